Context: an optimization exercise on an open-source flow, tuned for small area, a short achievable clock period and few clock cycles per item. The choices shown serve that exercise and are no tape-out recipe. In this exercise RTL edits were held to simulation tests only and were not proved equivalent to the original. Runs are listed by start time; runs that overlapped did not see each other's results, and the first one shown may already differ from the original design. Some runs may be left out. An edit can pass the tests and still lose a function that they never use. No activity file was given, so power comes from the tool's default toggle rates.

==> config.mk <==
export PLATFORM = sky130hd
export DESIGN_NAME = gf251_encode
export DESIGN_NICKNAME = gf251_encode
export VERILOG_FILES = /design/flow/design.v
export SDC_FILE = /design/flow/constraint.sdc
export NUM_CORES = 4
export LEC_CHECK = 0
export CAP_MARGIN = 20
export CORE_MARGIN = 2
export CORE_UTILIZATION = 40
export PLACE_DENSITY = 0.6
export SLEW_MARGIN = 20
==> constraint.sdc <==
create_clock -name core_clock -period 22.0 [get_ports {clk}]
set_input_delay 4.4000 -clock core_clock [delete_from_list [all_inputs] [get_ports {clk}]]
set_output_delay 4.4000 -clock core_clock [all_outputs]
set_load 0.01 [all_outputs]
==> design.v <==
module gf251_mul (
    input  wire [7:0] a,
    input  wire [7:0] b,
    output wire [7:0] p
);
    wire [15:0] prod = a * b;
    wire [15:0] rem  = prod % 16'd251;
    assign p = rem[7:0];
endmodule
module gf251_encode (
    input  wire         clk,
    input  wire         rst,
    input  wire         start,
    input  wire [3:0]   k,
    input  wire [7:0]   n,
    input  wire [7:0]   r,
    input  wire [111:0] px,         
    output wire         ready,
    output wire         out_valid,
    input  wire         out_ready,
    output wire         out_last,
    output wire         out_err,
    output wire [7:0]   out_m,      
    output wire [7:0]   out_d       
);
    localparam S_IDLE = 3'd0;
    localparam S_B0   = 3'd1;
    localparam S_B1   = 3'd2;
    localparam S_HF   = 3'd3;
    localparam S_HG   = 3'd4;
    localparam S_OUT  = 3'd5;
    localparam S_ERR  = 3'd6;
    reg [2:0] state;
    reg [3:0] kk;
    reg [7:0] nn;
    reg [7:0] rr;
    reg [7:0] f [0:7];
    reg [7:0] g [0:7];
    reg [7:0] j;
    reg [2:0] i;
    reg [7:0] acc;
    reg [7:0] m_r;
    reg [7:0] d_r;
    function [7:0] norm8(input [7:0] v);
        begin
            norm8 = (v >= 8'd251) ? v - 8'd251 : v;
        end
    endfunction
    function [7:0] fadd(input [7:0] a, input [7:0] b);
        reg [8:0] s;
        begin
            s = a + b;
            fadd = (s >= 9'd251) ? s - 9'd251 : s[7:0];
        end
    endfunction
    function [7:0] fsub(input [7:0] a, input [7:0] b);
        begin
            fsub = (a >= b) ? a - b : a + 8'd251 - b;
        end
    endfunction
    wire [7:0] pxn [0:13];
    genvar t;
    generate
        for (t = 0; t < 14; t = t + 1) begin : g_norm
            assign pxn[t] = norm8(px[8*t +: 8]);
        end
    endgenerate
    reg  [7:0] mul_a;
    reg  [7:0] mul_b;
    wire [7:0] mul_p;
    gf251_mul u_mul (.a(mul_a), .b(mul_b), .p(mul_p));
    always @(*) begin
        mul_a = acc;
        mul_b = j;
        case (state)
            S_B0: begin mul_a = rr; mul_b = f[0]; end
            S_B1: begin mul_a = rr; mul_b = f[1]; end
            default: ;
        endcase
    end
    wire [7:0] horner_f = fadd(mul_p, f[i]);
    wire [7:0] horner_g = fadd(mul_p, g[i]);
    wire       last_i   = ({1'b0, i} == kk - 4'd1);
    integer q;
    always @(posedge clk) begin
        if (rst) begin
            state <= S_IDLE;
        end else begin
            case (state)
                S_IDLE: if (start) begin
                    kk <= k;
                    nn <= n;
                    rr <= r;
                    f[0] <= (pxn[0] == 8'd0) ? 8'd1 : pxn[0];
                    f[1] <= (pxn[1] == 8'd0) ? 8'd1 : pxn[1];
                    for (q = 2; q < 8; q = q + 1) begin
                        f[q] <= pxn[q];
                        g[q] <= (k + q - 2 < 14) ? pxn[k + q - 2] : 8'd0;
                    end
                    if (k < 4'd3 || k > 4'd8 || n < {4'd0, k} || n > 8'd250)
                        state <= S_ERR;
                    else
                        state <= S_B0;
                end
                S_B0: begin
                    g[0] <= fsub(8'd0, mul_p);
                    state <= S_B1;
                end
                S_B1: begin
                    g[1] <= fsub(8'd0, mul_p);
                    j <= 8'd1;
                    i <= 3'd0;
                    acc <= 8'd0;
                    state <= S_HF;
                end
                S_HF: begin
                    if (last_i) begin
                        m_r <= horner_f;
                        acc <= 8'd0;
                        i <= 3'd0;
                        state <= S_HG;
                    end else begin
                        acc <= horner_f;
                        i <= i + 3'd1;
                    end
                end
                S_HG: begin
                    if (last_i) begin
                        d_r <= horner_g;
                        acc <= 8'd0;
                        i <= 3'd0;
                        state <= S_OUT;
                    end else begin
                        acc <= horner_g;
                        i <= i + 3'd1;
                    end
                end
                S_OUT: if (out_ready) begin
                    if (j == nn) begin
                        state <= S_IDLE;
                    end else begin
                        j <= j + 8'd1;
                        state <= S_HF;
                    end
                end
                S_ERR: if (out_ready) state <= S_IDLE;
                default: state <= S_IDLE;
            endcase
        end
    end
    assign ready     = (state == S_IDLE);
    assign out_valid = (state == S_OUT) || (state == S_ERR);
    assign out_last  = (state == S_ERR) || (j == nn);
    assign out_err   = (state == S_ERR);
    assign out_m     = m_r;
    assign out_d     = d_r;
endmodule
==> run.sh <==
#!/bin/bash
# synth_recipe.tcl (not shown) runs the flow's synth.tcl, then flattens the netlist and writes it again
# the make line also repeats each setting of config.mk as NAME=value (left out here)
make -C /OpenROAD-flow-scripts/flow DESIGN_CONFIG=/design/flow/config.mk WORK_HOME=/design/flow/orfs CLKGATE_MAP_FILE= SYNTH_SCRIPT=/design/flow/synth_recipe.tcl finish
==> reports/metrics.yaml, run 1 <==
synth.net_count: 2621
grt_pass1_vias: 20700
numCtsBuffers: 17
r2r_start: "state[0]"
area_delta_synth_final_pct: 14.8
drc_errors: 0
finalCriticalPeriod_ns: 18.86
cp-end-kind: "flip-flop"
fin_cells: 3113
setup_tns_ns: 0
synth_warnings: 3
worstSkewPairLatency_ns: 0.46
root_buffer: "clkbuf_16"
first_pass_iters: 8
fillers: 4708
grt_pass1_wl_um: 134000
vias: 21300
r2r_cells: 56
ys_seq_elements: 186
worstHoldStart: "j[7]"
clk_pin_slew_ns: 0.08
synth_fa_ha_area_share_pct: 9.92
whs_endpoint: "j[7]"
critPathMaxStageDelay_ns: 0.88
die_area_um2: 50600
r2r-end: "acc[1]"
wl_um: 91500
drt_iter0_markers: 2597
crit_start: "state[0]"
wl_per_cell_um: 29.4
yosysTopAreaCell: "edfxtp_1"
drt-vias-per-instance: 6.83
nets: 2751
start_util_pct: 40.7
cts_tree: "built"
synth_ff_type: "edfxtp_1"
gp_congestion: 1.05
synth_comb_area_leader: "compound AO/OA/AOI/OAI gates"
cts_setup_buffers: 0
yosys.area_share.xor_xnor_pct: 4.52
arrival_ns: 19.08
synthesis.area_um2: 19500
hold_class: "flip-flop to flip-flop"
max-cap-violations: 0
cp.required_ns: 22.21
post_cts_resized: 0
synth_edf_count: 183
synth_top_area_share_pct: 28.1
slowest_stage: "a21oi_1"
synth-compound-area-share_pct: 27.2
maxSlewViolCount: 0
final_util_pct: 46.8
synthTopCellsByArea: "edfxtp_1 28%, o22ai_1 8.6%, ha_1 6.0%"
fp.dieH_um: 225
antenna_found_initial: 5
fmax_mhz: 53.0
synthArstFlopShare_pct: 0
hold_viol_final: 0
htree_levels: 4
hold_depth: 2
worst_path_most_repeated_cell: "inv_1"
coreArea_um2: 47900
r2r_setup_slack_ns: 3.14
post-route-period-util_pct: 85.7
grt_remaining_overflow: 0
skew_ns: 0.0115
holdBufCountCts: 0
ys_types: 115
io_pins: 156
synthCells: 2353
ant_nets: 0
rows: 80
grt_max_degree: 84
rsz0062_at_grt: "false"
avgSynthCellArea_um2: 8.30
ys_seq_area_share_pct: 28.4
worst-path-max-fanout: 26
critPathKind: "flip-flop to flip-flop"
clockBufferDepth: 2
slew-limit-headroom_pct: 15.2
dp_hpwl_um: 70200
synth_mux_area_share_pct: 3.79
port_buffers: 155
drive_above_1_share_pct: 8.37
synth-simple-area-share_pct: 21.5
worstMarginPinSlew_ns: 1.26
status: "no timing/DRC/antenna violations"
cts_num_sinks: 186
startpoint_type: "flip-flop"
placed_cells_incl_taps: 3079
finalSetupViolCount: 0
dieWidth_um: 225
grt_use_total_pct: 35.6
[cells in the mapped netlist (all sizes together), types with 15 or more instances]
cell    instances
o211ai         27
o21ai          87
nand2b         15
xnor2          62
a211oi         24
nand2         232
fa             38
and3           27
and2           32
a21oi          81
xor2           38
or2            48
ha             94
nor2          267
or3            17
buf            22
nand3          56
a31oi          46
o221ai         25
inv           143
a221oi         30
mux2           32
nand4          17
mux2i          38
clkbuf         65
edfxtp        183
nor4           47
o22ai         267
nor3           78
a21o           15
a222oi         16
[per-layer routing]
layer | global-route usage [%] | vias up | wire (um)
met5 | 0 | - | 17
met4 | 24.7 | 2 | 7340
met3 | 7.04 | 428 | 7970
met2 | 60.1 | 1448 | 42700
met1 | 40.7 | 10000 | 33400
li1 | - | 9349 | -
[worst max path at each step]
stage	endpoint	cells past startpoint	slack, ns
floorplan	acc[4]	62	6.30
global placement	acc[1]	56	3.97
detailed placement	acc[1]	56	3.46
CTS	acc[1]	56	3.42
global route	acc[1]	56	1.63
finish	acc[1]	56	3.14
[per-stage QoR]
step | area, um2 | hold WS [ns] | setup WS (ns)
2_1_floorplan | 19500 | 0.624 | 6.30
3_3_place_gp | 21800 | 0.726 | 3.97
3_5_place_dp | 21800 | 0.735 | 3.46
4_1_cts | 22400 | 0.751 | 3.42
5_1_grt | 22400 | 0.777 | 1.63
6_report | 22400 | 0.750 | 3.14
[flip-flops by register name (all words and copies together), names as in the netlist, 4 cells and up]
name  cells
acc       8
d_r       8
f        64
g        64
j         8
kk        4
m_r       8
nn        8
rr        8
[critical path: cells and delay by family, from the launching register on]
kind            cells  cell delay (ns)
compound gates     20             5.61
xor+xnor            4             1.41
fa+ha+maj           8             3.50
buf+inv             5             0.39
flops               1             0.83
mux                 5             2.27
simple gates       14             4.52
[cell families (layout without fill, tap and decap cells)]
family / Yosys count / in the layout
AO/OA/AOI/OAI: 757 / 757
AND/OR/NAND/NOR: 878 / 878
buffers and inverters: 230 / 373
flip-flops: 186 / 186
multiplexers: 70 / 70
XOR/XNOR: 100 / 100
other: 0 / 2
adder cells (fa/ha/maj): 132 / 132
[layout make-up]
class,count,area [um2],area share (%)
well taps,615,769,3.43
inverters,143,537,2.39
clock buffers,17,425,1.90
diodes,2,5.00,0.0223
multi-input cells,1937,13100,58.4
flip-flops and latches,186,5560,24.8
clock inverters,15,154,0.686
repair buffers,198,1870,8.36
[cell usage in the layout, fill, tap and decap left out, types with 26 or more instances in the layout]
cell             instances
a21oi_1                 77
a221oi_1                29
a31oi_1                 45
and2_1                  32
buf_4                   43
clkdlybuf4s50_1        155
edfxtp_1               183
fa_1                    38
ha_1                    94
inv_1                  141
mux2_2                  31
mux2i_1                 37
nand2_1                232
nand3_1                 56
nor2_1                 266
nor3_1                  74
nor4_1                  46
o211ai_1                26
o21ai_0                 57
o22ai_1                267
or2_2                   44
xnor2_1                 62
xor2_1                  37
Testbench counts, summed over its fixed seeds: cycles 43,554, items 3,482.
Power of run 1 is not shown: default switching activity piles up to over one toggle a cycle in this logic, so the estimate is an artifact.
==> run 2, diff against run 1 <==
==> design.v (replaced) <==
module gf251_mul (
    input  wire [7:0] a,
    input  wire [7:0] b,
    output wire [7:0] p
);
    wire [15:0] prod = a * b;
    wire [10:0] q    = prod[15:8] * 3'd5 + prod[7:0];    
    wire [8:0]  s    = q[10:8] * 3'd5 + q[7:0];           
    assign p = (s >= 9'd251) ? s - 9'd251 : s[7:0];
endmodule
module gf251_encode (
    input  wire         clk,
    input  wire         rst,
    input  wire         start,
    input  wire [3:0]   k,
    input  wire [7:0]   n,
    input  wire [7:0]   r,
    input  wire [111:0] px,         
    output wire         ready,
    output wire         out_valid,
    input  wire         out_ready,
    output wire         out_last,
    output wire         out_err,
    output wire [7:0]   out_m,      
    output wire [7:0]   out_d       
);
    function [7:0] norm8(input [7:0] v);
        begin
            norm8 = (v >= 8'd251) ? v - 8'd251 : v;
        end
    endfunction
    function [7:0] fadd(input [7:0] a, input [7:0] b);
        reg [8:0] s;
        begin
            s = a + b;
            fadd = (s >= 9'd251) ? s - 9'd251 : s[7:0];
        end
    endfunction
    function [7:0] cmul(input [7:0] x, input [2:0] c);
        reg [10:0] p;
        reg [8:0]  q;
        begin
            p = x * c;
            q = p[10:8] * 3'd5 + p[7:0];
            cmul = (q >= 9'd251) ? q - 9'd251 : q[7:0];
        end
    endfunction
    reg        pend;        
    reg [1:0]  pc;          
    reg [7:0]  P [0:13];
    reg [7:0]  R;           
    reg [7:0]  B0;
    reg [3:0]  KK;
    reg [7:0]  NN;
    reg        bad;
    wire [7:0] mul_p;
    gf251_mul u_mul (.a(R), .b(pc[1] ? P[1] : P[0]), .p(mul_p));
    localparam E_IDLE = 3'd0;
    localparam E_CONV = 3'd1;
    localparam E_STEP = 3'd2;
    localparam E_OUT  = 3'd3;
    localparam E_ERR  = 3'd4;
    reg [2:0]  est;
    reg [2:0]  s;
    reg [3:0]  ek;
    reg [7:0]  cnt;
    reg [7:0]  F [0:7];
    reg [7:0]  G [0:7];
    reg        o_valid, o_last, o_err;
    wire xfer     = o_valid & out_ready;
    wire eng_free = (est == E_IDLE) || (xfer && o_last);
    wire launch   = pend && (pc == 2'd3) && eng_free;
    wire last_s   = ({1'b0, s} == ek - 4'd1);
    wire release_p = (launch && bad) || (est == E_CONV && last_s);
    wire estep    = (est == E_STEP) || (est == E_OUT && out_ready);
    wire conv     = (est == E_CONV);
    wire [7:0] sumF [0:6];
    wire [7:0] sumG [0:6];
    genvar t;
    generate
        for (t = 0; t < 7; t = t + 1) begin : g_sum
            assign sumF[t] = fadd(F[t], F[t+1]);
            assign sumG[t] = fadd(G[t], G[t+1]);
        end
    endgenerate
    wire [3:0] gidx  = ek + {1'b0, s} - 4'd2;
    wire [7:0] feedF = norm8(P[s]);
    wire [7:0] feedG = (s == 3'd0) ? B0 : (s == 3'd1) ? R : norm8(P[gidx]);
    assign ready = ~pend;
    integer q;
    always @(posedge clk) begin
        if (!pend) begin
            for (q = 0; q < 14; q = q + 1) P[q] <= px[8*q +: 8];
            R  <= r;
            KK <= k;
            NN <= n;
        end else begin
            case (pc)
                2'd0: begin
                    P[0] <= (norm8(P[0]) == 8'd0) ? 8'd1 : norm8(P[0]);
                    P[1] <= (norm8(P[1]) == 8'd0) ? 8'd1 : norm8(P[1]);
                    R    <= 8'd251 - R;
                    bad  <= (KK < 4'd3) || (KK > 4'd8) || (NN < {4'd0, KK}) || (NN > 8'd250);
                end
                2'd1: B0 <= mul_p;
                2'd2: R  <= mul_p;
                default: ;
            endcase
        end
        if (conv) begin
            F[0] <= feedF;
            G[0] <= feedG;
            for (q = 1; q < 8; q = q + 1) begin
                F[q] <= (s == 3'd0) ? 8'd0 : cmul(sumF[q-1], q);
                G[q] <= (s == 3'd0) ? 8'd0 : cmul(sumG[q-1], q);
            end
        end else if (estep) begin
            for (q = 0; q < 7; q = q + 1) begin
                F[q] <= sumF[q];
                G[q] <= sumG[q];
            end
        end
        if (launch) begin
            ek  <= KK;
            cnt <= NN;
            s   <= 3'd0;
        end else if (conv) begin
            s <= s + 3'd1;
        end else if (est == E_STEP || xfer) begin
            cnt <= cnt - 8'd1;
        end
        if (rst) begin
            pend    <= 1'b0;
            pc      <= 2'd0;
            est     <= E_IDLE;
            o_valid <= 1'b0;
            o_last  <= 1'b0;
            o_err   <= 1'b0;
        end else begin
            if (!pend) begin
                pend <= start;
                pc   <= 2'd0;
            end else begin
                if (pc != 2'd3) pc <= pc + 2'd1;
                if (release_p) pend <= 1'b0;
            end
            if (launch) begin
                est     <= bad ? E_ERR : E_CONV;
                o_valid <= bad;
                o_err   <= bad;
                o_last  <= bad;
            end else begin
                case (est)
                    E_CONV: if (last_s) est <= E_STEP;
                    E_STEP: begin
                        est     <= E_OUT;
                        o_valid <= 1'b1;
                        o_last  <= (cnt == 8'd1);
                    end
                    E_OUT: if (out_ready) begin
                        if (o_last) begin
                            est     <= E_IDLE;
                            o_valid <= 1'b0;
                        end
                        o_last <= (cnt == 8'd1);
                    end
                    E_ERR: if (out_ready) begin
                        est     <= E_IDLE;
                        o_valid <= 1'b0;
                        o_err   <= 1'b0;
                    end
                    default: est <= E_IDLE;
                endcase
            end
        end
    end
    assign out_valid = o_valid;
    assign out_last  = o_last;
    assign out_err   = o_err;
    assign out_m     = F[0];
    assign out_d     = G[0];
endmodule
==> run 2 against run 1 <==
  * Die area up 59%
  * Synthesized cell count up 43%
  * Design area up 57%
  * Clock skew up 0.0094 ns
  * Worst hold slack worse by 0.26 ns
  * Worst setup slack better by 7.9 ns
  * Largest cell class unchanged
  * Highest routed layer unchanged
==> reports/metrics.yaml, run 2 <==
largestRegisters: "P (112), F (64), G (64)"
post-route-period-util_pct: 49.6
ant_nets: 0
htree_levels: 2
slowest_stage: "mux2i_1"
mostFrequentLayoutCells: "390 x ha_1, 300 x inv_1, 281 x edfxtp_1, 262 x a21oi_1, 220 x xnor2_1"
yosys-top-cells-count: "390 x ha_1, 302 x inv_1, 281 x edfxtp_1, 262 x a21oi_1, 220 x xnor2_1"
fillers: 7512
largest_reg_flops: 112
cts_num_sinks: 293
port_buffers: 155
r2r_cells: 43
ys_seq_elements: 293
worstHoldStart: "o_err"
synth-simple-area-share_pct: 13.8
skew_ns: 0.0209
cp-end-kind: "flip-flop"
dp_hpwl_um: 63400
ys_seq_area_share_pct: 27.8
worstMarginPinSlew_ns: 1.02
critPathKind: "flip-flop to flip-flop"
maxSlewViolCount: 0
synthArstFlopShare_pct: 0
cp_num_buf_inv: 6
pre_cts_slack_ns: 11.13
grt_pass1_vias: 24400
cp.required_ns: 22.27
drt_iter0_markers: 1943
synthTopCellsByArea: "edfxtp_1 27%, ha_1 16%, fa_1 6.2%"
synth.net_count: 3985
grt_max_degree: 76
drive_above_1_share_pct: 3.99
wl_per_cell_um: 17.9
largest-register: "P"
fp.dieH_um: 283
synth_edf_count: 281
r2r_setup_slack_ns: 11.08
wl_um: 81600
avgSynthCellArea_um2: 9.29
nets: 4099
hold_depth: 2
r2r-end: "R[1]"
fin_cells: 4545
arrival_ns: 11.19
area_delta_synth_final_pct: 12.6
synth_warnings: 4
stdcell_area_um2: 35100
drt-vias-per-instance: 5.53
numCtsBuffers: 38
placed_cell_area_um2: 33900
finalCriticalPeriod_ns: 10.92
synth-compound-area-share_pct: 19.2
worstSkewPairLatency_ns: 0.56
grt_remaining_overflow: 0
die_area_um2: 80300
holdBufCountCts: 0
cts_setup_buffers: 0
vias: 25100
synth_fa_ha_area_share_pct: 21.9
fmax_mhz: 91.6
worst_slack_ns: 11.08
cp.depth: 43
status: "no timing/DRC/antenna violations"
worst-path-max-fanout: 12
io_pins: 156
num_antenna_cells: 0
hold_class: "flip-flop to flip-flop"
yosys.area_share.xor_xnor_pct: 9.96
antenna_found_initial: 2
worst_path_most_repeated_cell: "a21oi_1"
yosysTopAreaCell: "edfxtp_1"
grt_pass1_wl_um: 130000
rows: 102
clk_pin_slew_ns: 0.07
rsz0062_at_grt: "false"
post_cts_resized: 0
synth_comb_area_leader: "adder cells"
root_buffer: "clkbuf_16"
grt_use_total_pct: 19.8
gp_congestion: 0.896
synth_top_area_share_pct: 27.0
first_pass_iters: 6
crit_family: "adder cells"
hold_viol_final: 0
yosysMostFrequentCell: "ha_1"
ys_types: 97
synth_ff_type: "edfxtp_1"
synthCells: 3362
final_common_cell: "ha_1"
drc_errors: 0
r2r_start: "pc[1]"
startpoint_type: "flip-flop"
dieWidth_um: 283
critPathMaxStageDelay_ns: 0.69
whs_endpoint: "o_err"
synth_mux_area_share_pct: 2.53
cts_tree: "built"
synthesis.area_um2: 31200
max-cap-violations: 0
clockBufferDepth: 3
setup_tns_ns: 0
start_util_pct: 40.4
slew-limit-headroom_pct: 31.0
finalSetupViolCount: 0
coreArea_um2: 77300
placed_cells_incl_taps: 4476
==> run 2: tightest hold or removal path, cell delays in order (launching register included) <==
cell     delay, ns
dfxtp_1       0.32
nand3_1       0.06
a21oi_1       0.06
==> run 2: final cells by class <==
cell class	instances	area [um2]	share of cell area [%]
multi-input combinational	2667	21100	59.9
sequential	293	8680	24.7
timing repair buffer	173	1690	4.80
tap	1040	1300	3.70
inverter	303	1140	3.24
clock buffer	44	995	2.83
clock inverter	25	283	0.804
==> run 2: kinds of logic after synthesis <==
| family | after synthesis |
|---|---|
| adders and majority gates | 487 |
| muxes | 75 |
| and+or+nand+nor | 864 |
| xor gates and xnor gates | 350 |
| AOI/OAI and AO/OA | 891 |
| DFF | 293 |
| buffers and inverters | 402 |
==> run 2: how the worst max path moves through the flow <==
stage / startpoint / to
after floorplan: out_ready / F[0][0]
after global placement: pc[1] / R[1]
after detailed placement: pc[1] / R[1]
after CTS: pc[1] / R[1]
after global routing: pc[1] / R[1]
final: pc[1] / R[1]
==> run 2: layer usage <==
metal / part of all wire, % / global-route usage (%) / up-vias
met5: 0.032 / 0 / -
met4: 2.6 / 5.69 / 4
met3: 5.3 / 2.42 / 126
met2: 45 / 32.4 / 715
met1: 47 / 27.4 / 11800
li1: - / - / 12500
==> run 2: stage by stage <==
step	hold WS (ns)	util (%)
final	0.487	45.4
after global routing	0.512	45.4
after CTS	0.490	45.4
after detailed placement	0.474	43.8
after global placement	0.463	43.8
after floorplan	0.475	-
Testbench counts for the RTL of run 2, summed over its fixed seeds: cycles 5,583, items 3,482.
Power of run 2 is left out for the same reason.
==> run 3, diff against run 2 <==
==> design.v (replaced) <==
module gf251_mul (
    input  wire [15:0] prod,
    output wire [7:0]  p
);
    wire [10:0] q = prod[15:8] * 3'd5 + prod[7:0];    
    wire [8:0]  s = q[10:8] * 3'd5 + q[7:0];           
    assign p = (s >= 9'd251) ? s - 9'd251 : s[7:0];
endmodule
module gf251_encode (
    input  wire         clk,
    input  wire         rst,
    input  wire         start,
    input  wire [3:0]   k,
    input  wire [7:0]   n,
    input  wire [7:0]   r,
    input  wire [111:0] px,         
    output wire         ready,
    output wire         out_valid,
    input  wire         out_ready,
    output wire         out_last,
    output wire         out_err,
    output wire [7:0]   out_m,      
    output wire [7:0]   out_d       
);
    function [7:0] norm8(input [7:0] v);
        begin
            norm8 = (v >= 8'd251) ? v - 8'd251 : v;
        end
    endfunction
    function [8:0] lfold(input [9:0] u);
        begin
            lfold = u[7:0] + u[9:8] * 3'd5;
        end
    endfunction
    function [7:0] canon(input [9:0] u);
        begin
            canon = (u >= 10'd502) ? u - 10'd502 : (u >= 10'd251) ? u - 10'd251 : u[7:0];
        end
    endfunction
    function [8:0] cmul(input [9:0] u, input [2:0] c);
        reg [12:0] v;
        begin
            v = u * c;
            cmul = v[7:0] + v[12:8] * 3'd5;
        end
    endfunction
    reg        rdy;         
    wire       pend = ~rdy;  
    reg [2:0]  pc;          
    reg [15:0] PR;          
    reg [7:0]  P [0:13];
    reg [7:0]  R;           
    reg [7:0]  B0;
    reg [3:0]  KK;
    reg [7:0]  NN;
    reg        bad;
    wire [7:0]  mul_p;
    wire [15:0] mul_prod = R * (pc[1] ? P[1] : P[0]);
    gf251_mul u_mul (.prod(PR), .p(mul_p));
    localparam E_IDLE = 3'd0;
    localparam E_CONV = 3'd1;
    localparam E_STEP = 3'd2;
    localparam E_OUT  = 3'd3;
    localparam E_ERR  = 3'd4;
    reg [2:0]  est;
    reg [2:0]  s;
    reg [3:0]  ek;
    reg [7:0]  cnt;
    reg [8:0]  F [0:7];     
    reg [8:0]  G [0:7];
    reg        o_valid, o_last, o_err;
    wire xfer     = o_valid & out_ready;
    wire eng_free = (est == E_IDLE) || (xfer && o_last);
    wire launch   = pend && pc[2] && eng_free;
    wire last_s   = ({1'b0, s} == ek - 4'd1);
    wire release_p = (launch && bad) || (est == E_CONV && last_s);
    wire estep    = (est == E_STEP) || (est == E_OUT && out_ready);
    wire conv     = (est == E_CONV);
    wire [9:0] sumF [0:6];    
    wire [9:0] sumG [0:6];
    genvar t;
    generate
        for (t = 0; t < 7; t = t + 1) begin : g_sum
            assign sumF[t] = {1'b0, F[t]} + {1'b0, F[t+1]};
            assign sumG[t] = {1'b0, G[t]} + {1'b0, G[t+1]};
        end
    endgenerate
    wire [7:0] nextF0 = canon(sumF[0]);
    wire [7:0] nextG0 = canon(sumG[0]);
    wire [3:0] gidx  = ek + {1'b0, s} - 4'd2;
    wire [7:0] feedF = norm8(P[s]);
    wire [7:0] feedG = norm8(P[gidx]);
    assign ready = rdy;
    integer q;
    always @(posedge clk) begin
        if (!pend) begin
            for (q = 0; q < 14; q = q + 1) P[q] <= px[8*q +: 8];
            R  <= r;
            KK <= k;
            NN <= n;
        end else begin
            case (pc)
                3'd0: begin
                    P[0] <= (norm8(P[0]) == 8'd0) ? 8'd1 : norm8(P[0]);
                    P[1] <= (norm8(P[1]) == 8'd0) ? 8'd1 : norm8(P[1]);
                    R    <= 8'd251 - R;
                    bad  <= (KK < 4'd3) || (KK > 4'd8) || (NN < {4'd0, KK}) || (NN > 8'd250);
                end
                3'd1: PR <= mul_prod;
                3'd2: begin
                    B0 <= mul_p;
                    PR <= mul_prod;
                end
                3'd3: R  <= mul_p;
                default: ;
            endcase
        end
        if (launch) begin
            F[0] <= {1'b0, P[1]};
            F[1] <= {1'b0, P[0]};
            G[0] <= {1'b0, R};
            G[1] <= {1'b0, B0};
            for (q = 2; q < 8; q = q + 1) begin
                F[q] <= 9'd0;
                G[q] <= 9'd0;
            end
        end else if (conv) begin
            F[0] <= {1'b0, feedF};
            G[0] <= {1'b0, feedG};
            F[1] <= {1'b0, nextF0};
            G[1] <= {1'b0, nextG0};
            for (q = 2; q < 8; q = q + 1) begin
                F[q] <= cmul(sumF[q-1], q);
                G[q] <= cmul(sumG[q-1], q);
            end
        end else if (estep) begin
            F[0] <= {1'b0, nextF0};
            G[0] <= {1'b0, nextG0};
            for (q = 1; q < 7; q = q + 1) begin
                F[q] <= lfold(sumF[q]);
                G[q] <= lfold(sumG[q]);
            end
        end
        if (launch) begin
            ek  <= KK;
            cnt <= NN;
            s   <= 3'd2;
        end else if (conv) begin
            s <= s + 3'd1;
        end else if (est == E_STEP || xfer) begin
            cnt <= cnt - 8'd1;
        end
        if (rst) begin
            pc      <= 3'd0;
            rdy     <= 1'b1;
            est     <= E_IDLE;
            o_valid <= 1'b0;
            o_last  <= 1'b0;
            o_err   <= 1'b0;
        end else begin
            if (!pend) begin
                rdy  <= ~start;
                pc   <= 3'd0;
            end else begin
                if (!pc[2]) pc <= pc + 3'd1;
                if (release_p) begin
                    rdy  <= 1'b1;
                end
            end
            if (launch) begin
                est     <= bad ? E_ERR : E_CONV;
                o_valid <= bad;
                o_err   <= bad;
                o_last  <= bad;
            end else begin
                case (est)
                    E_CONV: if (last_s) est <= E_STEP;
                    E_STEP: begin
                        est     <= E_OUT;
                        o_valid <= 1'b1;
                        o_last  <= (cnt == 8'd1);
                    end
                    E_OUT: if (out_ready) begin
                        if (o_last) begin
                            est     <= E_IDLE;
                            o_valid <= 1'b0;
                        end
                        o_last <= (cnt == 8'd1);
                    end
                    E_ERR: if (out_ready) begin
                        est     <= E_IDLE;
                        o_valid <= 1'b0;
                        o_err   <= 1'b0;
                    end
                    default: est <= E_IDLE;
                endcase
            end
        end
    end
    assign out_valid = o_valid;
    assign out_last  = o_last;
    assign out_err   = o_err;
    assign out_m     = F[0][7:0];
    assign out_d     = G[0][7:0];
endmodule
==> run 3 against run 2 <==
  * Still clean
  * Synthesized cell count up 5.2%
  * Maximum frequency up 46%
  * Wire length up 6.7%
  * Die area up 5.7%
  * Area after synthesis up 5.8%
  * Sequential cell count up 31
  * Non-clock buffer count down 2
  * Design area up 5.5%
  * Critical path depth down 34
  * Final cell count up 4.2%
  * Critical endpoint is now F[1][4]
==> reports/metrics.yaml, run 3 <==
critPathMaxStageDelay_ns: 0.74
holdBufCountCts: 0
path_cells: "clkdlybuf4s50_1 -> nand3_1 -> o31ai_1 -> nand3_4 -> inv_4 -> buf_4 -> nor2_2 -> nand2_1 -> buf_4"
worst_path_most_repeated_cell: "buf_4"
finalSetupViolCount: 0
clockBufferDepth: 3
fmax_mhz: 134
drive_above_1_share_pct: 3.49
hold_depth: 2
largestRegisters: "P (112), F (71), G (71)"
r2r-end: "F[7][7]"
io_pins: 156
grt_pass1_vias: 25900
ant_nets: 0
mostFrequentLayoutCells: "545 x ha_1, 350 x inv_1, 306 x a21oi_1, 256 x nand2_1, 224 x xnor2_1"
drc_errors: 0
wl_per_cell_um: 18.4
drt_iter0_markers: 1617
worstHoldStart: "G[7][5]"
clk_pin_slew_ns: 0.05
arrival_ns: 7.68
rows: 105
finalCriticalPeriod_ns: 7.46
cts_num_sinks: 324
cp.required_ns: 22.22
post_cts_resized: 0
gp_congestion: 0.872
port_buffers: 155
avgSynthCellArea_um2: 9.34
numCtsBuffers: 42
worst-path-max-fanout: 67
setup_tns_ns: 0
vias: 25700
rsz0062_at_grt: "false"
r2r_start: "F[6][0]"
synth_warnings: 4
die_area_um2: 84900
grt_max_degree: 85
critPathKind: "input pin to flip-flop"
max-cap-violations: 0
startpoint_type: "input pin"
grt_pass1_wl_um: 141000
post-route-period-util_pct: 33.9
num_antenna_cells: 0
largest-register: "P"
synthesis.area_um2: 33000
status: "no timing/DRC/antenna violations"
fp.dieH_um: 291
slew-limit-headroom_pct: 25.7
worstSkewPairLatency_ns: 0.60
nets: 4450
ys_types: 90
placed_cells_incl_taps: 4658
synth_top_area_share_pct: 20.6
skew_ns: 0.0348
fin_cells: 4734
final_common_cell: "ha_1"
cts_tree: "built"
dieWidth_um: 291
maxSlewViolCount: 0
cp-end-kind: "flip-flop"
synthTopCellsByArea: "ha_1 21%, edfxtp_1 18%, fa_1 8.3%"
cts_setup_buffers: 0
first_pass_iters: 6
r2r_cells: 31
synth.net_count: 4354
yosysTopAreaCell: "ha_1"
synthArstFlopShare_pct: 0
start_util_pct: 40.3
wl_um: 87000
r2r_setup_slack_ns: 15.21
grt_remaining_overflow: 0
dp_hpwl_um: 67200
synth_edf_count: 201
yosys-top-cells-count: "545 x ha_1, 350 x inv_1, 307 x a21oi_1, 257 x nand2_1, 224 x xnor2_1"
yosysMostFrequentCell: "ha_1"
drt-vias-per-instance: 5.44
area_delta_synth_final_pct: 12.3
ys_seq_area_share_pct: 25.7
ys_seq_elements: 324
hold_class: "flip-flop to flip-flop"
antenna_found_initial: 1
worstMarginPinSlew_ns: 1.11
hold_viol_final: 0
whs_endpoint: "G[7][5]"
slowest_stage: "buf_4"
coreArea_um2: 82000
synth_ff_type: "edfxtp_1"
root_buffer: "clkbuf_16"
htree_levels: 2
synthCells: 3536
largest_reg_flops: 112
grt_use_total_pct: 20.5
==> run 3: cell types whose count changed in the layout (fill, tap and decap cells not counted), moves of 27 or more <==
cell | previous run | this run
nor2b_1 | 105 | 78
a21o_1 | 75 | 123
dfxtp_1 | 11 | 122
nor3_1 | 66 | 32
ha_1 | 390 | 545
fa_1 | 97 | 137
a21oi_1 | 262 | 306
edfxtp_1 | 281 | 201
xor2_1 | 127 | 92
nand3_1 | 75 | 34
nor2_1 | 207 | 178
nand2_1 | 199 | 256
inv_1 | 300 | 350
==> run 3: worst max-delay path, delay by kind of cell <==
kind,cells,cell delay (ns)
AO/OA/AOI/OAI,1,0.12
buffers and inverters,4,2.28
AND/OR/NAND/NOR,4,0.82
==> run 3: metal layers <==
layer / up-vias / track usage, % / wire length, um
li1: 12800 / - / -
met2: 579 / 35.7 / 41800
met3: 136 / 2.37 / 3780
met1: 12200 / 26.7 / 39100
met5: - / 0 / 15
met4: 2 / 5.85 / 2410
==> run 3: through the flow <==
step | instance area [um2] | util (%) | setup WS (ns) | hold WS [ns]
2_1_floorplan | 33000 | - | 14.80 | 0.436
3_3_place_gp | 35600 | 43.5 | 14.00 | 0.449
3_5_place_dp | 35600 | 43.5 | 13.96 | 0.455
4_1_cts | 37100 | 45.2 | 14.56 | 0.463
5_1_grt | 37100 | 45.2 | 14.33 | 0.484
6_report | 37100 | 45.2 | 14.54 | 0.459
==> run 3: how the worst max path moves through the flow <==
stage          endpoint  cells past startpoint      start
6_report        F[1][4]                      9  out_ready
3_5_place_dp    G[0][1]                      9  out_ready
3_3_place_gp    G[0][2]                      9  out_ready
4_1_cts         F[1][4]                      9  out_ready
2_1_floorplan     ready                      0        rdy
5_1_grt         F[1][4]                      9  out_ready
==> run 3: cells by family (layout without fill, tap and decap cells) <==
| logic type | after synthesis | in the layout | share of synthesized area [%] |
|---|---|---|---|
| buf+inv | 470 | 598 | 5.44 |
| simple gates | 732 | 732 | 10.5 |
| flops | 324 | 324 | 25.7 |
| mux | 56 | 56 | 1.87 |
| xor+xnor | 318 | 318 | 8.52 |
| compound gates | 954 | 954 | 19.0 |
| fa+ha+maj | 682 | 682 | 28.9 |
==> run 3: final cells by class <==
cell class | count | area, um2
Fill cell | 7889 | 44900
Timing Repair Buffer | 171 | 1670
Clock inverter | 21 | 305
Multi-Input combinational cell | 2742 | 22800
Inverter | 351 | 1320
Tap cell | 1070 | 1340
Clock buffer | 55 | 1150
Sequential cell | 324 | 8500
Testbench counts for the RTL of run 3, summed over its fixed seeds: cycles 4,966, items 3,482.
Power of run 3 is left out for the same reason.
==> run 4, diff against run 3 <==
--- a/design.v
+++ b/design.v
@@ -73,7 +73,7 @@
     wire eng_free = (est == E_IDLE) || (xfer && o_last);
     wire launch   = pend && pc[2] && eng_free;
     wire last_s   = ({1'b0, s} == ek - 4'd1);
-    wire release_p = (launch && bad) || (est == E_CONV && last_s);
+    wire release_p = (launch && (bad || KK == 4'd3)) || (est == E_CONV && last_s);
     wire estep    = (est == E_STEP) || (est == E_OUT && out_ready);
     wire conv     = (est == E_CONV);
     wire [9:0] sumF [0:6];    
@@ -87,8 +87,9 @@
     endgenerate
     wire [7:0] nextF0 = canon(sumF[0]);
     wire [7:0] nextG0 = canon(sumG[0]);
-    wire [3:0] gidx  = ek + {1'b0, s} - 4'd2;
-    wire [7:0] feedF = norm8(P[s]);
+    wire [3:0] gidx  = launch ? KK : ek + {1'b0, s} - 4'd2;
+    wire [2:0] fidx  = launch ? 3'd2 : s;
+    wire [7:0] feedF = norm8(P[fidx]);
     wire [7:0] feedG = norm8(P[gidx]);
     assign ready = rdy;
     integer q;
@@ -116,11 +117,13 @@
             endcase
         end
         if (launch) begin
-            F[0] <= {1'b0, P[1]};
-            F[1] <= {1'b0, P[0]};
-            G[0] <= {1'b0, R};
-            G[1] <= {1'b0, B0};
-            for (q = 2; q < 8; q = q + 1) begin
+            F[0] <= {1'b0, feedF};
+            F[1] <= {1'b0, P[0]} + {1'b0, P[1]};
+            F[2] <= {P[0], 1'b0};
+            G[0] <= {1'b0, feedG};
+            G[1] <= {1'b0, B0} + {1'b0, R};
+            G[2] <= {B0, 1'b0};
+            for (q = 3; q < 8; q = q + 1) begin
                 F[q] <= 9'd0;
                 G[q] <= 9'd0;
             end
@@ -144,7 +147,7 @@
         if (launch) begin
             ek  <= KK;
             cnt <= NN;
-            s   <= 3'd2;
+            s   <= 3'd3;
         end else if (conv) begin
             s <= s + 3'd1;
         end else if (est == E_STEP || xfer) begin
@@ -168,7 +171,7 @@
                 end
             end
             if (launch) begin
-                est     <= bad ? E_ERR : E_CONV;
+                est     <= bad ? E_ERR : (KK == 4'd3) ? E_STEP : E_CONV;
                 o_valid <= bad;
                 o_err   <= bad;
                 o_last  <= bad;
==> run 4 against run 3 <==
  * Via count increased by 2.3%
  * Still clean
  * Critical endpoint is now G[0][1]
  * Sequential cell count unchanged
  * Core utilization decreased by 0.14 points
==> reports/metrics.yaml, run 4 <==
status: "no timing/DRC/antenna violations"
antenna_found_initial: 0
setup_tns_ns: 0
largest-register: "P"
yosys-top-cells-count: "556 x ha_1, 384 x inv_1, 304 x a21oi_1, 283 x nand2_1, 230 x xnor2_1"
worstHoldStart: "F[7][4]"
wl_um: 91700
synth.net_count: 4488
worst_path_most_repeated_cell: "mux2i_1"
path_cells: "clkdlybuf4s50_1 -> nand3_1 -> a21o_4 -> buf_4 -> mux2i_1 -> a222oi_1 -> o221a_2 -> and3_1 -> inv_1 -> ha_1 -> nand2b_1 -> nand3b_4 -> mux2i_1 -> a21oi_1"
synthTopCellsByArea: "ha_1 21%, edfxtp_1 19%, fa_1 8.2%"
slowest_stage: "buf_4"
rsz0062_at_grt: "false"
avgSynthCellArea_um2: 9.22
io_pins: 156
hold_depth: 2
startpoint_type: "input pin"
max-cap-violations: 0
die_area_um2: 86700
worst-path-max-fanout: 57
skew_ns: 0.0410
rows: 106
coreArea_um2: 83600
whs_endpoint: "F[7][4]"
drive_above_1_share_pct: 3.35
worstMarginPinSlew_ns: 1.03
ys_seq_elements: 324
hold_viol_final: 0
grt_max_degree: 93
worstSkewPairLatency_ns: 0.60
dp_hpwl_um: 72700
cp-end-kind: "flip-flop"
numCtsBuffers: 40
synth_warnings: 4
synthesis.area_um2: 33700
vias: 26300
critPathKind: "input pin to flip-flop"
post-route-period-util_pct: 38.1
mostFrequentLayoutCells: "556 x ha_1, 383 x inv_1, 304 x a21oi_1, 283 x nand2_1, 230 x xnor2_1"
synth_edf_count: 219
finalSetupViolCount: 0
cts_tree: "built"
fin_cells: 4874
cts_setup_buffers: 0
clk_pin_slew_ns: 0.07
slew-limit-headroom_pct: 31.5
finalCriticalPeriod_ns: 8.38
synthCells: 3657
drc_errors: 0
largestRegisters: "P (112), F (71), G (71)"
clockBufferDepth: 3
port_buffers: 155
final_common_cell: "ha_1"
synth_top_area_share_pct: 20.6
r2r_setup_slack_ns: 15.25
synth_ff_type: "edfxtp_1"
arrival_ns: 8.70
grt_remaining_overflow: 0
wl_per_cell_um: 18.8
drt-vias-per-instance: 5.40
grt_pass1_vias: 26300
cts_num_sinks: 324
r2r_cells: 24
largest_reg_flops: 112
fmax_mhz: 119
htree_levels: 2
grt_use_total_pct: 21.3
r2r-end: "R[4]"
maxSlewViolCount: 0
dieWidth_um: 294
placed_cells_incl_taps: 4800
r2r_start: "PR[9]"
holdBufCountCts: 0
yosysMostFrequentCell: "ha_1"
ys_seq_area_share_pct: 25.7
critPathMaxStageDelay_ns: 0.71
ant_nets: 0
gp_congestion: 0.932
post_cts_resized: 0
area_delta_synth_final_pct: 11.7
start_util_pct: 40.4
root_buffer: "clkbuf_16"
drt_iter0_markers: 1765
cp.required_ns: 22.32
synthArstFlopShare_pct: 0
yosysTopAreaCell: "ha_1"
ys_types: 89
first_pass_iters: 6
hold_class: "flip-flop to flip-flop"
num_antenna_cells: 0
nets: 4593
fp.dieH_um: 294
grt_pass1_wl_um: 147000
[run 4: cell types whose count changed after synthesis, sizes merged, moves of 11 or more]
cell    previous run  this run
a21o             123       134
dfxtp            123       105
o221ai            26         3
and3              19         7
o21bai            71        87
nand2            257       283
inv              350       384
a22oi             13        34
nand2b            28        43
ha               545       556
edfxtp           201       219
o21ai            151       173
mux2              25        14
nor2             180       226
[run 4: critical path: cells and delay by family]
family,cells,cell delay (ns)
compound gates,4,1.33
buf+inv,3,1.34
mux,2,0.61
simple gates,4,0.78
fa+ha+maj,1,0.19
[run 4: logic make-up after synthesis]
logic type / Yosys count / synth area share, %
AND/OR/NAND/NOR: 798 / 11.0
AO/OA/AOI/OAI: 959 / 18.2
flip-flops: 324 / 25.7
XOR/XNOR: 333 / 8.75
buffers and inverters: 494 / 5.68
multiplexers: 54 / 1.76
adder cells (fa/ha/maj): 695 / 28.9
[run 4: how the worst max path moves through the flow]
stage | start | endpoint | slack (ns) | cells past startpoint
2_1_floorplan | out_ready | F[0][0] | 14.75 | 10
3_3_place_gp | out_ready | G[0][1] | 13.10 | 14
3_5_place_dp | out_ready | G[0][1] | 13.11 | 14
4_1_cts | out_ready | G[0][1] | 13.75 | 14
5_1_grt | out_ready | G[0][1] | 13.46 | 14
6_report | out_ready | G[0][1] | 13.62 | 14
[run 4: area by class of cell]
type,instances,area (um2)
repair buffers,171,1670
flip-flops and latches,324,8680
clock inverters,22,250
inverters,386,1450
multi-input cells,2839,23200
fillers,8065,45900
well taps,1080,1350
clock buffers,52,1100
[run 4: stage by stage]
| step | hold WS (ns) | util, % | instance area [um2] | worst slack, ns |
|---|---|---|---|---|
| finish | 0.455 | 45.1 | 37700 | 13.62 |
| CTS | 0.458 | 45.1 | 37700 | 13.75 |
| global route | 0.485 | 45.1 | 37700 | 13.46 |
| global placement | 0.447 | 43.5 | 36300 | 13.10 |
| detailed placement | 0.452 | 43.5 | 36300 | 13.11 |
| floorplan | 0.424 | - | 33700 | 14.75 |
[run 4: routing by layer]
layer | track usage (%) | wire (um) | share of wire [%] | vias to the layer above
met1 | 28.8 | 42300 | 46 | 12500
met3 | 1.93 | 3640 | 4.0 | 131
met2 | 36.5 | 43500 | 47 | 561
met5 | 0 | 0 | 0 | -
li1 | - | - | - | 13100
met4 | 5.41 | 2200 | 2.4 | 0
Testbench counts for the RTL of run 4, summed over its fixed seeds: cycles 4,646, items 3,482.
Power of run 4 is left out for the same reason.
==> run 5, diff against run 4 <==
--- a/design.v
+++ b/design.v
@@ -1,9 +1,8 @@
 module gf251_mul (
-    input  wire [15:0] prod,
+    input  wire [10:0] q,
     output wire [7:0]  p
 );
-    wire [10:0] q = prod[15:8] * 3'd5 + prod[7:0];    
-    wire [8:0]  s = q[10:8] * 3'd5 + q[7:0];           
+    wire [8:0] s = q[10:8] * 3'd5 + q[7:0];           
     assign p = (s >= 9'd251) ? s - 9'd251 : s[7:0];
 endmodule
 module gf251_encode (
@@ -44,19 +43,22 @@
             cmul = v[7:0] + v[12:8] * 3'd5;
         end
     endfunction
-    reg        rdy;         
-    wire       pend = ~rdy;  
-    reg [2:0]  pc;          
-    reg [15:0] PR;          
+    reg        rdy;           
+    wire       pend = ~rdy;   
+    reg [2:0]  pc;            
+    reg [15:0] PR;            
+    reg [10:0] PQ;            
     reg [7:0]  P [0:13];
-    reg [7:0]  R;           
+    reg [7:0]  R;             
     reg [7:0]  B0;
     reg [3:0]  KK;
     reg [7:0]  NN;
     reg        bad;
+    wire       prep_done = (pc == 3'd5);
+    wire [15:0] mul_prod = R * ((pc == 3'd1) ? P[0] : P[1]);
+    wire [10:0] mul_q    = PR[15:8] * 3'd5 + PR[7:0];           
     wire [7:0]  mul_p;
-    wire [15:0] mul_prod = R * (pc[1] ? P[1] : P[0]);
-    gf251_mul u_mul (.prod(PR), .p(mul_p));
+    gf251_mul u_mul (.q(PQ), .p(mul_p));
     localparam E_IDLE = 3'd0;
     localparam E_CONV = 3'd1;
     localparam E_STEP = 3'd2;
@@ -65,17 +67,22 @@
     reg [2:0]  est;
     reg [2:0]  s;
     reg [3:0]  ek;
-    reg [7:0]  cnt;
-    reg [8:0]  F [0:7];     
+    reg [7:0]  cnt;           
+    reg        is_last;       
+    reg [8:0]  F [0:7];       
     reg [8:0]  G [0:7];
-    reg        o_valid, o_last, o_err;
-    wire xfer     = o_valid & out_ready;
-    wire eng_free = (est == E_IDLE) || (xfer && o_last);
-    wire launch   = pend && pc[2] && eng_free;
+    reg        v0, v1;
+    reg [7:0]  m0, d0, m1, d1;
+    reg        l0, e0, l1, e1;
+    wire pop      = v0 & out_ready;
+    wire push     = ((est == E_OUT) || (est == E_ERR)) && !v1;
+    wire eng_free = (est == E_IDLE) || (push && is_last);
+    wire launch   = pend && prep_done && eng_free;
     wire last_s   = ({1'b0, s} == ek - 4'd1);
     wire release_p = (launch && (bad || KK == 4'd3)) || (est == E_CONV && last_s);
-    wire estep    = (est == E_STEP) || (est == E_OUT && out_ready);
+    wire estep    = (est == E_STEP) || (est == E_OUT && push);
     wire conv     = (est == E_CONV);
+    wire perr     = (est == E_ERR);
     wire [9:0] sumF [0:6];    
     wire [9:0] sumG [0:6];
     genvar t;
@@ -109,10 +116,14 @@
                 end
                 3'd1: PR <= mul_prod;
                 3'd2: begin
+                    PQ <= mul_q;
+                    PR <= mul_prod;
+                end
+                3'd3: begin
                     B0 <= mul_p;
-                    PR <= mul_prod;
-                end
-                3'd3: R  <= mul_p;
+                    PQ <= mul_q;
+                end
+                3'd4: R  <= mul_p;
                 default: ;
             endcase
         end
@@ -145,64 +156,65 @@
             end
         end
         if (launch) begin
-            ek  <= KK;
-            cnt <= NN;
-            s   <= 3'd3;
-        end else if (conv) begin
-            s <= s + 3'd1;
-        end else if (est == E_STEP || xfer) begin
-            cnt <= cnt - 8'd1;
+            ek      <= KK;
+            cnt     <= NN;
+            is_last <= (NN == 8'd1);
+            s       <= 3'd3;
+        end else begin
+            if (conv) s <= s + 3'd1;
+            if (push) begin
+                cnt     <= cnt - 8'd1;
+                is_last <= (cnt == 8'd2);
+            end
+        end
+        if (!v0 || pop) begin
+            if (v1) begin
+                m0 <= m1; d0 <= d1; l0 <= l1; e0 <= e1;
+            end else begin
+                m0 <= F[0][7:0]; d0 <= G[0][7:0]; l0 <= is_last | perr; e0 <= perr;
+            end
+        end
+        if (!v1) begin
+            m1 <= F[0][7:0]; d1 <= G[0][7:0]; l1 <= is_last | perr; e1 <= perr;
         end
         if (rst) begin
-            pc      <= 3'd0;
-            rdy     <= 1'b1;
-            est     <= E_IDLE;
-            o_valid <= 1'b0;
-            o_last  <= 1'b0;
-            o_err   <= 1'b0;
+            rdy <= 1'b1;
+            pc  <= 3'd0;
+            est <= E_IDLE;
+            v0  <= 1'b0;
+            v1  <= 1'b0;
         end else begin
             if (!pend) begin
-                rdy  <= ~start;
-                pc   <= 3'd0;
+                rdy <= ~start;
+                pc  <= 3'd0;
             end else begin
-                if (!pc[2]) pc <= pc + 3'd1;
-                if (release_p) begin
-                    rdy  <= 1'b1;
-                end
-            end
+                if (!prep_done) pc <= pc + 3'd1;
+                if (release_p) rdy <= 1'b1;
+            end
+            case ({v1, v0})
+                2'b00: v0 <= push;
+                2'b01: begin
+                    if (push && !pop) v1 <= 1'b1;
+                    if (!push && pop) v0 <= 1'b0;
+                end
+                default: if (pop) v1 <= 1'b0;
+            endcase
             if (launch) begin
-                est     <= bad ? E_ERR : (KK == 4'd3) ? E_STEP : E_CONV;
-                o_valid <= bad;
-                o_err   <= bad;
-                o_last  <= bad;
+                est <= bad ? E_ERR : (KK == 4'd3) ? E_STEP : E_CONV;
             end else begin
                 case (est)
                     E_CONV: if (last_s) est <= E_STEP;
-                    E_STEP: begin
-                        est     <= E_OUT;
-                        o_valid <= 1'b1;
-                        o_last  <= (cnt == 8'd1);
-                    end
-                    E_OUT: if (out_ready) begin
-                        if (o_last) begin
-                            est     <= E_IDLE;
-                            o_valid <= 1'b0;
-                        end
-                        o_last <= (cnt == 8'd1);
-                    end
-                    E_ERR: if (out_ready) begin
-                        est     <= E_IDLE;
-                        o_valid <= 1'b0;
-                        o_err   <= 1'b0;
-                    end
+                    E_STEP: est <= E_OUT;
+                    E_OUT:  if (push && is_last) est <= E_IDLE;
+                    E_ERR:  if (push) est <= E_IDLE;
                     default: est <= E_IDLE;
                 endcase
             end
         end
     end
-    assign out_valid = o_valid;
-    assign out_last  = o_last;
-    assign out_err   = o_err;
-    assign out_m     = F[0][7:0];
-    assign out_d     = G[0][7:0];
+    assign out_valid = v0;
+    assign out_last  = l0;
+    assign out_err   = e0;
+    assign out_m     = m0;
+    assign out_d     = d0;
 endmodule
==> run 5 against run 4 <==
  * Global-route usage grew 0.61 points
  * Clock-buffer cell count grew 7
  * Sequential share of layout area grew 0.99 points
  * Still clean on timing, DRC and antenna
  * Critical path type is now flip-flop to flip-flop
  * Die area grew 9.1%
  * Clock skew shrank 0.0056 ns
  * Maximum frequency grew 30%
  * Design area grew 9.6%
==> reports/metrics.yaml, run 5 <==
status: "no timing/DRC/antenna violations"
rows: 111
clockBufferDepth: 3
fp.dieH_um: 307
antenna_found_initial: 2
slew-limit-headroom_pct: 24.9
coreArea_um2: 91500
io_pins: 156
finalSetupViolCount: 0
grt_use_total_pct: 21.9
worst_path_most_repeated_cell: "a21oi_1"
dieWidth_um: 307
cp-end-kind: "flip-flop"
rsz0062_at_grt: "false"
grt_max_degree: 82
synthCells: 3934
hold_class: "flip-flop to flip-flop"
post_cts_resized: 0
slowest_stage: "fa_1"
hold_viol_final: 0
nets: 4862
startpoint_type: "flip-flop"
vias: 29300
final_common_cell: "ha_1"
cp.required_ns: 22.42
largest-register: "P"
largest_reg_flops: 112
critPathMaxStageDelay_ns: 0.52
htree_levels: 2
finalCriticalPeriod_ns: 6.43
yosys-top-cells-count: "560 x ha_1, 400 x inv_1, 286 x a21oi_1, 249 x edfxtp_1, 235 x nor2_1"
numCtsBuffers: 48
cts_tree: "built"
stdcell_area_um2: 41300
post-route-period-util_pct: 29.2
skew_ns: 0.0354
ant_nets: 0
num_antenna_cells: 0
fmax_mhz: 155
critPathKind: "flip-flop to flip-flop"
synthesis.area_um2: 36800
worst-path-max-fanout: 6
worstSkewPairLatency_ns: 0.60
max-cap-violations: 0
avgSynthCellArea_um2: 9.36
cts_setup_buffers: 0
synthArstFlopShare_pct: 0
synth_top_area_share_pct: 20.3
wl_um: 104000
setup_tns_ns: 0
yosysTopAreaCell: "edfxtp_1"
largestRegisters: "P (112), F (71), G (71)"
synth_edf_count: 249
mostFrequentLayoutCells: "560 x ha_1, 400 x inv_1, 285 x a21oi_1, 249 x edfxtp_1, 234 x xnor2_1"
clk_pin_slew_ns: 0.06
root_buffer: "clkbuf_16"
drc_errors: 0
placed_cell_area_um2: 39600
yosysMostFrequentCell: "ha_1"
wl_per_cell_um: 19.8
port_buffers: 155
maxSlewViolCount: 0
arrival_ns: 6.86
cts_num_sinks: 371
holdBufCountCts: 0
grt_pass1_vias: 29100
area_delta_synth_final_pct: 12.1
die_area_um2: 94500
ys_types: 111
grt_remaining_overflow: 0
ys_seq_elements: 371
first_pass_iters: 8
gp_congestion: 0.965
synth_warnings: 4
grt_pass1_wl_um: 164000
drt-vias-per-instance: 5.57
synthTopCellsByArea: "edfxtp_1 20%, ha_1 19%, fa_1 7.1%"
start_util_pct: 40.2
drt_iter0_markers: 2005
ys_seq_area_share_pct: 26.9
synth_ff_type: "edfxtp_1"
drive_above_1_share_pct: 5.03
dp_hpwl_um: 80700
synth.net_count: 4760
worstMarginPinSlew_ns: 1.12
==> run 5: worst paths after layout <==
path	slack [ns]	depth (start not counted)	from	to
min reg2reg	0.46	2	F[7][0]	F[7][0]
max	15.57	29	F[6][0]	F[7][7]
min	0.46	2	F[7][0]	F[7][0]
max reg2reg	15.57	29	F[6][0]	F[7][7]
==> run 5: cell families after synthesis <==
group / count (synthesis) / share of synthesized area (%)
multiplexers: 90 / 2.63
flip-flops: 371 / 26.9
buffers and inverters: 540 / 5.64
AND/OR/NAND/NOR: 828 / 11.1
XOR/XNOR: 332 / 8.05
adder cells (fa/ha/maj): 693 / 26.2
AO/OA/AOI/OAI: 1080 / 19.5
==> run 5: stage by stage <==
stage / util, % / setup WS (ns) / instances / hold WS (ns)
floorplan: - / 14.89 / 3934 / 0.421
global placement: 43.3 / 15.69 / 5172 / 0.447
detailed placement: 43.3 / 15.57 / 5172 / 0.454
CTS: 45.1 / 15.52 / 5262 / 0.466
global route: 45.1 / 15.02 / 5262 / 0.487
finish: 45.1 / 15.57 / 5262 / 0.465
==> run 5: area by class of cell <==
type | count | area (um2)
Clock inverter | 31 | 335
Sequential cell | 371 | 9920
Inverter | 405 | 1520
Timing Repair Buffer | 187 | 1790
Tap cell | 1186 | 1480
Multi-Input combinational cell | 3023 | 24900
Clock buffer | 59 | 1340
Fill cell | 8768 | 50200
==> run 5: worst max-delay path, delay by kind of cell, from the launching register on <==
family,cells,cell delay (ns)
adders and majority gates,7,2.57
AOI/OAI and AO/OA,13,2.23
xor gates and xnor gates,3,0.58
DFF,1,0.33
buffers and inverters,4,0.29
and+or+nand+nor,2,0.25
==> run 5: routing by layer <==
layer	share of wire (%)	track usage, %	wire length [um]	up-vias
li1	-	-	-	14400
met1	45	29.9	47000	13900
met2	45	35.6	47100	894
met3	6.2	3.17	6480	203
met4	3.3	7.07	3470	2
met5	0.012	0	13	-
Testbench counts for the RTL of run 5, summed over its fixed seeds: cycles 4,690, items 3,482.
Power of run 5 is left out for the same reason.
==> run 6, diff against run 5 <==
--- a/design.v
+++ b/design.v
@@ -1,9 +1,12 @@
 module gf251_mul (
-    input  wire [10:0] q,
-    output wire [7:0]  p
+    input  wire [8:0] acc,
+    input  wire [7:0] a,
+    input  wire [1:0] d,
+    output wire [8:0] p
 );
-    wire [8:0] s = q[10:8] * 3'd5 + q[7:0];           
-    assign p = (s >= 9'd251) ? s - 9'd251 : s[7:0];
+    wire [11:0] v = {1'b0, acc, 2'b00} + (d[1] ? {3'b000, a, 1'b0} : 12'd0)
+                  + (d[0] ? {4'b0000, a} : 12'd0);                  
+    assign p = v[7:0] + {v[11:8], 2'b00} + v[11:8];               
 endmodule
 module gf251_encode (
     input  wire         clk,
@@ -36,35 +39,31 @@
             canon = (u >= 10'd502) ? u - 10'd502 : (u >= 10'd251) ? u - 10'd251 : u[7:0];
         end
     endfunction
-    function [8:0] cmul(input [9:0] u, input [2:0] c);
-        reg [12:0] v;
-        begin
-            v = u * c;
-            cmul = v[7:0] + v[12:8] * 3'd5;
+    function [8:0] pfold(input [12:0] v);
+        begin
+            pfold = v[7:0] + {v[12:8], 2'b00} + v[12:8];
         end
     endfunction
     reg        rdy;           
+    reg        busy;          
     wire       pend = ~rdy;   
     reg [2:0]  pc;            
-    reg [15:0] PR;            
-    reg [10:0] PQ;            
     reg [7:0]  P [0:13];
     reg [7:0]  R;             
-    reg [7:0]  B0;
+    reg [8:0]  B0;            
+    reg [8:0]  B1;            
     reg [3:0]  KK;
     reg [7:0]  NN;
     reg        bad;
     wire       prep_done = (pc == 3'd5);
-    wire [15:0] mul_prod = R * ((pc == 3'd1) ? P[0] : P[1]);
-    wire [10:0] mul_q    = PR[15:8] * 3'd5 + PR[7:0];           
-    wire [7:0]  mul_p;
-    gf251_mul u_mul (.q(PQ), .p(mul_p));
-    localparam E_IDLE = 3'd0;
-    localparam E_CONV = 3'd1;
-    localparam E_STEP = 3'd2;
-    localparam E_OUT  = 3'd3;
-    localparam E_ERR  = 3'd4;
-    reg [2:0]  est;
+    wire [8:0]  mac0, mac1;
+    gf251_mul u_mac0 (.acc(B0), .a(P[0]), .d(R[7:6]), .p(mac0));
+    gf251_mul u_mac1 (.acc(B1), .a(P[1]), .d(R[7:6]), .p(mac1));
+    localparam E_IDLE = 2'd0;
+    localparam E_CONV = 2'd1;
+    localparam E_OUT  = 2'd2;
+    localparam E_ERR  = 2'd3;
+    reg [1:0]  est;
     reg [2:0]  s;
     reg [3:0]  ek;
     reg [7:0]  cnt;           
@@ -80,7 +79,7 @@
     wire launch   = pend && prep_done && eng_free;
     wire last_s   = ({1'b0, s} == ek - 4'd1);
     wire release_p = (launch && (bad || KK == 4'd3)) || (est == E_CONV && last_s);
-    wire estep    = (est == E_STEP) || (est == E_OUT && push);
+    wire estep    = (est == E_OUT) && push;
     wire conv     = (est == E_CONV);
     wire perr     = (est == E_ERR);
     wire [9:0] sumF [0:6];    
@@ -92,13 +91,40 @@
             assign sumG[t] = {1'b0, G[t]} + {1'b0, G[t+1]};
         end
     endgenerate
+    wire [12:0] cprodF [2:7];
+    wire [12:0] cprodG [2:7];
+    generate
+        for (t = 2; t < 8; t = t + 1) begin : g_cm
+            wire [12:0] fa = {4'd0, F[t-1]}, fb = {4'd0, F[t]};
+            wire [12:0] ga = {4'd0, G[t-1]}, gb = {4'd0, G[t]};
+            if (t == 2) begin : c2
+                assign cprodF[t] = (fa << 1) + (fb << 1);
+                assign cprodG[t] = (ga << 1) + (gb << 1);
+            end else if (t == 3) begin : c3
+                assign cprodF[t] = (fa << 1) + (fb << 1) + fa + fb;
+                assign cprodG[t] = (ga << 1) + (gb << 1) + ga + gb;
+            end else if (t == 4) begin : c4
+                assign cprodF[t] = (fa << 2) + (fb << 2);
+                assign cprodG[t] = (ga << 2) + (gb << 2);
+            end else if (t == 5) begin : c5
+                assign cprodF[t] = (fa << 2) + (fb << 2) + fa + fb;
+                assign cprodG[t] = (ga << 2) + (gb << 2) + ga + gb;
+            end else if (t == 6) begin : c6
+                assign cprodF[t] = (fa << 2) + (fb << 2) + (fa << 1) + (fb << 1);
+                assign cprodG[t] = (ga << 2) + (gb << 2) + (ga << 1) + (gb << 1);
+            end else begin : c7
+                assign cprodF[t] = (fa << 3) + (fb << 3) - fa - fb;
+                assign cprodG[t] = (ga << 3) + (gb << 3) - ga - gb;
+            end
+        end
+    endgenerate
     wire [7:0] nextF0 = canon(sumF[0]);
     wire [7:0] nextG0 = canon(sumG[0]);
     wire [3:0] gidx  = launch ? KK : ek + {1'b0, s} - 4'd2;
     wire [2:0] fidx  = launch ? 3'd2 : s;
     wire [7:0] feedF = norm8(P[fidx]);
     wire [7:0] feedG = norm8(P[gidx]);
-    assign ready = rdy;
+    assign ready = ~busy;
     integer q;
     always @(posedge clk) begin
         if (!pend) begin
@@ -112,19 +138,16 @@
                     P[0] <= (norm8(P[0]) == 8'd0) ? 8'd1 : norm8(P[0]);
                     P[1] <= (norm8(P[1]) == 8'd0) ? 8'd1 : norm8(P[1]);
                     R    <= 8'd251 - R;
+                    B0   <= 9'd0;
+                    B1   <= 9'd0;
                     bad  <= (KK < 4'd3) || (KK > 4'd8) || (NN < {4'd0, KK}) || (NN > 8'd250);
                 end
-                3'd1: PR <= mul_prod;
-                3'd2: begin
-                    PQ <= mul_q;
-                    PR <= mul_prod;
-                end
-                3'd3: begin
-                    B0 <= mul_p;
-                    PQ <= mul_q;
-                end
-                3'd4: R  <= mul_p;
-                default: ;
+                3'd5: ;
+                default: begin
+                    B0 <= mac0;
+                    B1 <= mac1;
+                    R  <= {R[5:0], 2'b00};
+                end
             endcase
         end
         if (launch) begin
@@ -132,8 +155,8 @@
             F[1] <= {1'b0, P[0]} + {1'b0, P[1]};
             F[2] <= {P[0], 1'b0};
             G[0] <= {1'b0, feedG};
-            G[1] <= {1'b0, B0} + {1'b0, R};
-            G[2] <= {B0, 1'b0};
+            G[1] <= lfold({1'b0, B0} + {1'b0, B1});
+            G[2] <= lfold({B0, 1'b0});
             for (q = 3; q < 8; q = q + 1) begin
                 F[q] <= 9'd0;
                 G[q] <= 9'd0;
@@ -144,8 +167,8 @@
             F[1] <= {1'b0, nextF0};
             G[1] <= {1'b0, nextG0};
             for (q = 2; q < 8; q = q + 1) begin
-                F[q] <= cmul(sumF[q-1], q);
-                G[q] <= cmul(sumG[q-1], q);
+                F[q] <= pfold(cprodF[q]);
+                G[q] <= pfold(cprodG[q]);
             end
         end else if (estep) begin
             F[0] <= {1'b0, nextF0};
@@ -171,25 +194,30 @@
             if (v1) begin
                 m0 <= m1; d0 <= d1; l0 <= l1; e0 <= e1;
             end else begin
-                m0 <= F[0][7:0]; d0 <= G[0][7:0]; l0 <= is_last | perr; e0 <= perr;
+                m0 <= nextF0; d0 <= nextG0; l0 <= is_last | perr; e0 <= perr;
             end
         end
         if (!v1) begin
-            m1 <= F[0][7:0]; d1 <= G[0][7:0]; l1 <= is_last | perr; e1 <= perr;
+            m1 <= nextF0; d1 <= nextG0; l1 <= is_last | perr; e1 <= perr;
         end
         if (rst) begin
-            rdy <= 1'b1;
-            pc  <= 3'd0;
+            rdy  <= 1'b1;
+            busy <= 1'b0;
+            pc   <= 3'd0;
             est <= E_IDLE;
             v0  <= 1'b0;
             v1  <= 1'b0;
         end else begin
             if (!pend) begin
-                rdy <= ~start;
-                pc  <= 3'd0;
+                rdy  <= ~start;
+                busy <= start;
+                pc   <= 3'd0;
             end else begin
                 if (!prep_done) pc <= pc + 3'd1;
-                if (release_p) rdy <= 1'b1;
+                if (release_p) begin
+                    rdy  <= 1'b1;
+                    busy <= 1'b0;
+                end
             end
             case ({v1, v0})
                 2'b00: v0 <= push;
@@ -200,11 +228,10 @@
                 default: if (pop) v1 <= 1'b0;
             endcase
             if (launch) begin
-                est <= bad ? E_ERR : (KK == 4'd3) ? E_STEP : E_CONV;
+                est <= bad ? E_ERR : (KK == 4'd3) ? E_OUT : E_CONV;
             end else begin
                 case (est)
-                    E_CONV: if (last_s) est <= E_STEP;
-                    E_STEP: est <= E_OUT;
+                    E_CONV: if (last_s) est <= E_OUT;
                     E_OUT:  if (push && is_last) est <= E_IDLE;
                     E_ERR:  if (push) est <= E_IDLE;
                     default: est <= E_IDLE;
==> run 6 against run 5 <==
  * Final cell count decreased by 2.9%
  * Sequential share of layout area fell by 0.65 points
  * Worst setup slack better by 0.28 ns
  * Via count is 7.5% lower
  * Still clean on timing, DRC and antenna
  * Register-to-register slack improved by 0.44 ns
  * Worst hold slack lost 0.0046 ns
  * First-iteration DRC count is 10% lower
  * Die area decreased by 2.2%
==> reports/metrics.yaml, run 6 <==
status: "no timing/DRC/antenna violations"
grt_use_total_pct: 20.4
placed_cells_incl_taps: 5024
finalSetupViolCount: 0
grt_pass1_vias: 27100
cp_num_buf_inv: 1
ys_types: 89
htree_levels: 2
gp_congestion: 0.884
r2r_setup_slack_ns: 16.01
synthTopCellsByArea: "edfxtp_1 19%, ha_1 18%, fa_1 12%"
wl_um: 93800
dp_hpwl_um: 72400
cts_tree: "built"
synth_edf_count: 233
avgSynthCellArea_um2: 9.51
ys_seq_area_share_pct: 26.2
clk_pin_slew_ns: 0.06
skew_ns: 0.0359
area_delta_synth_final_pct: 11.9
hold_depth: 2
synth_ff_type: "edfxtp_1"
start_util_pct: 40.2
numCtsBuffers: 45
synthArstFlopShare_pct: 0
coreArea_um2: 89600
first_pass_iters: 5
mostFrequentLayoutCells: "522 x inv_1, 520 x ha_1, 281 x a21oi_1, 244 x nand2_1, 233 x edfxtp_1"
synthCells: 3786
startpoint_type: "flip-flop"
cp.required_ns: 17.60
grt_max_degree: 91
hold_viol_final: 0
r2r_start: "s[1]"
critPathMaxStageDelay_ns: 0.72
yosys.area_share.xor_xnor_pct: 7.96
drc_errors: 0
grt_pass1_wl_um: 151000
synth_mux_area_share_pct: 1.40
root_buffer: "clkbuf_16"
drive_above_1_share_pct: 3.69
final_common_cell: "inv_1"
synthesis.area_um2: 36000
slew-limit-headroom_pct: 29.7
synth-compound-area-share_pct: 18.2
rows: 110
hold_class: "flip-flop to flip-flop"
r2r_cells: 17
path_cells: "clkdlybuf4s50_1"
max-cap-violations: 0
crit_family: "buffers and inverters"
io_pins: 156
cts_setup_buffers: 0
clockBufferDepth: 3
maxSlewViolCount: 0
yosysTopAreaCell: "edfxtp_1"
largest-register: "P"
arrival_ns: 1.75
vias: 27100
largest_reg_flops: 112
rsz0062_at_grt: "false"
worstHoldStart: "d1[5]"
yosys-top-cells-count: "522 x inv_1, 520 x ha_1, 282 x a21oi_1, 246 x nand2_1, 233 x edfxtp_1"
synth.net_count: 4665
num_antenna_cells: 0
drt_iter0_markers: 1795
whs_endpoint: "d1[5]"
holdBufCountCts: 0
slowest_stage: "clkdlybuf4s50_1"
yosysMostFrequentCell: "inv_1"
synth-simple-area-share_pct: 9.17
drt-vias-per-instance: 5.31
post_cts_resized: 0
fp.dieH_um: 304
synth_warnings: 7
r2r-end: "G[0][2]"
setup_tns_ns: 0
antenna_found_initial: 0
cp-end-kind: "output pin"
fmax_mhz: 163
synth_top_area_share_pct: 19.4
ys_seq_elements: 354
wl_per_cell_um: 18.4
cts_num_sinks: 354
worstSkewPairLatency_ns: 0.62
fin_hold_ws_ns: 0.460
dieWidth_um: 304
finalCriticalPeriod_ns: 6.15
largestRegisters: "P (112), F (71), G (71)"
post-route-period-util_pct: 28.0
die_area_um2: 92400
synth_fa_ha_area_share_pct: 30.5
nets: 4774
grt_remaining_overflow: 0
port_buffers: 155
worst-path-max-fanout: 5
fin_cells: 5107
synth_comb_area_leader: "adder cells"
worstMarginPinSlew_ns: 1.06
critPathKind: "flip-flop to output pin"
ant_nets: 0
[run 6: per-stage QoR]
stage / area [um2] / utilization, % / setup WS, ns
floorplan: 36000 / - / 16.01
global placement: 38800 / 43.3 / 15.86
detailed placement: 38800 / 43.3 / 15.85
CTS: 40300 / 45.0 / 15.82
global route: 40300 / 45.0 / 15.38
finish: 40300 / 45.0 / 15.85
[run 6: layer usage]
metal  up-vias  global-route usage, %  routed length, um
met1     12800                   28.8              44700
li1      13500                      -                  -
met3       148                   2.44               4360
met5         -                      0                  0
met2       665                   32.7              42100
met4         0                   5.91               2650
[run 6: tightest hold or removal path, delay by kind of cell, from the launching register on]
kind | cells | cell delay (ns)
buf+inv | 1 | 0.04
flops | 1 | 0.29
mux | 1 | 0.07
[run 6: cell families after synthesis]
logic type                 Yosys count
buffers and inverters              634
xor gates and xnor gates           324
adders and majority gates          743
and+or+nand+nor                    700
AOI/OAI and AO/OA                  985
muxes                               46
DFF                                354
[run 6: final cells by class]
type                            count  area [um2]
Fill cell                        8536       49300
Multi-Input combinational cell   2798       24200
Sequential cell                   354        9420
Inverter                          524        1970
Timing Repair Buffer              172        1680
Tap cell                         1176        1470
Clock buffer                       56        1180
Clock inverter                     27         334
[run 6: worst max-delay path by stage]
stage               startpoint         to  slack, ns  depth (start not counted)
finish                      v0  out_valid      15.85                          1
CTS                         v0  out_valid      15.82                          1
floorplan                  rdy    F[0][0]      16.01                          6
detailed placement   out_ready      d0[6]      15.85                          3
global route           F[5][1]    F[5][8]      15.38                         22
global placement     out_ready      m0[4]      15.86                          3
Testbench counts for the RTL of run 6, summed over its fixed seeds: cycles 4,407, items 3,482.
Power of run 6 is left out for the same reason.
==> run 7, diff against run 6 <==
--- a/design.v
+++ b/design.v
@@ -44,6 +44,8 @@
             pfold = v[7:0] + {v[12:8], 2'b00} + v[12:8];
         end
     endfunction
+    genvar t;
+    integer q;
     reg        rdy;           
     reg        busy;          
     wire       pend = ~rdy;   
@@ -59,13 +61,20 @@
     wire [8:0]  mac0, mac1;
     gf251_mul u_mac0 (.acc(B0), .a(P[0]), .d(R[7:6]), .p(mac0));
     gf251_mul u_mac1 (.acc(B1), .a(P[1]), .d(R[7:6]), .p(mac1));
+    localparam C_IDLE = 2'd0;
+    localparam C_CONV = 2'd1;
+    localparam C_FULL = 2'd2;
+    reg [1:0]  cst;
+    reg [2:0]  cs;            
+    reg [3:0]  ck;
+    reg [7:0]  cn;
+    reg        cbad;
+    reg [8:0]  CF [0:7];      
+    reg [8:0]  CG [0:7];
     localparam E_IDLE = 2'd0;
-    localparam E_CONV = 2'd1;
-    localparam E_OUT  = 2'd2;
-    localparam E_ERR  = 2'd3;
+    localparam E_OUT  = 2'd1;
+    localparam E_ERR  = 2'd2;
     reg [1:0]  est;
-    reg [2:0]  s;
-    reg [3:0]  ek;
     reg [7:0]  cnt;           
     reg        is_last;       
     reg [8:0]  F [0:7];       
@@ -75,28 +84,22 @@
     reg        l0, e0, l1, e1;
     wire pop      = v0 & out_ready;
     wire push     = ((est == E_OUT) || (est == E_ERR)) && !v1;
+    wire perr     = (est == E_ERR);
     wire eng_free = (est == E_IDLE) || (push && is_last);
-    wire launch   = pend && prep_done && eng_free;
-    wire last_s   = ({1'b0, s} == ek - 4'd1);
-    wire release_p = (launch && (bad || KK == 4'd3)) || (est == E_CONV && last_s);
-    wire estep    = (est == E_OUT) && push;
-    wire conv     = (est == E_CONV);
-    wire perr     = (est == E_ERR);
-    wire [9:0] sumF [0:6];    
-    wire [9:0] sumG [0:6];
-    genvar t;
-    generate
-        for (t = 0; t < 7; t = t + 1) begin : g_sum
-            assign sumF[t] = {1'b0, F[t]} + {1'b0, F[t+1]};
-            assign sumG[t] = {1'b0, G[t]} + {1'b0, G[t+1]};
-        end
-    endgenerate
+    wire copy     = (cst == C_FULL) && eng_free;
+    wire conv_free = (cst == C_IDLE) || copy;
+    wire cload    = pend && prep_done && conv_free;
+    wire cstep    = (cst == C_CONV);
+    wire last_cs  = ({1'b0, cs} == ck - 4'd1);
+    wire release_p = (cload && (bad || KK == 4'd3)) || (cstep && last_cs);
+    wire [9:0]  csumF0 = {1'b0, CF[0]} + {1'b0, CF[1]};
+    wire [9:0]  csumG0 = {1'b0, CG[0]} + {1'b0, CG[1]};
     wire [12:0] cprodF [2:7];
     wire [12:0] cprodG [2:7];
     generate
         for (t = 2; t < 8; t = t + 1) begin : g_cm
-            wire [12:0] fa = {4'd0, F[t-1]}, fb = {4'd0, F[t]};
-            wire [12:0] ga = {4'd0, G[t-1]}, gb = {4'd0, G[t]};
+            wire [12:0] fa = {4'd0, CF[t-1]}, fb = {4'd0, CF[t]};
+            wire [12:0] ga = {4'd0, CG[t-1]}, gb = {4'd0, CG[t]};
             if (t == 2) begin : c2
                 assign cprodF[t] = (fa << 1) + (fb << 1);
                 assign cprodG[t] = (ga << 1) + (gb << 1);
@@ -113,19 +116,26 @@
                 assign cprodF[t] = (fa << 2) + (fb << 2) + (fa << 1) + (fb << 1);
                 assign cprodG[t] = (ga << 2) + (gb << 2) + (ga << 1) + (gb << 1);
             end else begin : c7
-                assign cprodF[t] = (fa << 3) + (fb << 3) - fa - fb;
-                assign cprodG[t] = (ga << 3) + (gb << 3) - ga - gb;
-            end
+                assign cprodF[t] = (fa << 3) - fa;
+                assign cprodG[t] = (ga << 3) - ga;
+            end
+        end
+    endgenerate
+    wire [3:0] gidx  = cload ? KK : ck + {1'b0, cs} - 4'd2;
+    wire [2:0] fidx  = cload ? 3'd2 : cs;
+    wire [7:0] feedF = norm8(P[fidx]);
+    wire [7:0] feedG = norm8(P[gidx]);
+    wire [9:0] sumF [0:6];    
+    wire [9:0] sumG [0:6];
+    generate
+        for (t = 0; t < 7; t = t + 1) begin : g_sum
+            assign sumF[t] = {1'b0, F[t]} + {1'b0, F[t+1]};
+            assign sumG[t] = {1'b0, G[t]} + {1'b0, G[t+1]};
         end
     endgenerate
     wire [7:0] nextF0 = canon(sumF[0]);
     wire [7:0] nextG0 = canon(sumG[0]);
-    wire [3:0] gidx  = launch ? KK : ek + {1'b0, s} - 4'd2;
-    wire [2:0] fidx  = launch ? 3'd2 : s;
-    wire [7:0] feedF = norm8(P[fidx]);
-    wire [7:0] feedG = norm8(P[gidx]);
     assign ready = ~busy;
-    integer q;
     always @(posedge clk) begin
         if (!pend) begin
             for (q = 0; q < 14; q = q + 1) P[q] <= px[8*q +: 8];
@@ -150,45 +160,50 @@
                 end
             endcase
         end
-        if (launch) begin
-            F[0] <= {1'b0, feedF};
-            F[1] <= {1'b0, P[0]} + {1'b0, P[1]};
-            F[2] <= {P[0], 1'b0};
-            G[0] <= {1'b0, feedG};
-            G[1] <= lfold({1'b0, B0} + {1'b0, B1});
-            G[2] <= lfold({B0, 1'b0});
+        if (cload) begin
+            CF[0] <= {1'b0, feedF};
+            CF[1] <= {1'b0, P[0]} + {1'b0, P[1]};
+            CF[2] <= {P[0], 1'b0};
+            CG[0] <= {1'b0, feedG};
+            CG[1] <= lfold({1'b0, B0} + {1'b0, B1});
+            CG[2] <= lfold({B0, 1'b0});
             for (q = 3; q < 8; q = q + 1) begin
-                F[q] <= 9'd0;
-                G[q] <= 9'd0;
-            end
-        end else if (conv) begin
-            F[0] <= {1'b0, feedF};
-            G[0] <= {1'b0, feedG};
-            F[1] <= {1'b0, nextF0};
-            G[1] <= {1'b0, nextG0};
+                CF[q] <= 9'd0;
+                CG[q] <= 9'd0;
+            end
+            ck   <= KK;
+            cn   <= NN;
+            cbad <= bad;
+            cs   <= 3'd3;
+        end else if (cstep) begin
+            CF[0] <= {1'b0, feedF};
+            CG[0] <= {1'b0, feedG};
+            CF[1] <= {1'b0, canon(csumF0)};
+            CG[1] <= {1'b0, canon(csumG0)};
             for (q = 2; q < 8; q = q + 1) begin
-                F[q] <= pfold(cprodF[q]);
-                G[q] <= pfold(cprodG[q]);
-            end
-        end else if (estep) begin
-            F[0] <= {1'b0, nextF0};
-            G[0] <= {1'b0, nextG0};
-            for (q = 1; q < 7; q = q + 1) begin
-                F[q] <= lfold(sumF[q]);
-                G[q] <= lfold(sumG[q]);
-            end
-        end
-        if (launch) begin
-            ek      <= KK;
-            cnt     <= NN;
-            is_last <= (NN == 8'd1);
-            s       <= 3'd3;
-        end else begin
-            if (conv) s <= s + 3'd1;
-            if (push) begin
-                cnt     <= cnt - 8'd1;
-                is_last <= (cnt == 8'd2);
-            end
+                CF[q] <= pfold(cprodF[q]);
+                CG[q] <= pfold(cprodG[q]);
+            end
+            cs <= cs + 3'd1;
+        end
+        if (copy) begin
+            for (q = 0; q < 8; q = q + 1) begin
+                F[q] <= CF[q];
+                G[q] <= CG[q];
+            end
+            cnt     <= cn;
+            is_last <= (cn == 8'd1);
+        end else if (push) begin
+            if (!perr) begin
+                F[0] <= {1'b0, nextF0};
+                G[0] <= {1'b0, nextG0};
+                for (q = 1; q < 7; q = q + 1) begin
+                    F[q] <= lfold(sumF[q]);
+                    G[q] <= lfold(sumG[q]);
+                end
+            end
+            cnt     <= cnt - 8'd1;
+            is_last <= (cnt == 8'd2);
         end
         if (!v0 || pop) begin
             if (v1) begin
@@ -204,9 +219,10 @@
             rdy  <= 1'b1;
             busy <= 1'b0;
             pc   <= 3'd0;
-            est <= E_IDLE;
-            v0  <= 1'b0;
-            v1  <= 1'b0;
+            cst  <= C_IDLE;
+            est  <= E_IDLE;
+            v0   <= 1'b0;
+            v1   <= 1'b0;
         end else begin
             if (!pend) begin
                 rdy  <= ~start;
@@ -219,6 +235,16 @@
                     busy <= 1'b0;
                 end
             end
+            if (cload)
+                cst <= (bad || KK == 4'd3) ? C_FULL : C_CONV;
+            else if (cstep && last_cs)
+                cst <= C_FULL;
+            else if (copy)
+                cst <= C_IDLE;
+            if (copy)
+                est <= cbad ? E_ERR : E_OUT;
+            else if (push && (is_last || perr))
+                est <= E_IDLE;
             case ({v1, v0})
                 2'b00: v0 <= push;
                 2'b01: begin
@@ -227,16 +253,6 @@
                 end
                 default: if (pop) v1 <= 1'b0;
             endcase
-            if (launch) begin
-                est <= bad ? E_ERR : (KK == 4'd3) ? E_OUT : E_CONV;
-            end else begin
-                case (est)
-                    E_CONV: if (last_s) est <= E_OUT;
-                    E_OUT:  if (push && is_last) est <= E_IDLE;
-                    E_ERR:  if (push) est <= E_IDLE;
-                    default: est <= E_IDLE;
-                endcase
-            end
         end
     end
     assign out_valid = v0;
==> run 7 against run 6 <==
  * Still clean
  * Global-route usage is 0.97 points lower
  * Via count is 13% higher
  * Die area is 19% higher
  * Synthesized cell count is 13% higher
  * Maximum frequency down 1.5%
  * Sequential cell count is 153 higher
  * Worst setup slack worse by 0.096 ns
  * Clock skew rose by 0.043 ns
  * Register-to-register slack gained 0.46 ns
==> reports/metrics.yaml, run 7 <==
finalCriticalPeriod_ns: 6.25
yosysTopAreaCell: "edfxtp_1"
rows: 119
gp_congestion: 0.885
post_cts_resized: 0
synth_fa_ha_area_share_pct: 26.5
dieWidth_um: 331
cts_num_sinks: 507
wl_per_cell_um: 17.9
synth.net_count: 5199
holdBufCountCts: 0
fin_hold_ws_ns: 0.428
slew-limit-headroom_pct: 27.0
max-cap-violations: 0
ys_seq_elements: 507
htree_levels: 2
fp.dieH_um: 331
synth_mux_area_share_pct: 1.53
clockBufferDepth: 3
cp-end-kind: "output pin"
path_cells: "clkdlybuf4s50_1"
area_delta_synth_final_pct: 12.0
arrival_ns: 1.85
maxSlewViolCount: 0
antenna_found_initial: 4
grt_pass1_wl_um: 168000
die_area_um2: 110000
post-route-period-util_pct: 28.4
drt_iter0_markers: 1964
worstSkewPairLatency_ns: 0.70
synth_ff_type: "edfxtp_1"
drc_errors: 0
critPathKind: "flip-flop to output pin"
ys_types: 98
synth_warnings: 11
cts_tree: "built"
grt_remaining_overflow: 0
largest_reg_flops: 112
synth_edf_count: 384
hold_class: "flip-flop to flip-flop"
skew_ns: 0.0784
drt-vias-per-instance: 5.25
start_util_pct: 40.5
clk_pin_slew_ns: 0.06
synth-simple-area-share_pct: 9.10
cp_num_buf_inv: 1
worst-path-max-fanout: 5
ant_nets: 0
avgSynthCellArea_um2: 10.0
nets: 5323
yosys-top-cells-count: "584 x ha_1, 480 x inv_1, 384 x edfxtp_1, 322 x a21oi_1, 291 x nand2_1"
vias: 30700
synth_comb_area_leader: "adder cells"
first_pass_iters: 7
numCtsBuffers: 60
cts_setup_buffers: 0
finalSetupViolCount: 0
final_common_cell: "ha_1"
status: "no timing/DRC/antenna violations"
rsz0062_at_grt: "false"
synthesis.area_um2: 42800
startpoint_type: "flip-flop"
coreArea_um2: 106000
synthTopCellsByArea: "edfxtp_1 27%, ha_1 17%, fa_1 9.4%"
io_pins: 156
synth-compound-area-share_pct: 16.7
slowest_stage: "clkdlybuf4s50_1"
yosysMostFrequentCell: "ha_1"
setup_tns_ns: 0
root_buffer: "clkbuf_16"
grt_use_total_pct: 19.4
dp_hpwl_um: 80900
final_util_pct: 45.3
synthCells: 4278
critPathMaxStageDelay_ns: 0.73
mostFrequentLayoutCells: "584 x ha_1, 478 x inv_1, 384 x edfxtp_1, 321 x a21oi_1, 291 x nand2_1"
ys_seq_area_share_pct: 32.7
crit_family: "buffers and inverters"
grt_max_degree: 92
grt_pass1_vias: 30800
largest-register: "P"
fmax_mhz: 160
synth_top_area_share_pct: 26.9
yosys.area_share.xor_xnor_pct: 8.17
drive_above_1_share_pct: 4.06
wl_um: 105000
port_buffers: 155
synthArstFlopShare_pct: 0
hold_viol_final: 0
worstMarginPinSlew_ns: 1.06
cp.required_ns: 17.60
## run 7: cell types whose count changed after synthesis, sizes merged, moves of 32 or more
cell / delta
a21oi: +40
edfxtp: +151
ha: +64
inv: -43
nand2: +45
nand3: +33
nor2: +32
o21ai: +79
o21bai: +32
xnor2: +33
xor2: +39
## run 7: stage by stage
stage | worst slack [ns] | instances | instance area, um2
2_1_floorplan | 11.49 | 4278 | 42800
3_3_place_gp | 15.86 | 5731 | 45800
3_5_place_dp | 15.85 | 5731 | 45800
4_1_cts | 15.68 | 5845 | 47900
5_1_grt | 15.64 | 5847 | 47900
6_report | 15.75 | 5848 | 47900
## run 7: final cells by class
cell class,instances,area [um2]
fillers,10100,57800
multi-input cells,3175,26600
flip-flops and latches,507,14000
inverters,483,1820
well taps,1391,1740
repair buffers,175,1700
clock buffers,71,1570
clock inverters,43,537
diodes,3,7.51
## run 7: path summary, 6_finish.rpt
check / cells after the start / endpoint / slack, ns / start
min: 0 / G[7][2] / 0.43 / CG[7][2]
max: 1 / out_valid / 15.75 / v0
min reg2reg: 0 / G[7][2] / 0.43 / CG[7][2]
max reg2reg: 24 / CF[3][7] / 16.47 / CF[2][1]
## run 7: cell families (layout without fill, tap and decap cells)
logic type / after synthesis / in the layout
mux: 56 / 56
other cells: 0 / 3
xor+xnor: 396 / 396
buf+inv: 596 / 772
fa+ha+maj: 785 / 785
simple gates: 826 / 826
flops: 507 / 507
compound gates: 1112 / 1112
## run 7: per-layer routing
layer  wire (um)  part of all wire, %  GRT usage, %  vias up
met5           0                    0             0        -
met4        2320                  2.2          4.68        0
met3        5120                  4.9          2.91      134
met2       46900                   45          31.1      642
met1       50300                   48          27.5    14600
li1            -                    -             -    15300
Testbench counts for the RTL of run 7, summed over its fixed seeds: cycles 3,634, items 3,482.
Power of run 7 is left out for the same reason.
==> run 8, diff against run 7 <==
==> flow/run.sh (new file) <==
#!/bin/bash
# The standard layout (standard.sh, every ORFS step unchanged) with
# one hook: after repair_design, the port buffers get a buf_2 cell instead
# of a slow delay buffer (see ports.tcl).  The make output is kept in
# flow_make.log in the work folder; ORFS keeps each step's log under
# orfs/logs/.
set -euo pipefail
WORK="$(pwd)"
bash standard.sh POST_RESIZE_TCL="$WORK/flow/ports.tcl" finish > "$WORK/flow_make.log" 2>&1
==> flow/ports.tcl (new file) <==
# POST_RESIZE hook (after repair_design in the placement step).
# buffer_ports gives every input and output port its own buffer, and
# repair_design leaves a slow delay buffer on them because the paths have
# plenty of slack at the design's period.  Give those port buffers a plain
# buf_2 instead; every port keeps its own buffer, nothing else changes.
set n 0
foreach inst [get_cells -quiet {input* output*}] {
  set master [get_property [get_lib_cells -of_objects $inst] name]
  if { [string match "sky130_fd_sc_hd__clkdlybuf*" $master] ||
       [string match "sky130_fd_sc_hd__dlygate*" $master] ||
       $master == "sky130_fd_sc_hd__buf_1" } {
    replace_cell $inst sky130_fd_sc_hd__buf_2
    incr n
  }
}
puts "ports.tcl: resized $n port buffers to sky130_fd_sc_hd__buf_2"
==> standard.sh (new file) <==
#!/bin/bash
# synth_recipe.tcl (not shown) runs the flow's synth.tcl, then flattens the netlist and writes it again
# the make line also repeats each setting of config.mk as NAME=value (left out here)
make -C /OpenROAD-flow-scripts/flow DESIGN_CONFIG=/design/flow/config.mk WORK_HOME=/design/flow/orfs CLKGATE_MAP_FILE= SYNTH_SCRIPT=/design/flow/synth_recipe.tcl "${@:-finish}"
--- a/config.mk
+++ b/config.mk
@@ -8,5 +8,7 @@
 export CAP_MARGIN = 20
 export CORE_MARGIN = 2
 export CORE_UTILIZATION = 40
+export CTS_CLUSTER_DIAMETER = 120
+export CTS_CLUSTER_SIZE = 30
 export PLACE_DENSITY = 0.6
 export SLEW_MARGIN = 20
removed: run.sh
==> run 8 against run 7 <==
  * Non-clock buffer count unchanged
  * Clock skew is 0.017 ns lower
  * Final cell count decreased by 1.1%
  * Global-route usage is 0.29 points lower
  * Wire length shrank 0.66%
  * Sequential share of layout area grew 1.2 points
  * Sequential cell count unchanged
  * Register-to-register slack lost 0.04 ns
==> reports/metrics.yaml, run 8 <==
status: "no timing/DRC/antenna violations"
synth_comb_area_leader: "adder cells"
coreArea_um2: 106000
clk_pin_slew_ns: 0.11
antenna_found_initial: 3
synth_warnings: 11
arrival_ns: 1.35
synthesis.area_um2: 42800
cts_tree: "built"
startpoint_type: "flip-flop"
worst-path-max-fanout: 5
yosysMostFrequentCell: "ha_1"
synth_fa_ha_area_share_pct: 26.5
rsz0062_at_grt: "false"
synthCells: 4278
synth_mux_area_share_pct: 1.53
placed_cell_area_um2: 45000
critPathKind: "flip-flop to output pin"
maxSlewViolCount: 0
post-route-period-util_pct: 26.1
synth-simple-area-share_pct: 9.10
area_delta_synth_final_pct: 7.46
gp_congestion: 0.885
cts_setup_buffers: 0
synthArstFlopShare_pct: 0
holdBufCountCts: 0
root_buffer: "clkbuf_16"
drt-vias-per-instance: 5.27
mostFrequentLayoutCells: "584 x ha_1, 478 x inv_1, 384 x edfxtp_1, 321 x a21oi_1, 291 x nand2_1"
synth-compound-area-share_pct: 16.7
start_util_pct: 40.5
critPathMaxStageDelay_ns: 0.42
dieWidth_um: 331
worst_slack_ns: 16.25
synth.net_count: 5199
die_area_um2: 110000
finalSetupViolCount: 0
yosys.area_share.xor_xnor_pct: 8.17
synth_ff_type: "edfxtp_1"
setup_tns_ns: 0
drc_errors: 0
cp.required_ns: 17.60
crit_family: "flip-flops"
cts_num_sinks: 507
post_cts_resized: 0
worstMarginPinSlew_ns: 1.15
grt_remaining_overflow: 0
clockBufferDepth: 3
wl_per_cell_um: 18.0
cp-end-kind: "output pin"
ant_nets: 0
slowest_stage: "dfxtp_1"
ys_seq_area_share_pct: 32.7
yosys-top-cells-count: "584 x ha_1, 480 x inv_1, 384 x edfxtp_1, 322 x a21oi_1, 291 x nand2_1"
pre_cts_slack_ns: 16.27
ys_seq_elements: 507
largest_reg_flops: 112
drt_iter0_markers: 1939
port_buffers: 155
grt_pass1_wl_um: 166000
hold_class: "flip-flop to flip-flop"
grt_max_degree: 92
finalCriticalPeriod_ns: 5.75
fp.dieH_um: 331
htree_levels: 1
synth_top_area_share_pct: 26.9
dp_hpwl_um: 81300
synthTopCellsByArea: "edfxtp_1 27%, ha_1 17%, fa_1 9.4%"
hold_viol_final: 0
final_common_cell: "ha_1"
wl_um: 104000
avgSynthCellArea_um2: 10.0
numCtsBuffers: 26
drive_above_1_share_pct: 6.29
first_pass_iters: 6
cp_num_buf_inv: 1
grt_use_total_pct: 19.1
nets: 5289
rows: 119
yosysTopAreaCell: "edfxtp_1"
ys_types: 98
grt_pass1_vias: 30300
worstSkewPairLatency_ns: 0.67
stdcell_area_um2: 46000
vias: 30500
max-cap-violations: 0
fmax_mhz: 174
largest-register: "P"
skew_ns: 0.0612
path_cells: "buf_2"
io_pins: 156
synth_edf_count: 384
slew-limit-headroom_pct: 21.1
[run 8: cell count changes in the layout (fill, tap and decap cells not counted), moves of 5 or more]
cell and change:
buf_2 +155, clkdlybuf4s50_1 -155, clkbuf_16 -34, clkinv_2 -15, bufinv_16 -9, clkinvlp_4 -6, clkinv_8 +5
[run 8: through the flow]
stage                     utilization [%]  hold slack (ns)  std cells
after floorplan                         -            0.403       4278
after global placement               43.3            0.413       5731
after detailed placement             42.6            0.416       5731
after CTS                            43.5            0.442       5779
after global routing                 43.5            0.444       5781
final                                43.5            0.438       5784
[run 8: worst paths after layout]
kind                            startpoint        end  slack, ns  depth (start not counted)
worst max-delay path                    v0  out_valid      16.25                          1
worst min-delay path              CG[7][1]    G[7][1]       0.44                          0
worst max register to register       cs[2]   CG[0][1]      16.43                         11
worst min register to register    CG[7][1]    G[7][1]       0.44                          0
[run 8: cell families (layout without fill, tap and decap cells)]
group                    after synthesis  count (layout)
multiplexers                          56              56
AND/OR/NAND/NOR                      826             826
other                                  0               5
buffers and inverters                596             706
adder cells (fa/ha/maj)              785             785
flip-flops                           507             507
XOR/XNOR                             396             396
AO/OA/AOI/OAI                       1112            1112
[run 8: worst register-to-register path, cell delays in order, from the launching register on]
cell	delay, ns
dfxtp_1	0.82
clkinv_1	0.49
ha_1	0.45
fa_1	0.90
nand3_1	0.14
mux2i_1	0.92
a22oi_1	0.36
nand3_1	0.19
o22ai_2	0.11
nor4_4	0.45
nand3_2	0.16
mux2_1	0.34
[run 8: layout make-up]
type	count	area, um2
inverters	483	1820
repair buffers	175	926
multi-input cells	3175	26600
clock buffers	32	694
well taps	1391	1740
diodes	5	12.5
fillers	10300	59700
clock inverters	16	239
flip-flops and latches	507	14000
[run 8: routing by layer]
metal | track usage, % | up-vias | share of wire, %
met4 | 4.29 | 0 | 2.1
met1 | 27.6 | 14500 | 48
met3 | 1.85 | 89 | 4.5
met5 | 0 | - | 0
met2 | 30.9 | 604 | 45
li1 | - | 15300 | -
Power of run 8 is left out for the same reason.
==> run 9, diff against run 8 <==
--- a/design.v
+++ b/design.v
@@ -44,6 +44,33 @@
             pfold = v[7:0] + {v[12:8], 2'b00} + v[12:8];
         end
     endfunction
+    function [9:0] cadd9(input [8:0] a, input [8:0] b);
+        reg [5:0] c;
+        reg [4:0] lo;
+        reg [4:0] h0, h1;
+        reg       c0, c1, x0, x1;
+        integer   i;
+        begin
+            c[0] = 1'b0;
+            for (i = 0; i < 5; i = i + 1) begin
+                lo[i]  = a[i] ^ b[i] ^ c[i];
+                c[i+1] = (a[i] & b[i]) | (a[i] & c[i]) | (b[i] & c[i]);
+            end
+            c0 = 1'b0;
+            c1 = 1'b1;
+            for (i = 0; i < 4; i = i + 1) begin
+                h0[i] = a[i+5] ^ b[i+5] ^ c0;
+                h1[i] = a[i+5] ^ b[i+5] ^ c1;
+                x0 = (a[i+5] & b[i+5]) | (a[i+5] & c0) | (b[i+5] & c0);
+                x1 = (a[i+5] & b[i+5]) | (a[i+5] & c1) | (b[i+5] & c1);
+                c0 = x0;
+                c1 = x1;
+            end
+            h0[4] = c0;
+            h1[4] = c1;
+            cadd9 = {c[5] ? h1 : h0, lo};
+        end
+    endfunction
     genvar t;
     integer q;
     reg        rdy;           
@@ -66,6 +93,9 @@
     localparam C_FULL = 2'd2;
     reg [1:0]  cst;
     reg [2:0]  cs;            
+    reg        cph;           
+    reg [7:3]  csat;          
+    reg [7:2]  csle;          
     reg [3:0]  ck;
     reg [7:0]  cn;
     reg        cbad;
@@ -90,47 +120,72 @@
     wire conv_free = (cst == C_IDLE) || copy;
     wire cload    = pend && prep_done && conv_free;
     wire cstep    = (cst == C_CONV);
-    wire last_cs  = ({1'b0, cs} == ck - 4'd1);
-    wire release_p = (cload && (bad || KK == 4'd3)) || (cstep && last_cs);
-    wire [9:0]  csumF0 = {1'b0, CF[0]} + {1'b0, CF[1]};
-    wire [9:0]  csumG0 = {1'b0, CG[0]} + {1'b0, CG[1]};
-    wire [12:0] cprodF [2:7];
-    wire [12:0] cprodG [2:7];
+    wire last_cs  = ({1'b0, cs} == ck - 4'd1) && cph;
+    wire release_p = cload;    
+    wire [9:0]  csum0 = {1'b0, CF[0]} + {1'b0, CF[1]};
+    wire [12:0] cprod [2:7];
     generate
         for (t = 2; t < 8; t = t + 1) begin : g_cm
-            wire [12:0] fa = {4'd0, CF[t-1]}, fb = {4'd0, CF[t]};
-            wire [12:0] ga = {4'd0, CG[t-1]}, gb = {4'd0, CG[t]};
+            wire [12:0] xa = {4'd0, CF[t-1]};
+            wire [12:0] xb;
+            if (t < 3) begin : nm
+                assign xb = {4'd0, CF[t]};
+            end else begin : mk
+                assign xb = csat[t] ? 13'd0 : {4'd0, CF[t]};
+            end
             if (t == 2) begin : c2
-                assign cprodF[t] = (fa << 1) + (fb << 1);
-                assign cprodG[t] = (ga << 1) + (gb << 1);
+                assign cprod[t] = (xa << 1) + (xb << 1);
             end else if (t == 3) begin : c3
-                assign cprodF[t] = (fa << 1) + (fb << 1) + fa + fb;
-                assign cprodG[t] = (ga << 1) + (gb << 1) + ga + gb;
+                assign cprod[t] = (xa << 1) + (xb << 1) + xa + xb;
             end else if (t == 4) begin : c4
-                assign cprodF[t] = (fa << 2) + (fb << 2);
-                assign cprodG[t] = (ga << 2) + (gb << 2);
+                assign cprod[t] = (xa << 2) + (xb << 2);
             end else if (t == 5) begin : c5
-                assign cprodF[t] = (fa << 2) + (fb << 2) + fa + fb;
-                assign cprodG[t] = (ga << 2) + (gb << 2) + ga + gb;
+                assign cprod[t] = (xa << 2) + (xb << 2) + xa + xb;
             end else if (t == 6) begin : c6
-                assign cprodF[t] = (fa << 2) + (fb << 2) + (fa << 1) + (fb << 1);
-                assign cprodG[t] = (ga << 2) + (gb << 2) + (ga << 1) + (gb << 1);
+                assign cprod[t] = (xa << 2) + (xb << 2) + (xa << 1) + (xb << 1);
             end else begin : c7
-                assign cprodF[t] = (fa << 3) - fa;
-                assign cprodG[t] = (ga << 3) - ga;
+                assign cprod[t] = (xa << 3) - xa;
             end
         end
     endgenerate
-    wire [3:0] gidx  = cload ? KK : ck + {1'b0, cs} - 4'd2;
-    wire [2:0] fidx  = cload ? 3'd2 : cs;
-    wire [7:0] feedF = norm8(P[fidx]);
-    wire [7:0] feedG = norm8(P[gidx]);
+    reg [7:0] wpix;
+    always @(*) begin
+        case (cs)
+            3'd3:    wpix = CF[3][7:0];
+            3'd4:    wpix = CF[4][7:0];
+            3'd5:    wpix = CF[5][7:0];
+            3'd6:    wpix = CF[6][7:0];
+            default: wpix = CF[7][7:0];
+        endcase
+    end
+    wire [7:0] feed = norm8(wpix);
+    reg [7:0] gpk;
+    reg [7:0] gpix [3:7];
+    always @(*) begin
+        case (KK)
+            4'd3:    gpk = P[3];
+            4'd4:    gpk = P[4];
+            4'd5:    gpk = P[5];
+            4'd6:    gpk = P[6];
+            4'd7:    gpk = P[7];
+            default: gpk = P[8];
+        endcase
+        gpix[3] = 8'd0; gpix[4] = 8'd0; gpix[5] = 8'd0; gpix[6] = 8'd0; gpix[7] = 8'd0;
+        case (KK)
+            4'd4: begin gpix[3] = P[5]; end
+            4'd5: begin gpix[3] = P[6]; gpix[4] = P[7]; end
+            4'd6: begin gpix[3] = P[7]; gpix[4] = P[8]; gpix[5] = P[9]; end
+            4'd7: begin gpix[3] = P[8]; gpix[4] = P[9]; gpix[5] = P[10]; gpix[6] = P[11]; end
+            4'd8: begin gpix[3] = P[9]; gpix[4] = P[10]; gpix[5] = P[11]; gpix[6] = P[12]; gpix[7] = P[13]; end
+            default: ;
+        endcase
+    end
     wire [9:0] sumF [0:6];    
     wire [9:0] sumG [0:6];
     generate
         for (t = 0; t < 7; t = t + 1) begin : g_sum
-            assign sumF[t] = {1'b0, F[t]} + {1'b0, F[t+1]};
-            assign sumG[t] = {1'b0, G[t]} + {1'b0, G[t+1]};
+            assign sumF[t] = cadd9(F[t], F[t+1]);
+            assign sumG[t] = cadd9(G[t], G[t+1]);
         end
     endgenerate
     wire [7:0] nextF0 = canon(sumF[0]);
@@ -147,7 +202,7 @@
                 3'd0: begin
                     P[0] <= (norm8(P[0]) == 8'd0) ? 8'd1 : norm8(P[0]);
                     P[1] <= (norm8(P[1]) == 8'd0) ? 8'd1 : norm8(P[1]);
-                    R    <= 8'd251 - R;
+                    R    <= 8'd251 - norm8(R);
                     B0   <= 9'd0;
                     B1   <= 9'd0;
                     bad  <= (KK < 4'd3) || (KK > 4'd8) || (NN < {4'd0, KK}) || (NN > 8'd250);
@@ -161,30 +216,36 @@
             endcase
         end
         if (cload) begin
-            CF[0] <= {1'b0, feedF};
+            CF[0] <= {1'b0, norm8(P[2])};
             CF[1] <= {1'b0, P[0]} + {1'b0, P[1]};
             CF[2] <= {P[0], 1'b0};
-            CG[0] <= {1'b0, feedG};
+            CG[0] <= {1'b0, norm8(gpk)};
             CG[1] <= lfold({1'b0, B0} + {1'b0, B1});
             CG[2] <= lfold({B0, 1'b0});
             for (q = 3; q < 8; q = q + 1) begin
-                CF[q] <= 9'd0;
-                CG[q] <= 9'd0;
+                CF[q] <= (KK > q) ? {1'b0, P[q]} : 9'd0;
+                CG[q] <= {1'b0, gpix[q]};
             end
             ck   <= KK;
             cn   <= NN;
             cbad <= bad;
             cs   <= 3'd3;
+            csat <= 5'b00001;
+            csle <= 6'b000011;
+            cph  <= 1'b0;
         end else if (cstep) begin
-            CF[0] <= {1'b0, feedF};
-            CG[0] <= {1'b0, feedG};
-            CF[1] <= {1'b0, canon(csumF0)};
-            CG[1] <= {1'b0, canon(csumG0)};
-            for (q = 2; q < 8; q = q + 1) begin
-                CF[q] <= pfold(cprodF[q]);
-                CG[q] <= pfold(cprodG[q]);
-            end
-            cs <= cs + 3'd1;
+            CG[0] <= {1'b0, feed};
+            CG[1] <= {1'b0, canon(csum0)};
+            for (q = 2; q < 8; q = q + 1)
+                CG[q] <= csle[q] ? pfold(cprod[q]) : CF[q];
+            for (q = 0; q < 8; q = q + 1)
+                CF[q] <= CG[q];
+            if (cph) begin
+                cs   <= cs + 3'd1;
+                csat <= {csat[6:3], 1'b0};
+                csle <= {csle[6:2], 1'b1};
+            end
+            cph <= ~cph;
         end
         if (copy) begin
             for (q = 0; q < 8; q = q + 1) begin
--- a/config.mk
+++ b/config.mk
@@ -8,7 +8,7 @@
 export CAP_MARGIN = 20
 export CORE_MARGIN = 2
 export CORE_UTILIZATION = 40
-export CTS_CLUSTER_DIAMETER = 120
-export CTS_CLUSTER_SIZE = 30
+export CTS_CLUSTER_DIAMETER = 100
+export CTS_CLUSTER_SIZE = 20
 export PLACE_DENSITY = 0.6
 export SLEW_MARGIN = 20
==> run 9 against run 8 <==
  * Wire length down 1.5%
  * Highest routed layer unchanged
  * Critical path depth up 23
  * Final cell count down 13%
  * Core utilization up 0.21 points
  * Non-clock buffer count up 3
  * Clock-buffer cell count up 19
  * Via count down 13%
  * Die area down 12%
==> reports/metrics.yaml, run 9 <==
status: "no timing/DRC/antenna violations"
clockBufferDepth: 3
synth.net_count: 4386
finalSetupViolCount: 0
fillers: 8872
slew-limit-headroom_pct: 22.3
grt_max_degree: 80
yosys-top-cells-count: "469 x edfxtp_1, 448 x inv_1, 416 x ha_1, 402 x nand2_1, 262 x nor2_1"
die_area_um2: 96400
vias: 26600
worstSkewPairLatency_ns: 0.60
synth-compound-area-share_pct: 12.5
powerDensity_nw_per_um2: 55.9
ys_seq_elements: 516
hold_viol_final: 0
post-route-period-util_pct: 27.7
yosysMostFrequentCell: "edfxtp_1"
htree_levels: 2
synth_comb_area_leader: "adder cells"
gp_congestion: 0.903
finalCriticalPeriod_ns: 6.09
worst-path-max-fanout: 12
post_cts_resized: 0
coreArea_um2: 93200
cts_num_sinks: 516
ys_types: 75
yosysTopAreaCell: "edfxtp_1"
fmax_mhz: 164
synth_edf_count: 469
antenna_found_initial: 0
io_pins: 156
arrival_ns: 6.41
drc_errors: 0
cellLeakagePower_nw: 17.6
maxSlewViolCount: 0
grt_pass1_wl_um: 156000
worstMarginPinSlew_ns: 1.14
synthesis.area_um2: 37600
port_buffers: 155
synth_top_area_share_pct: 37.5
start_util_pct: 40.3
max-cap-violations: 0
root_buffer: "clkbuf_16"
nets: 4484
irDropWorstVdd_mv: 0.0400
synth_fa_ha_area_share_pct: 22.7
numCtsBuffers: 34
synthCells: 3668
clk_pin_slew_ns: 0.09
fp.dieH_um: 310
total_power_mw: 2.28
ys_seq_area_share_pct: 40.0
grt_pass1_vias: 26000
rsz0062_at_grt: "false"
synth_ff_type: "edfxtp_1"
synthArstFlopShare_pct: 0
drt_iter0_markers: 2558
skew_ns: 0.0219
stdcell_area_um2: 40700
wl_per_cell_um: 20.3
hold_class: "flip-flop to flip-flop"
drive_above_1_share_pct: 7.70
cp.required_ns: 22.32
grt_use_total_pct: 21.4
area_delta_synth_final_pct: 8.44
placed_cell_area_um2: 39700
synthTopCellsByArea: "edfxtp_1 37%, ha_1 14%, fa_1 8.8%"
mostFrequentLayoutCells: "469 x edfxtp_1, 446 x inv_1, 416 x ha_1, 401 x nand2_1, 261 x nor2_1"
cp-end-kind: "flip-flop"
final_common_cell: "edfxtp_1"
drt-vias-per-instance: 5.27
critPathKind: "flip-flop to flip-flop"
holdBufCountCts: 0
dp_hpwl_um: 79500
setup_tns_ns: 0
largest_reg_flops: 112
first_pass_iters: 9
synth-simple-area-share_pct: 10.5
grt_remaining_overflow: 0
dieWidth_um: 310
ant_nets: 0
wl_um: 102000
fin_hold_ws_ns: 0.463
largest-register: "P"
synth_mux_area_share_pct: 1.87
yosys.area_share.xor_xnor_pct: 6.62
synth_warnings: 13
cts_tree: "built"
num_antenna_cells: 0
startpoint_type: "flip-flop"
cts_setup_buffers: 0
avgSynthCellArea_um2: 10.2
rows: 112
## run 9: changes by cell type after synthesis, moves of 35 or more
cell / previous run / this run
ha_1: 584 / 416
nand2_1: 291 / 402
a21oi_1: 322 / 236
edfxtp_1: 384 / 469
dfxtp_1: 123 / 47
a21o_1: 142 / 68
o21bai_1: 125 / 53
nor2_1: 191 / 262
xnor2_1: 262 / 207
xor2_1: 132 / 77
o21ai_0: 225 / 174
fa_1: 201 / 166
## run 9: cell type report
cell class                 instances  area (um2)  area share (%)
tap                             1254        1570            3.85
sequential                       516       15000            36.9
clock buffer                      51         988            2.43
multi-input combinational       2584       20400            50.1
inverter                         452        1700            4.18
timing repair buffer             178         948            2.33
clock inverter                    11        82.6           0.203
## run 9: cell families after synthesis
kind of cell,count (synthesis)
simple gates,910
compound gates,741
fa+ha+maj,582
buf+inv,568
flops,516
xor+xnor,284
mux,67
## run 9: worst paths after layout
path / startpoint / end / slack [ns] / cells after the start
worst min register to register: l1 / l1 / 0.46 / 2
worst min-delay path: l1 / l1 / 0.46 / 2
worst max-delay path: csat[2] / CG[5][7] / 15.91 / 24
worst max register to register: csat[2] / CG[5][7] / 15.91 / 24
## run 9: layer usage
metal	part of all wire (%)	routed length, um	up-vias	GRT usage (%)
met5	0	0	-	0
met4	1.9	1970	0	4.33
met3	7.3	7490	110	3.54
met2	45	45800	882	33.6
met1	46	47100	12800	31.3
li1	-	-	12800	-
## run 9: power by group
| group | switching (mW) | total, mW | internal (mW) |
|---|---|---|---|
| logic | 0.248 | 0.449 | 0.201 |
| clock network | 0.366 | 0.685 | 0.320 |
| registers | 0.0452 | 1.14 | 1.10 |
## run 9: stage by stage
stage | utilization (%) | worst slack (ns) | std cells
global route | 43.7 | 15.42 | 5046
floorplan | - | 11.80 | 3668
finish | 43.7 | 15.91 | 5046
CTS | 43.7 | 15.97 | 5046
detailed placement | 42.6 | 15.96 | 4984
global placement | 43.4 | 16.06 | 4984
## run 9: critical path, stage by stage, from the launching register on
cell and delay (ns):
dfxtp_1 0.64, nor2_1 0.16, fa_1 0.53, inv_1 0.05
fa_1 0.50, fa_1 0.47, nor2b_1 0.13, o21ai_0 0.12
a21boi_0 0.27, o21ai_0 0.14, a21boi_0 0.26, o21ai_0 0.14
a21boi_0 0.30, nor2_1 0.12, fa_1 0.55, fa_1 0.47
a21oi_1 0.17, nor2_1 0.06, nor2_1 0.16, o21bai_1 0.08
a21oi_1 0.17, xnor2_1 0.08, nand2_1 0.07, o211a_1 0.15
a21oi_1 0.04
Testbench counts for the RTL of run 9, summed over its fixed seeds: cycles 3,756, items 3,482.
==> run 10, diff against run 9 <==
--- a/config.mk
+++ b/config.mk
@@ -10,5 +10,5 @@
 export CORE_UTILIZATION = 40
 export CTS_CLUSTER_DIAMETER = 100
 export CTS_CLUSTER_SIZE = 20
-export PLACE_DENSITY = 0.6
+export PLACE_DENSITY = 0.7
 export SLEW_MARGIN = 20
==> run 10 against run 9 <==
  * Still clean
  * Sequential power about the same
  * Register-to-register slack got worse by 0.09 ns
  * Worst setup slack got worse by 0.087 ns
  * Design area decreased by 0.52%
  * Area after synthesis unchanged
  * Total power decreased by 3.6%
  * Maximum frequency decreased by 1.4%
  * Critical path depth increased by 2
  * Worst hold slack got worse by 0.027 ns
==> reports/metrics.yaml, run 10 <==
status: "no timing/DRC/antenna violations"
grt_use_total_pct: 20.4
yosys.area_share.xor_xnor_pct: 6.62
synth_ff_type: "edfxtp_1"
die_area_um2: 96400
cts_num_sinks: 516
worst_slack_ns: 15.82
drc_errors: 0
yosysMostFrequentCell: "edfxtp_1"
vias: 26800
area_delta_synth_final_pct: 7.87
largest_reg_flops: 112
synth_comb_area_leader: "adder cells"
drt_iter0_markers: 2775
root_buffer: "clkbuf_16"
post_cts_resized: 0
maxSlewViolCount: 0
io_pins: 156
ys_seq_elements: 516
cp.required_ns: 22.34
wl_per_cell_um: 19.5
clk_pin_slew_ns: 0.10
worstSkewPairLatency_ns: 0.62
powerDensity_nw_per_um2: 54.2
cp-end-kind: "flip-flop"
synth_warnings: 13
rows: 112
yosysTopAreaCell: "edfxtp_1"
grt_use_met3_pct: 2.70
holdBufCountCts: 0
numCtsBuffers: 30
yosys-top-cells-count: "469 x edfxtp_1, 448 x inv_1, 416 x ha_1, 402 x nand2_1, 262 x nor2_1"
coreArea_um2: 93200
placed_cell_area_um2: 39600
grt_pass1_wl_um: 152000
total_power_mw: 2.19
fp.dieH_um: 310
synth_mux_area_share_pct: 1.87
setup_tns_ns: 0
antenna_found_initial: 2
cts_setup_buffers: 0
fmax_mhz: 162
grt_max_degree: 93
synth_fa_ha_area_share_pct: 22.7
post-route-period-util_pct: 28.1
mostFrequentLayoutCells: "469 x edfxtp_1, 446 x inv_1, 416 x ha_1, 401 x nand2_1, 261 x nor2_1"
stdcell_area_um2: 40500
first_pass_iters: 8
met1_usage_pct: 28.6
ant_nets: 0
fin_hold_ws_ns: 0.436
hold_class: "flip-flop to flip-flop"
synth-compound-area-share_pct: 12.5
worst-path-max-fanout: 4
cts_tree: "built"
htree_levels: 1
finalSetupViolCount: 0
grt_pass1_vias: 26600
synthArstFlopShare_pct: 0
synth.net_count: 4386
gp_congestion: 0.959
finalCriticalPeriod_ns: 6.18
synthCells: 3668
critPathKind: "flip-flop to flip-flop"
ys_seq_area_share_pct: 40.0
cellLeakagePower_nw: 17.5
synth_edf_count: 469
use_met2_pct: 32.9
drt-vias-per-instance: 5.32
pre_cts_slack_ns: 15.97
rsz0062_at_grt: "false"
placed_cells_incl_taps: 4978
start_util_pct: 40.3
worstMarginPinSlew_ns: 1.07
grt_remaining_overflow: 0
dp_hpwl_um: 76700
busiest_layer: "met2"
irDropWorstVdd_mv: 0.0612
final_util_pct: 43.5
arrival_ns: 6.52
clockBufferDepth: 3
synth_top_area_share_pct: 37.5
synth-simple-area-share_pct: 10.5
slew-limit-headroom_pct: 28.4
startpoint_type: "flip-flop"
largest-register: "P"
wl_um: 98300
dieWidth_um: 310
ys_types: 75
synthesis.area_um2: 37600
nets: 4475
fin_cells: 5035
avgSynthCellArea_um2: 10.2
skew_ns: 0.0187
final_common_cell: "edfxtp_1"
drive_above_1_share_pct: 7.22
port_buffers: 155
hold_viol_final: 0
synthTopCellsByArea: "edfxtp_1 37%, ha_1 14%, fa_1 8.8%"
max-cap-violations: 0
run 10: changes by cell type in the layout (fill, tap and decap cells not counted), moves of 2 or more:
cell        delta
clkinv_4       -2
clkinvlp_4     -2
buf_4          -6
clkbuf_16      -6
a2111oi_1      +2
inv_6          +2
inv_8          -2
a2111oi_0      -2
clkinv_2       -3
clkbuf_1       +8
run 10: per-layer routing:
layer | vias up | wire, um | part of all wire [%]
li1 | 12800 | - | -
met5 | - | 24 | 0.024
met2 | 1025 | 44600 | 45
met1 | 12800 | 43300 | 44
met4 | 4 | 2990 | 3.0
met3 | 161 | 7340 | 7.5
run 10: worst paths after layout:
path	start	end	slack (ns)	cells after the start
setup / recovery	CF[5][4]	CG[5][7]	15.82	26
hold / removal	CG[7][8]	G[7][8]	0.44	0
setup reg to reg	CF[5][4]	CG[5][7]	15.82	26
hold reg to reg	CG[7][8]	G[7][8]	0.44	0
run 10: area by class of cell:
type	instances	area, um2
fillers	8885	52700
multi-input cells	2584	20400
flip-flops and latches	516	15000
inverters	452	1700
well taps	1254	1570
repair buffers	173	931
clock buffers	52	855
clock inverters	3	26.3
diodes	1	2.50
run 10: logic make-up after synthesis:
| logic type | Yosys count |
|---|---|
| mux | 67 |
| simple gates | 910 |
| compound gates | 741 |
| xor+xnor | 284 |
| fa+ha+maj | 582 |
| buf+inv | 568 |
| flops | 516 |
run 10: power by group:
group	switching (mW)	leakage, nW	internal (mW)
Sequential	0.0479	4.81	1.10
Combinational	0.246	12.3	0.203
Clock	0.334	0.420	0.266
run 10: critical path, stage by stage, from the launching register on:
cell and delay, ns:
edfxtp_1 0.41, inv_1 0.14, nor2_1 0.21, inv_1 0.10, fa_1 0.48, fa_1 0.52, inv_1 0.05, ha_1 0.32
nor2b_1 0.14, o21ai_0 0.24, a21boi_0 0.16, o21ai_0 0.23, a21boi_0 0.15, o21ai_0 0.33, a21boi_0 0.19, nor2_1 0.24
fa_1 0.49, fa_1 0.48, a21oi_1 0.14, nor2_1 0.05, nor2_1 0.15, o21bai_1 0.09, a21oi_1 0.21, xnor2_1 0.10
nand2_1 0.07, o211a_1 0.15, a21oi_1 0.04
==> run 11, diff against run 10 <==
--- a/design.v
+++ b/design.v
@@ -94,7 +94,9 @@
     reg [1:0]  cst;
     reg [2:0]  cs;            
     reg        cph;           
-    reg [7:3]  csat;          
+    reg [7:4]  cnx;           
+    reg [7:0]  SF, SG;        
+    wire [7:0] clr = {cnx, 4'b0000};
     reg [7:2]  csle;          
     reg [3:0]  ck;
     reg [7:0]  cn;
@@ -131,7 +133,7 @@
             if (t < 3) begin : nm
                 assign xb = {4'd0, CF[t]};
             end else begin : mk
-                assign xb = csat[t] ? 13'd0 : {4'd0, CF[t]};
+                assign xb = {4'd0, CF[t]};
             end
             if (t == 2) begin : c2
                 assign cprod[t] = (xa << 1) + (xb << 1);
@@ -151,11 +153,11 @@
     reg [7:0] wpix;
     always @(*) begin
         case (cs)
-            3'd3:    wpix = CF[3][7:0];
-            3'd4:    wpix = CF[4][7:0];
-            3'd5:    wpix = CF[5][7:0];
-            3'd6:    wpix = CF[6][7:0];
-            default: wpix = CF[7][7:0];
+            3'd3:    wpix = CF[4][7:0];
+            3'd4:    wpix = CF[5][7:0];
+            3'd5:    wpix = CF[6][7:0];
+            3'd6:    wpix = CF[7][7:0];
+            default: wpix = SF;
         endcase
     end
     wire [7:0] feed = norm8(wpix);
@@ -223,26 +225,30 @@
             CG[1] <= lfold({1'b0, B0} + {1'b0, B1});
             CG[2] <= lfold({B0, 1'b0});
             for (q = 3; q < 8; q = q + 1) begin
-                CF[q] <= (KK > q) ? {1'b0, P[q]} : 9'd0;
-                CG[q] <= {1'b0, gpix[q]};
+                CF[q] <= (q > 3 && KK > q - 1) ? {1'b0, P[q-1]} : 9'd0;
+                CG[q] <= (q > 3) ? {1'b0, gpix[q-1]} : 9'd0;
             end
             ck   <= KK;
             cn   <= NN;
             cbad <= bad;
             cs   <= 3'd3;
-            csat <= 5'b00001;
+            cnx  <= 4'b0001;
+            SF   <= (KK > 4'd7) ? P[7] : 8'd0;
+            SG   <= gpix[7];
             csle <= 6'b000011;
             cph  <= 1'b0;
         end else if (cstep) begin
             CG[0] <= {1'b0, feed};
             CG[1] <= {1'b0, canon(csum0)};
             for (q = 2; q < 8; q = q + 1)
-                CG[q] <= csle[q] ? pfold(cprod[q]) : CF[q];
+                CG[q] <= csle[q] ? pfold(cprod[q]) : clr[q] ? 9'd0 : CF[q];
+            SG <= SF;
+            SF <= SG;
             for (q = 0; q < 8; q = q + 1)
                 CF[q] <= CG[q];
             if (cph) begin
                 cs   <= cs + 3'd1;
-                csat <= {csat[6:3], 1'b0};
+                cnx  <= {cnx[6:4], 1'b0};
                 csle <= {csle[6:2], 1'b1};
             end
             cph <= ~cph;
--- a/config.mk
+++ b/config.mk
@@ -10,5 +10,5 @@
 export CORE_UTILIZATION = 40
 export CTS_CLUSTER_DIAMETER = 100
 export CTS_CLUSTER_SIZE = 20
-export PLACE_DENSITY = 0.7
+export PLACE_DENSITY = 0.6
 export SLEW_MARGIN = 20
==> run 11 against run 10 <==
  * Still clean
  * Clock skew rose by 0.016 ns
  * Critical path depth fell by 3
  * Clock power up 4.2%
  * Critical path type unchanged
  * Critical endpoint is now CG[5][6]
==> reports/metrics.yaml, run 11 <==
setup_tns_ns: 0
hold_viol_final: 0
io_pins: 156
arrival_ns: 6.28
skew_ns: 0.0351
worst-path-max-fanout: 6
cp.required_ns: 22.37
powerDensity_nw_per_um2: 60.2
grt_remaining_overflow: 0
dp_hpwl_um: 78500
antenna_found_initial: 2
worstMarginPinSlew_ns: 1.00
fp.dieH_um: 313
ant_nets: 0
cp-end-kind: "flip-flop"
slew-limit-headroom_pct: 33.2
dieWidth_um: 313
final_common_cell: "edfxtp_1"
yosysTopAreaCell: "edfxtp_1"
ys_types: 88
nets: 4517
area_delta_synth_final_pct: 7.80
irDropWorstVdd_mv: 0.0681
cts_tree: "built"
finalCriticalPeriod_ns: 5.91
avgSynthCellArea_um2: 10.3
grt_pass1_wl_um: 156000
synth_warnings: 13
die_area_um2: 98000
cts_setup_buffers: 0
cts_num_sinks: 532
fmax_mhz: 169
hold_class: "flip-flop to flip-flop"
grt_use_total_pct: 20.4
use_met2_pct: 32.7
post_cts_resized: 0
mostFrequentLayoutCells: "468 x edfxtp_1, 454 x inv_1, 416 x ha_1, 400 x nand2_1, 250 x nor2_1"
wl_um: 101000
clk_pin_slew_ns: 0.09
maxSlewViolCount: 0
cellLeakagePower_nw: 17.8
holdBufCountCts: 0
numCtsBuffers: 31
gp_congestion: 0.935
critPathKind: "flip-flop to flip-flop"
synth.net_count: 4429
synthesis.area_um2: 38200
drc_errors: 0
root_buffer: "clkbuf_16"
start_util_pct: 40.3
grt_pass1_vias: 26500
rsz0062_at_grt: "false"
busiest_layer: "met2"
fillers: 9044
wl_per_cell_um: 19.8
htree_levels: 1
synth_edf_count: 468
synthTopCellsByArea: "edfxtp_1 37%, ha_1 14%, fa_1 8.8%"
coreArea_um2: 94900
clockBufferDepth: 3
vias: 26800
largest_reg_flops: 112
drive_above_1_share_pct: 7.72
rows: 113
yosys-top-cells-count: "468 x edfxtp_1, 456 x inv_1, 416 x ha_1, 401 x nand2_1, 250 x nor2_1"
finalSetupViolCount: 0
grt_use_met3_pct: 2.16
post-route-period-util_pct: 26.9
r2r_setup_slack_ns: 16.09
met1_usage_pct: 30.2
synthCells: 3710
max-cap-violations: 0
worstSkewPairLatency_ns: 0.65
ys_seq_area_share_pct: 40.1
yosysMostFrequentCell: "edfxtp_1"
first_pass_iters: 10
drt-vias-per-instance: 5.27
largest-register: "P"
ys_seq_elements: 532
synthArstFlopShare_pct: 0
startpoint_type: "flip-flop"
final_util_pct: 43.4
grt_max_degree: 82
status: "no timing/DRC/antenna violations"
synth_ff_type: "edfxtp_1"
drt_iter0_markers: 2495
port_buffers: 155
synth_top_area_share_pct: 36.8
-- run 11: worst paths after layout --
check / endpoint / start / depth (start not counted)
worst min register to register: G[7][8] / CG[7][8] / 0
worst max-delay path: CG[5][6] / CF[4][1] / 23
worst max register to register: CG[5][6] / CF[4][1] / 23
worst min-delay path: G[7][8] / CG[7][8] / 0
-- run 11: cell families after synthesis --
logic type	after synthesis	share of synthesized area, %
fa+ha+maj	583	22.4
buf+inv	579	5.77
compound gates	779	13.3
mux	49	1.41
flops	532	40.1
xor+xnor	280	6.49
simple gates	908	10.5
-- run 11: layer usage --
metal | part of all wire [%] | wire [um]
met1 | 47 | 47600
met3 | 5.7 | 5700
met5 | 0.013 | 13
met2 | 45 | 45500
met4 | 1.9 | 1880
-- run 11: critical path, cell delays in order, from the launching register on --
cell      delay (ns)
edfxtp_1        0.55
inv_1           0.15
fa_1            0.53
fa_1            0.58
inv_1           0.06
ha_1            0.29
a21o_1          0.18
a21oi_1         0.22
o21ai_0         0.12
a21oi_1         0.25
o21ai_0         0.20
a21o_1          0.21
a21o_1          0.20
xnor2_1         0.15
fa_1            0.54
inv_1           0.04
ha_1            0.32
a21oi_1         0.22
nor2b_1         0.07
nor2_1          0.10
nor2_1          0.06
or3_1           0.30
a32oi_1         0.20
o22ai_1         0.10
-- run 11: through the flow --
stage | power (mW) | area (um2) | worst slack [ns] | hold slack (ns) | std cells
2_1_floorplan | 1.72 | 38200 | 11.80 | 0.400 | 3710
3_3_place_gp | 1.88 | 41000 | 16.14 | 0.412 | 5030
3_5_place_dp | 1.87 | 40300 | 16.17 | 0.422 | 5030
4_1_cts | 2.50 | 41200 | 16.14 | 0.447 | 5088
5_1_grt | 2.63 | 41200 | 15.70 | 0.461 | 5088
6_report | 2.48 | 41200 | 16.09 | 0.450 | 5089
-- run 11: report_power, final --
group | internal (mW) | switching (mW) | total [mW]
sequential | 1.13 | 0.0553 | 1.19
clock | 0.268 | 0.357 | 0.625
combinational | 0.306 | 0.361 | 0.666
total | 1.71 | 0.773 | 2.48
-- run 11: final cells by class --
type	count	area [um2]	area share (%)
Antenna cell	1	2.50	0.00608
Clock buffer	52	855	2.08
Clock inverter	6	46.3	0.112
Inverter	458	1720	4.19
Multi-Input combinational cell	2599	20700	50.3
Sequential cell	532	15300	37.2
Tap cell	1265	1580	3.84
Timing Repair Buffer	176	937	2.28
Testbench counts for the RTL of run 11, summed over its fixed seeds: cycles 3,756, items 3,482.

-- re-timing with driven ports --
The results above use ideal ports. As a check the final layouts listed here were re-extracted and re-timed, cells and wires unchanged. Step 1, drivers: a clkbuf_16 drives clk and a buf_2 each remaining input, both assumed. Step 2, shift: input delay + t, output delay - t, t = (earliest + latest rising clock arrival at the registers) / 2. This alone moves slack from input paths to output paths. Slacks: ideal ports / drivers / drivers and shift; pairs: ideal ports / drivers.
run | t, ns | slack for setup (ns) | worst setup path after step 2 | cell pins on the clock port's net
run 1 | 0.499 | 3.135 / 3.135 / 3.135 | register to register | 1
run 2 | 0.613 | 11.084 / 11.084 / 11.084 | register to register | 1
run 3 | 0.642 | 14.543 / 14.514 / 13.872 | input to register | 1
run 4 | 0.647 | 13.620 / 13.643 / 12.996 | input to register | 1
run 5 | 0.649 | 15.569 / 15.569 / 15.569 | register to register | 1
run 6 | 0.667 | 15.850 / 15.781 / 15.769 | input to register | 1
run 7 | 0.734 | 15.754 / 15.690 / 15.916 | input to register | 1
run 8 | 0.706 | 16.253 / 16.186 / 16.355 | input to register | 1
run 9 | 0.653 | 15.911 / 15.911 / 15.911 | register to register | 1
run 10 | 0.675 | 15.824 / 15.824 / 15.824 | register to register | 1
run 11 | 0.698 | 16.089 / 16.089 / 16.089 | register to register | 1
After both steps setup and hold are still met in every run listed. For run 3, which loses most, drivers alone change the setup slack by -0.029 ns; drivers and shift together by -0.671 ns.
